Context: an optimization exercise on an open-source flow, tuned for small area, a short achievable clock period and few clock cycles per item. The choices shown serve that exercise and are no tape-out recipe. Only simulation tests tie the RTL to the original design; equivalence was not proved. The runs stand in the order in which they began. Some may have run side by side, so a run need not build on the results above it, and the first need not be the original design. Some runs may be left out. An edit can pass the tests and still lose a function that they never use.

[design.v]
module aca_alu (
    input  wire        clk,
    input  wire        rst,         
    input  wire        in_valid,
    output wire        in_ready,
    input  wire [4:0]  in_op,
    input  wire [31:0] in_a,
    input  wire [31:0] in_b,
    input  wire [4:0]  in_tag,
    output reg         out_valid,
    input  wire        out_ready,
    output reg  [31:0] out_value,
    output reg  [1:0]  out_fault,
    output reg  [4:0]  out_tag
);
    localparam [4:0] OP_ADD  = 5'h01;
    localparam [4:0] OP_SUB  = 5'h02;
    localparam [4:0] OP_MUL  = 5'h03;
    localparam [4:0] OP_DIV  = 5'h04;
    localparam [4:0] OP_IDIV = 5'h05;
    localparam [4:0] OP_MOD  = 5'h06;
    localparam [4:0] OP_ADDI = 5'h08;
    localparam [4:0] OP_BEQ  = 5'h18;
    localparam [4:0] OP_J    = 5'h1C;
    localparam [1:0] F_NONE  = 2'd0;
    localparam [1:0] F_ARITH = 2'd1;    
    localparam [1:0] F_UNSUP = 2'd2;    
    wire        a_neg = in_a[31];
    wire        b_neg = in_b[31];
    wire [31:0] a_mag = a_neg ? (~in_a + 32'd1) : in_a;
    wire [31:0] b_mag = b_neg ? (~in_b + 32'd1) : in_b;
    reg  [31:0] q_mag;
    reg  [32:0] r_mag;
    integer     i;
    always @(*) begin
        r_mag = 33'd0;
        q_mag = 32'd0;
        for (i = 31; i >= 0; i = i - 1) begin
            r_mag = {r_mag[31:0], a_mag[i]};
            if (r_mag >= {1'b0, b_mag}) begin
                r_mag    = r_mag - {1'b0, b_mag};
                q_mag[i] = 1'b1;
            end
        end
    end
    wire [31:0] quot = (a_neg ^ b_neg) ? (~q_mag + 32'd1) : q_mag;
    wire [31:0] rem  = a_neg ? (~r_mag[31:0] + 32'd1) : r_mag[31:0];
    reg [31:0] value;
    reg [1:0]  fault;
    always @(*) begin
        value = 32'd0;
        fault = F_NONE;
        case (in_op)
            OP_ADD, OP_ADDI: value = in_a + in_b;
            OP_SUB:          value = in_a - in_b;
            OP_MUL:          value = in_a * in_b;
            OP_DIV, OP_IDIV: begin
                value = quot;
                if (in_b == 32'd0) fault = F_ARITH;
            end
            OP_MOD: begin
                value = rem;
                if (in_b == 32'd0) fault = F_ARITH;
            end
            OP_BEQ:          value = {31'd0, in_a == in_b};
            OP_J:            value = 32'd1;
            default:         fault = F_UNSUP;
        endcase
    end
    assign in_ready = !out_valid || out_ready;
    always @(posedge clk) begin
        if (rst) begin
            out_valid <= 1'b0;
        end else if (in_ready) begin
            out_valid <= in_valid;
        end
    end
    always @(posedge clk) begin
        if (in_valid && in_ready) begin
            out_value <= value;
            out_fault <= fault;
            out_tag   <= in_tag;
        end
    end
endmodule
[run.sh]
#!/bin/bash
# synth_recipe.tcl (not shown) runs the flow's synth.tcl, then flattens the netlist and writes it again
# the make line also repeats each setting of config.mk as NAME=value (left out here)
make -C /OpenROAD-flow-scripts/flow DESIGN_CONFIG=/design/flow/config.mk WORK_HOME=/design/flow/orfs CLKGATE_MAP_FILE= SYNTH_SCRIPT=/design/flow/synth_recipe.tcl finish
[config.mk]
export PLATFORM = sky130hd
export DESIGN_NAME = aca_alu
export DESIGN_NICKNAME = aca_alu
export VERILOG_FILES = /design/flow/design.v
export SDC_FILE = /design/flow/constraint.sdc
export NUM_CORES = 4
export LEC_CHECK = 0
export CAP_MARGIN = 20
export CORE_MARGIN = 2
export CORE_UTILIZATION = 30
export SLEW_MARGIN = 20
[constraint.sdc]
create_clock -name core_clock -period 190.0 [get_ports {clk}]
set_input_delay 38.0000 -clock core_clock [delete_from_list [all_inputs] [get_ports {clk}]]
set_output_delay 38.0000 -clock core_clock [all_outputs]
set_load 0.01 [all_outputs]
==> summary.txt, run 1 <==
Placement
  • Place WS: -1.90 ns
  • Gpl congestion: 1.03
  • Placed Area: 97100 um2
  • Number of port buffers: 118
  • Post-DP HPWL: 296000 um

Global routing
  • Total global routing overflow: 0
  • First-pass GRT wire length: 534000 um
  • Initial antenna violation count: 23
  • Vias in the first global route: 84500
  • GRT Total Usage: 25.2%
  • Largest net degree at the start of global routing: 46

Clock network
  • CTS tree: built
  • Clock Path Buffers: 2
  • Root Driver: clkbuf_16
  • Clock-pin transition on the worst setup and hold timing paths: 0.07 ns
  • Skew-Pair Late Insertion Delay: 0.35 ns
  • H-tree depth: 2
  • # hold bufs at CTS: 0
  • Num CTS Buffers: 5
  • Num Clock Sinks: 40

Floorplanning
  • Initial Utilization: 30.1%
  • Die area: 276000 um2
  • Die Span Y: 525 um
  • Total core area: 271000 um2
  • Row cnt: 191
  • Top Ports: 119
  • Die X: 525 um

Synth
  • Mean Syn Cell Area: 7.37 um2
  • Ys Warns: 1
  • Ys async rst share: 0%
  • EDFF count, synth: 39
  • Cells after Synth: 11100
  • Synthesized area: 81500 um2
  • Main synth FF type: edfxtp_1
  • Sequential share of the synthesized area: 1.46%
  • Largest cells by area after synthesis: ha_1, fa_1, mux2_2
  • Synth cell types: 127
  • Share of Yosys cell area claimed by the top area cell type: 18.1%
  • Post-synth top area cell: ha_1
  • Flops & latches, synth: 40

Timing
  • Period utilisation layout: 93.6%
  • Final setup violation count: 0
  • Min Tclk post-route: 177.86 ns
  • Hold Vio Cnt, Final: 0
  • Worst Clk Skew: 0.0224 ns
  • Max Slew Vio Count: 0
  • Tightest Pin Transition: 1.21 ns
  • Setup TNS: 0 ns
  • Achievable Freq: 5.62 MHz
  • Setup ws final: 12.14 ns
  • Worst rel slew slack: 18.9%

Setup path
  • Register-to-Register Path Depth: 3
  • Reg-to-Reg End: out_value[12]
  • Worst Path Required: 190.08 ns
  • RR Startpoint: out_valid
  • Most common cell on crit path: o21ai_1
  • Buf/Inv on CP: 55
  • CP Capture Point: out_value[28]
  • WS Path Type: in2reg
  • Crit-path slowest cell: nor3b_1
  • CP startpoint: in_a[6]
  • Reg2reg setup slack: 188.43 ns
  • CP Launch Type: input port
  • CP endpoint kind: register
  • Cell family with most CP delay: compound AO/OA/AOI/OAI gates
  • Max stage delay on crit path: 0.74 ns
  • Crit path depth: 1135
  • Critical Path AT: 177.93 ns
  • Critical Path Fanout Max: 24

Detailed routing
  • Post-DR vias/cell: 5.57
  • DRC: 0
  • Detailed Routing Iterations Pass 1: 6
  • DR WL/cell: 22.8 um
  • Detail Route Antenna Nets: 0
  • Via count: 88600
  • Iter 0 DRT Violations: 7603
  • Final wirelength: 362000 um

Min path
  • WHS Path Cells: 2
  • Hold_sp: out_valid
  • Hold WC Path Type: reg2reg
  • Worst Hold End: out_valid

Cells and area
  • Fin util: 36.3%
  • Post-route design area: 98100 um2
  • Final Net Count: 14000
  • Layout cell share with drive strength beyond 1: 19.3%
  • Area growth from synthesis to layout: 20.4%

Flow run
  • Max-Cap Viols: 0

Outcome
  • Status: no timing/DRC/antenna violations
sequential cells by signal, indices dropped and copies added (netlist names):
signal	cells
out_tag	5
out_value	32
out_fault	2
out_valid	1
timing repair:
action	CTS	global route
setup buffers	14	12
resized for setup	52	379
pin swaps	11	43
endpoints found under the setup margin	32	32
Yosys cell counts (69+ instances only):
cell and count:
a21oi_1 811, clkbuf_1 207, o21a_1 108, mux2_2 536, nand2b_1 98, nand2_1 1076
o21ai_0 707, mux2i_1 183, a211oi_1 81, nor2b_1 91, xnor2_1 616, and2_1 124
xor2_1 268, ha_1 1182, or3_1 71, nand4_1 201, a21boi_0 198, a21o_1 338
inv_1 1153, nand3_1 148, nor3_1 171, o21bai_1 139, nor2_1 903, a31oi_1 69
fa_1 441
per-stage QoR:
step | hold slack (ns) | instances
final | 0.532 | 15900
after CTS | 0.525 | 15900
after detailed placement | 0.511 | 15900
after floorplan | 0.593 | 11100
after global routing | 0.557 | 15900
after global placement | 0.512 | 15900
kinds of logic (layout without fill, tap and decap cells):
group / count (synthesis) / count (layout) / synth area share [%]
adders and majority gates: 1623 / 1623 / 29.0
xor gates and xnor gates: 884 / 884 / 9.50
DFF: 40 / 40 / 1.46
muxes: 729 / 729 / 9.80
and+or+nand+nor: 3205 / 3205 / 18.4
buffers and inverters: 1497 / 2763 / 7.17
AOI/OAI and AO/OA: 3078 / 3078 / 24.7
other: 0 / 9 / 0
per-layer routing:
| layer | share of wire (%) | global-route usage, % | vias to the layer above |
|---|---|---|---|
| li1 | - | - | 42000 |
| met1 | 43 | 33.8 | 42400 |
| met2 | 43 | 39.8 | 3515 |
| met3 | 7.8 | 3.25 | 716 |
| met4 | 5.4 | 11.6 | 10 |
| met5 | 0.020 | 0 | - |
final cells by class:
type                            count  area [um2]
Timing Repair Buffer             1597       12300
Clock inverter                      3        42.5
Tap cell                         3570        4470
Sequential cell                    40        1190
Antenna cell                        9        22.5
Clock buffer                        5         125
Multi-Input combinational cell   9519       75600
Inverter                         1158        4350
Fill cell                       28700      172000
placed cells by master, fill, tap and decap left out, drive strengths merged, types with 173 or more instances in the layout:
cell type     n
a21oi       814
nor2        909
buf        1491
nand2      1077
ha         1182
a21boi      201
mux2i       185
nor3        173
nand4       201
inv        1157
fa          441
a21o        338
xnor2       616
xor2        268
o21ai       719
mux2        544
Testbench counts, summed over its fixed seeds: cycles 24,008, items 24,000.
Power of run 1 is not shown: the default activity estimate is doubtful for this run.
==> run 2: changes to the inputs <==
==> design.v (replaced) <==
module aca_alu (
    input  wire        clk,
    input  wire        rst,         
    input  wire        in_valid,
    output wire        in_ready,
    input  wire [4:0]  in_op,
    input  wire [31:0] in_a,
    input  wire [31:0] in_b,
    input  wire [4:0]  in_tag,
    output reg         out_valid,
    input  wire        out_ready,
    output reg  [31:0] out_value,
    output reg  [1:0]  out_fault,
    output reg  [4:0]  out_tag
);
    localparam [4:0] OP_ADD  = 5'h01;
    localparam [4:0] OP_SUB  = 5'h02;
    localparam [4:0] OP_MUL  = 5'h03;
    localparam [4:0] OP_DIV  = 5'h04;
    localparam [4:0] OP_IDIV = 5'h05;
    localparam [4:0] OP_MOD  = 5'h06;
    localparam [4:0] OP_ADDI = 5'h08;
    localparam [4:0] OP_BEQ  = 5'h18;
    localparam [4:0] OP_J    = 5'h1C;
    localparam [1:0] F_NONE  = 2'd0;
    localparam [1:0] F_ARITH = 2'd1;
    localparam [1:0] F_UNSUP = 2'd2;
    reg        e_v;
    reg [4:0]  e_op;
    reg [31:0] e_a, e_b;
    reg [4:0]  e_tag;
    reg        s_v;
    reg [31:0] s_value;
    reg [1:0]  s_fault;
    reg [4:0]  s_tag;
    wire can_push = !s_v;
    wire pop      = out_valid && out_ready;
    reg        d_busy;        
    reg        d_done;        
    reg [4:0]  d_cnt;         
    reg [31:0] d_r;           
    reg [31:0] d_q;           
    reg [34:0] d_d;           
    reg        d_ci;          
    reg        d_mod;         
    reg        d_neg;         
    reg [4:0]  d_tag;
    wire e_divop   = (e_op == OP_DIV) || (e_op == OP_IDIV) || (e_op == OP_MOD);
    wire e_bzero   = (e_b == 32'd0);
    wire force_d   = d_done && (d_cnt == 5'd28);
    wire fire      = e_v && can_push && !(e_divop && d_busy) && !force_d;
    wire d_start   = fire && e_divop && !e_bzero;
    wire fast_push = fire && !(e_divop && !e_bzero);
    wire emit      = d_done && can_push && !fast_push;
    wire push      = fast_push || emit;
    assign in_ready = !e_v || fire;
    wire        e_sub = (e_op == OP_SUB) || (e_op == OP_BEQ);
    wire [31:0] sum;
    wire        sum_co;
    rca #(32) u_add (.a(e_a), .b(e_b ^ {32{e_sub}}), .ci(e_sub), .s(sum), .co(sum_co));
    wire [31:0] prod;
    mul32 u_mul (.a(e_a), .b(e_b), .p(prod));
    reg [31:0] f_value;
    reg [1:0]  f_fault;
    always @(*) begin
        f_value = sum;
        f_fault = F_NONE;
        case (e_op)
            OP_ADD, OP_ADDI, OP_SUB: f_value = sum;
            OP_MUL:                  f_value = prod;
            OP_DIV, OP_IDIV, OP_MOD: f_fault = F_ARITH;    
            OP_BEQ:                  f_value = {31'd0, sum == 32'd0};
            OP_J:                    f_value = 32'd1;
            default:                 f_fault = F_UNSUP;
        endcase
    end
    wire [31:0] d_res = d_mod ? d_r : d_q;
    wire [31:0] d_value;
    cneg #(32) u_oneg (.x(d_res), .neg(d_neg), .y(d_value));
    wire [31:0] n_value = fast_push ? f_value : d_value;
    wire [1:0]  n_fault = fast_push ? f_fault : F_NONE;
    wire [4:0]  n_tag   = fast_push ? e_tag   : d_tag;
    wire        sa = e_a[31];
    wire        sb = e_b[31];
    wire [31:0] a_mag;
    cneg #(32) u_aneg (.x(e_a), .neg(sa), .y(a_mag));
    wire [31:0] b_x = e_b ^ {32{sb}};    
    reg [4:0] na, nb;
    integer i;
    always @(*) begin
        na = 5'd0;
        nb = 5'd1;
        for (i = 0; i < 16; i = i + 1) begin
            if (a_mag[2*i +: 2] != 2'b00) na = i + 1;
            if (b_x[2*i +: 2]   != 2'b00) nb = i + 1;
        end
    end
    wire [5:0] m_diff = {1'b0, na} - {1'b0, nb};
    wire       q_zero = m_diff[5];           
    wire [3:0] m      = m_diff[3:0];
    wire [34:0] b_ext  = {{2{e_b[31]}}, e_b, 1'b0};
    wire [34:0] b_sh   = b_ext << {m, 1'b0};
    wire [34:0] d_init = b_sh ^ {35{!sb}};
    wire [31:0] t0, t1;
    wire        c0, c1;
    rca #(32) u_s0 (.a(d_r), .b(d_d[31:0]), .ci(d_ci), .s(t0), .co(c0));
    wire [2:0]  u0  = d_d[34:32] + {2'b00, c0};
    wire        qb0 = !u0[2];
    wire [31:0] r1  = qb0 ? t0 : d_r;
    wire [34:0] d_d1 = {d_d[34], d_d[34:1]};
    rca #(32) u_s1 (.a(r1), .b(d_d1[31:0]), .ci(d_ci), .s(t1), .co(c1));
    wire [2:0]  u1  = d_d1[34:32] + {2'b00, c1};
    wire        qb1 = !u1[2];
    wire [31:0] r2  = qb1 ? t1 : r1;
    always @(posedge clk) begin
        if (rst) begin
            d_busy <= 1'b0;
            d_done <= 1'b0;
        end else if (d_start) begin
            d_busy <= !q_zero;
            d_done <= q_zero;
        end else if (d_busy) begin
            if (d_cnt[3:0] == 4'd0) begin
                d_busy <= 1'b0;
                d_done <= 1'b1;
            end
        end else if (emit) begin
            d_done <= 1'b0;
        end
    end
    always @(posedge clk) begin
        if (d_start) begin
            d_r   <= a_mag;
            d_q   <= 32'd0;
            d_d   <= d_init;
            d_ci  <= !sb;
            d_mod <= (e_op == OP_MOD);
            d_neg <= (e_op == OP_MOD) ? sa : (sa ^ sb);
            d_tag <= e_tag;
            d_cnt <= q_zero ? 5'd0 : {1'b0, m};
        end else if (d_busy) begin
            d_r   <= r2;
            d_q   <= {d_q[29:0], qb0, qb1};
            d_d   <= {{2{d_d[34]}}, d_d[34:2]};
            d_cnt <= (d_cnt[3:0] == 4'd0) ? 5'd0 : d_cnt - 5'd1;
        end else if (d_done && d_cnt != 5'd28) begin
            d_cnt <= d_cnt + 5'd1;
        end
    end
    always @(posedge clk) begin
        if (rst) begin
            e_v <= 1'b0;
        end else if (in_ready) begin
            e_v <= in_valid;
        end
    end
    always @(posedge clk) begin
        if (in_ready) begin
            e_op  <= in_op;
            e_a   <= in_a;
            e_b   <= in_b;
            e_tag <= in_tag;
        end
    end
    always @(posedge clk) begin
        if (rst) begin
            out_valid <= 1'b0;
            s_v       <= 1'b0;
        end else begin
            if (pop) begin
                if (s_v) begin
                    s_v <= 1'b0;
                end else begin
                    out_valid <= push;
                end
            end else if (push) begin
                if (out_valid) s_v <= 1'b1;
                else out_valid <= 1'b1;
            end
        end
    end
    always @(posedge clk) begin
        if (s_v ? pop : (push && (!out_valid || pop))) begin
            out_value <= s_v ? s_value : n_value;
            out_fault <= s_v ? s_fault : n_fault;
            out_tag   <= s_v ? s_tag   : n_tag;
        end
        if (push) begin
            s_value <= n_value;
            s_fault <= n_fault;
            s_tag   <= n_tag;
        end
    end
endmodule
module rca #(parameter N = 32) (
    input  wire [N-1:0] a,
    input  wire [N-1:0] b,
    input  wire         ci,
    output wire [N-1:0] s,
    output wire         co
);
    wire [N:0] c;
    assign c[0] = ci;
    fa_vec #(N) u (.x(a), .y(b), .z(c[N-1:0]), .s(s), .c(c[N:1]));
    assign co = c[N];
endmodule
module cneg #(parameter N = 32) (
    input  wire [N-1:0] x,
    input  wire         neg,
    output wire [N-1:0] y
);
    wire co;
    rca #(N) u (.a(x ^ {N{neg}}), .b({N{1'b0}}), .ci(neg), .s(y), .co(co));
endmodule
module mul32 (
    input  wire [31:0] a,
    input  wire [31:0] b,
    output wire [31:0] p
);
    wire [32:0] bx = {b, 1'b0};
    wire [31:0] s [0:15];
    wire [31:0] c [0:15];
    genvar i;
    generate
        for (i = 0; i < 16; i = i + 1) begin : row
            localparam integer W = 32 - 2 * i;
            wire one = bx[2*i+1] ^ bx[2*i];
            wire two = (bx[2*i+2] & ~bx[2*i+1] & ~bx[2*i]) | (~bx[2*i+2] & bx[2*i+1] & bx[2*i]);
            wire neg = bx[2*i+2];
            wire [W-1:0] pp;
            booth_row #(W) u_pp (.one(one), .two(two), .neg(neg), .a(a[W-1:0]), .p(pp));
            if (i == 0) begin : first
                assign s[0] = pp;
                assign c[0] = {31'd0, neg};
            end else begin : next
                wire [W-1:0] fs, fc;
                fa_vec #(W) u_fa (.x(s[i-1][31:2*i]), .y(c[i-1][31:2*i]), .z(pp), .s(fs), .c(fc));
                assign s[i] = {fs, s[i-1][2*i-1:0]};
                assign c[i] = {fc[W-2:0], neg, c[i-1][2*i-1:0]};
            end
        end
    endgenerate
    wire co;
    rca #(32) u_cpa (.a(s[15]), .b(c[15]), .ci(1'b0), .s(p), .co(co));
endmodule
module booth_row #(parameter W = 32) (
    input  wire         one,
    input  wire         two,
    input  wire         neg,
    input  wire [W-1:0] a,
    output wire [W-1:0] p
);
    wire [W-1:0] a2 = {a[W-2:0], 1'b0};
    assign p = ((a & {W{one}}) | (a2 & {W{two}})) ^ {W{neg}};
endmodule
module fa_vec #(parameter W = 32) (
    input  wire [W-1:0] x,
    input  wire [W-1:0] y,
    input  wire [W-1:0] z,
    output wire [W-1:0] s,
    output wire [W-1:0] c
);
    assign s = x ^ y ^ z;
    assign c = (x & y) | (x & z) | (y & z);
endmodule
--- a/config.mk
+++ b/config.mk
@@ -7,5 +7,7 @@
 export LEC_CHECK = 0
 export CAP_MARGIN = 20
 export CORE_MARGIN = 2
-export CORE_UTILIZATION = 30
+export CORE_UTILIZATION = 40
 export SLEW_MARGIN = 20
+export SYNTH_HIERARCHICAL = 1
+export SYNTH_MINIMUM_KEEP_SIZE = 0
==> run 2 against run 1 <==
- first-iteration DRC count decreased by 75%
- critical path type is now reg2out
- non-clock buffer count decreased by 1397
- largest cell class unchanged
- die area decreased by 72%
==> summary.txt, run 2 <==
Outcome
  • Status: no timing/DRC/antenna violations

Cells and area
  • Number of flip-flops in the largest register: 35 (+9.4%)
  • Layout cell share with drive strength beyond 1: 15.9% (-3.5 points)
  • Largest reg by FF count: d_d
  • Commonest non-fill, non-tap cells in the layout: fa_1, xnor2_1, edfxtp_1
  • Area growth from synthesis to layout: 11.0%
  • Layout fillers: 6845 (-76%)
  • Non-Filler Instances: 3655 (-77%)
  • Final Net Count: 3181 (-77%)
  • Fin util: 44.8% (+8.6 points)
  • Commonest non-fill, non-tap cell in the layout: fa_1

Timing
  • Max Slew Vio Count: 0 (unchanged)
  • Achievable Freq: 24.1 MHz (+330%)
  • Tightest Pin Transition: 1.08 ns (-0.121 ns)
  • Min Tclk post-route: 41.44 ns (-136.42 ns)
  • Period utilisation layout: 21.8% (-72 points)
  • Worst rel slew slack: 27.7% (+8.8 points)
  • Final setup violation count: 0 (unchanged)
  • Setup TNS: 0 ns (unchanged)
  • Worst Clk Skew: 0.0210 ns (-0.00136 ns)
  • Hold Vio Cnt, Final: 0 (unchanged)
  • RSZ-0062 raised after global routing: no

Synth
  • Main synth FF type: edfxtp_1
  • Most frequent cell after synthesis: fa_1
  • Flops & latches, synth: 269 (+570%)
  • Sequential share of the synthesized area: 25.6% (+24 points)
  • Largest cells by area after synthesis: fa_1, edfxtp_1, xnor2_1
  • Cells after Synth: 2517 (-77%)
  • Synth cell count leaders: fa_1, xnor2_1, edfxtp_1, nand2_1, a22oi_2
  • Post-synth top area cell: fa_1
  • Synthesized area: 30100 um2 (-63%)
  • Synth cell types: 65 (-49%)
  • Ys async rst share: 0% (unchanged)
  • Mean Syn Cell Area: 11.9 um2 (+62%)
  • EDFF count, synth: 232 (+490%)
  • Share of Yosys cell area claimed by the top area cell type: 28.8% (+11 points)
  • Ys Warns: 8 (+7)

Detailed routing
  • Detail Route Antenna Nets: 0 (unchanged)
  • DR WL/cell: 24.6 um (+7.8%)
  • Post-DR vias/cell: 5.65 (+1.4%)
  • Via count: 20700 (-77%)
  • Detailed Routing Iterations Pass 1: 5 (-1)
  • Iter 0 DRT Violations: 1887 (-75%)
  • Final wirelength: 89800 um (-75%)
  • DRC: 0 (unchanged)

Clock network
  • Total of cells resized after clock tree synthesis: 0 (-100%)
  • Root Driver: clkbuf_16
  • # hold bufs at CTS: 0 (unchanged)
  • Num Clock Sinks: 269 (+570%)
  • CTS tree: built
  • Skew-Pair Late Insertion Delay: 0.59 ns (+0.24 ns)
  • Clock-pin transition on the worst setup and hold timing paths: 0.06 ns (about the same)
  • H-tree depth: 1 (-1)
  • Clock Path Buffers: 3 (+1)
  • Num CTS Buffers: 31 (+26)
  • Post-CTS setup buffers: 0 (-14)

Placement
  • Post-DP HPWL: 65800 um (-78%)
  • Gpl congestion: 0.880 (-15%)
  • Placed Instances: 3596 (-77%)
  • Number of port buffers: 118 (unchanged)

Global routing
  • Vias in the first global route: 21900 (-74%)
  • First-pass GRT wire length: 138000 um (-74%)
  • Initial antenna violation count: 3 (-87%)
  • GRT Total Usage: 23.4% (-1.7 points)
  • Total global routing overflow: 0 (unchanged)
  • Largest net degree at the start of global routing: 78 (+70%)

Setup path
  • RR Startpoint: d_ci
  • Critical Path Fanout Max: 39 (+63%)
  • Worst Path Required: 152.00 ns (-38.08 ns)
  • CP startpoint: d_cnt[0]
  • Critical Path AT: 3.44 ns (-174.49 ns)
  • WS Path Type: reg2out
  • CP Launch Type: register
  • CP endpoint kind: output port

Floorplanning
  • Die Span Y: 278 um (-47%)
  • Die area: 77400 um2 (-72%)
  • Row cnt: 100 (-48%)
  • Initial Utilization: 40.4% (+10 points)
  • Total core area: 74400 um2 (-72%)
  • Die X: 278 um (-47%)
  • Top Ports: 119 (unchanged)

Flow run
  • Max-Cap Viols: 0 (unchanged)

Min path
  • Hold WC Path Type: reg2reg
  • Hold_sp: e_tag[3]
[run 2: metal layers]
metal	track usage (%)	routed length (um)	part of all wire, %
met3	2.46	4900	5.5
met2	39.9	44200	49
met1	30.9	37200	41
met5	0	0	0
met4	8.80	3600	4.0
[run 2: per-module statistics from Yosys (local to each module, per instance), a selection]
module / cells / area, um2
aca_alu: 1322 / 14500
mul32: 62 / 420
[run 2: kinds of logic (layout without fill, tap and decap cells)]
kind of cell             count (synthesis)  after routing  synth area share [%]
AO/OA/AOI/OAI                          538            538                  13.8
adder cells (fa/ha/maj)                442            442                  29.2
AND/OR/NAND/NOR                        428            428                  6.68
XOR/XNOR                               426            426                  12.4
flip-flops                             269            269                  25.6
multiplexers                           214            214                  7.79
buffers and inverters                  197            272                  4.43
other                                    3             97                0.0374
[run 2: worst paths after layout]
| path | end | slack, ns | cells past startpoint |
|---|---|---|---|
| worst max-delay path | in_ready | 148.56 | 7 |
| worst min-delay path | d_tag[3] | 0.47 | 0 |
| worst max register to register | d_r[1] | 158.99 | 72 |
| worst min register to register | d_tag[3] | 0.47 | 0 |
[run 2: final cells by class]
| class | count | area [um2] | share of cell area [%] |
|---|---|---|---|
| multi-input cells | 2144 | 21600 | 64.6 |
| flip-flops and latches | 269 | 7710 | 23.1 |
| repair buffers | 200 | 1820 | 5.44 |
| well taps | 969 | 1210 | 3.63 |
| clock buffers | 38 | 863 | 2.59 |
| clock inverters | 19 | 161 | 0.483 |
| inverters | 15 | 56.3 | 0.169 |
| diodes | 1 | 2.50 | 0.00749 |
[run 2: per-stage QoR]
stage | hold slack [ns] | worst slack (ns) | cell area, um2
after floorplan | 0.422 | 149.09 | 30400
after global placement | 0.469 | 149.25 | 32300
after detailed placement | 0.467 | 149.17 | 32300
after CTS | 0.482 | 148.51 | 33300
after global routing | 0.492 | 148.36 | 33400
final | 0.473 | 148.56 | 33400
[run 2: worst max-delay path: stages, from the launching register on]
cell and delay, ns:
edfxtp_1 0.39, inv_1 0.10, ha_1 0.28, and4_1 0.25
a21oi_1 0.33, o21ai_0 0.26, nand2_4 0.53, clkdlybuf4s50_1 0.67
Testbench counts for the RTL of run 2, summed over its fixed seeds: cycles 26,922, items 24,000.
Power of run 2 is left out: the tool's default activity adds up to more than one toggle a clock period on the data nets, which glitch-free logic cannot reach.
==> run 3: changes to the inputs <==
--- a/design.v
+++ b/design.v
@@ -2,7 +2,7 @@
     input  wire        clk,
     input  wire        rst,         
     input  wire        in_valid,
-    output wire        in_ready,
+    output reg         in_ready,
     input  wire [4:0]  in_op,
     input  wire [31:0] in_a,
     input  wire [31:0] in_b,
@@ -29,6 +29,7 @@
     reg [4:0]  e_op;
     reg [31:0] e_a, e_b;
     reg [4:0]  e_tag;
+    reg        e_divop;       
     reg        s_v;
     reg [31:0] s_value;
     reg [1:0]  s_fault;
@@ -38,6 +39,7 @@
     reg        d_busy;        
     reg        d_done;        
     reg [4:0]  d_cnt;         
+    reg        d_force;       
     reg [31:0] d_r;           
     reg [31:0] d_q;           
     reg [34:0] d_d;           
@@ -45,15 +47,13 @@
     reg        d_mod;         
     reg        d_neg;         
     reg [4:0]  d_tag;
-    wire e_divop   = (e_op == OP_DIV) || (e_op == OP_IDIV) || (e_op == OP_MOD);
     wire e_bzero   = (e_b == 32'd0);
-    wire force_d   = d_done && (d_cnt == 5'd28);
-    wire fire      = e_v && can_push && !(e_divop && d_busy) && !force_d;
+    wire fire      = e_v && can_push && !(e_divop && d_busy) && !d_force;
     wire d_start   = fire && e_divop && !e_bzero;
     wire fast_push = fire && !(e_divop && !e_bzero);
     wire emit      = d_done && can_push && !fast_push;
     wire push      = fast_push || emit;
-    assign in_ready = !e_v || fire;
+    wire take_en = !e_v || fire;
     wire        e_sub = (e_op == OP_SUB) || (e_op == OP_BEQ);
     wire [31:0] sum;
     wire        sum_co;
@@ -74,9 +74,8 @@
             default:                 f_fault = F_UNSUP;
         endcase
     end
-    wire [31:0] d_res = d_mod ? d_r : d_q;
     wire [31:0] d_value;
-    cneg #(32) u_oneg (.x(d_res), .neg(d_neg), .y(d_value));
+    cneg #(32) u_oneg (.x(d_q), .neg(d_neg), .y(d_value));
     wire [31:0] n_value = fast_push ? f_value : d_value;
     wire [1:0]  n_fault = fast_push ? f_fault : F_NONE;
     wire [4:0]  n_tag   = fast_push ? e_tag   : d_tag;
@@ -112,7 +111,9 @@
     wire [2:0]  u1  = d_d1[34:32] + {2'b00, c1};
     wire        qb1 = !u1[2];
     wire [31:0] r2  = qb1 ? t1 : r1;
-    always @(posedge clk) begin
+    wire d_last = d_busy && (d_cnt[3:0] == 4'd0);
+    always @(posedge clk) begin
+        d_force <= n_d_force;
         if (rst) begin
             d_busy <= 1'b0;
             d_done <= 1'b0;
@@ -129,19 +130,19 @@
         end
     end
     always @(posedge clk) begin
+        d_r <= d_start ? a_mag : r2;
+        d_d <= d_start ? d_init : {{2{d_d[34]}}, d_d[34:2]};
+    end
+    always @(posedge clk) begin
         if (d_start) begin
-            d_r   <= a_mag;
-            d_q   <= 32'd0;
-            d_d   <= d_init;
+            d_q   <= q_zero && (e_op == OP_MOD) ? a_mag : 32'd0;
             d_ci  <= !sb;
             d_mod <= (e_op == OP_MOD);
             d_neg <= (e_op == OP_MOD) ? sa : (sa ^ sb);
             d_tag <= e_tag;
             d_cnt <= q_zero ? 5'd0 : {1'b0, m};
         end else if (d_busy) begin
-            d_r   <= r2;
-            d_q   <= {d_q[29:0], qb0, qb1};
-            d_d   <= {{2{d_d[34]}}, d_d[34:2]};
+            d_q   <= d_last && d_mod ? r2 : {d_q[29:0], qb0, qb1};
             d_cnt <= (d_cnt[3:0] == 4'd0) ? 5'd0 : d_cnt - 5'd1;
         end else if (d_done && d_cnt != 5'd28) begin
             d_cnt <= d_cnt + 5'd1;
@@ -150,17 +151,26 @@
     always @(posedge clk) begin
         if (rst) begin
             e_v <= 1'b0;
-        end else if (in_ready) begin
+        end else if (take_en) begin
             e_v <= in_valid;
         end
     end
     always @(posedge clk) begin
-        if (in_ready) begin
+        if (take_en) begin
+            e_divop <= (in_op == OP_DIV) || (in_op == OP_IDIV) || (in_op == OP_MOD);
             e_op  <= in_op;
             e_a   <= in_a;
             e_b   <= in_b;
             e_tag <= in_tag;
         end
+    end
+    wire n_e_v     = !rst && (take_en ? in_valid : e_v);
+    wire n_e_divop = take_en ? ((in_op == OP_DIV) || (in_op == OP_IDIV) || (in_op == OP_MOD)) : e_divop;
+    wire n_s_v     = !rst && !pop && (s_v || (push && out_valid));
+    wire n_d_busy  = !rst && (d_start ? !q_zero : (d_busy && (d_cnt[3:0] != 4'd0)));
+    wire n_d_force = !rst && d_done && !emit && (d_cnt == 5'd27 || d_cnt == 5'd28);
+    always @(posedge clk) begin
+        in_ready <= !n_e_v || (!n_s_v && !(n_e_divop && n_d_busy) && !n_d_force);
     end
     always @(posedge clk) begin
         if (rst) begin
@@ -209,8 +219,9 @@
     input  wire         neg,
     output wire [N-1:0] y
 );
-    wire co;
-    rca #(N) u (.a(x ^ {N{neg}}), .b({N{1'b0}}), .ci(neg), .s(y), .co(co));
+    wire [N:0] c;
+    assign c[0] = neg;
+    ha_vec #(N) u (.x(x ^ {N{neg}}), .y(c[N-1:0]), .s(y), .c(c[N:1]));
 endmodule
 module mul32 (
     input  wire [31:0] a,
@@ -232,6 +243,11 @@
             if (i == 0) begin : first
                 assign s[0] = pp;
                 assign c[0] = {31'd0, neg};
+            end else if (i == 1) begin : second
+                wire [W-1:0] fs, fc;
+                ha_vec #(W) u_ha (.x(s[0][31:2]), .y(pp), .s(fs), .c(fc));
+                assign s[1] = {fs, s[0][1:0]};
+                assign c[1] = {fc[W-2:0], neg, c[0][1:0]};
             end else begin : next
                 wire [W-1:0] fs, fc;
                 fa_vec #(W) u_fa (.x(s[i-1][31:2*i]), .y(c[i-1][31:2*i]), .z(pp), .s(fs), .c(fc));
@@ -263,3 +279,12 @@
     assign s = x ^ y ^ z;
     assign c = (x & y) | (x & z) | (y & z);
 endmodule
+module ha_vec #(parameter W = 32) (
+    input  wire [W-1:0] x,
+    input  wire [W-1:0] y,
+    output wire [W-1:0] s,
+    output wire [W-1:0] c
+);
+    assign s = x ^ y;
+    assign c = x & y;
+endmodule
--- a/config.mk
+++ b/config.mk
@@ -7,7 +7,8 @@
 export LEC_CHECK = 0
 export CAP_MARGIN = 20
 export CORE_MARGIN = 2
-export CORE_UTILIZATION = 40
+export CORE_UTILIZATION = 50
+export CTS_BUF_LIST = sky130_fd_sc_hd__clkbuf_8
 export SLEW_MARGIN = 20
 export SYNTH_HIERARCHICAL = 1
 export SYNTH_MINIMUM_KEEP_SIZE = 0
==> run 3 against run 2 <==
- global-route usage increased by 4.5 points
- hold slack got worse by 0.013 ns
- register-to-register slack about the same
- cell count fell by 6.0%
- setup slack gained 1.9 ns
==> summary.txt, run 3 <==
Synth
  • Synth cell count leaders: xnor2_1, fa_1, nand2_1, edfxtp_1, o21ai_0
  • Share of Yosys cell area claimed by the top area cell type: 23.4% (-5.4 points)
  • EDFF count, synth: 198 (-15%)
  • Synthesized area: 29000 um2 (-3.7%)
  • Ys Warns: 8 (unchanged)
  • Ys async rst share: 0% (unchanged)
  • Flops & latches, synth: 272 (+1.1%)
  • Most frequent cell after synthesis: xnor2_1
  • Mean Syn Cell Area: 11.3 um2 (-5.4%)
  • Main synth FF type: edfxtp_1
  • Sequential share of the synthesized area: 25.7% (about the same)
  • Post-synth top area cell: fa_1
  • Synth cell types: 68 (+4.6%)
  • Cells after Synth: 2562 (+1.8%)
  • Largest cells by area after synthesis: fa_1, edfxtp_1, xnor2_1

Timing
  • Worst Clk Skew: 0.0190 ns (-0.00205 ns)
  • Achievable Freq: 25.3 MHz (+4.7%)
  • Period utilisation layout: 20.8% (-0.98 points)
  • Tightest Pin Transition: 1.09 ns (+0.00605 ns)
  • Hold Vio Cnt, Final: 0 (unchanged)
  • Final setup violation count: 0 (unchanged)
  • Setup TNS: 0 ns (unchanged)
  • RSZ-0062 raised after global routing: no
  • Max Slew Vio Count: 0 (unchanged)
  • Min Tclk post-route: 39.57 ns (-1.86 ns)
  • Worst rel slew slack: 26.8% (-0.89 points)

Cells and area
  • Commonest non-fill, non-tap cells in the layout: xnor2_1, fa_1, nand2_1
  • Number of flip-flops in the largest register: 35 (unchanged)
  • Largest reg by FF count: d_d
  • Layout fillers: 5035 (-26%)
  • Final Net Count: 3147 (-1.1%)
  • Non-Filler Instances: 3434 (-6.0%)
  • Area growth from synthesis to layout: 9.36%
  • Commonest non-fill, non-tap cell in the layout: xnor2_1
  • Layout cell share with drive strength beyond 1: 14.3% (-1.5 points)

Floorplanning
  • Row cnt: 88 (-12%)
  • Initial Utilization: 50.4% (+10 points)
  • Die X: 245 um (-12%)
  • Die area: 59800 um2 (-23%)
  • Top Ports: 119 (unchanged)
  • Total core area: 57500 um2 (-23%)
  • Die Span Y: 245 um (-12%)

Global routing
  • Total global routing overflow: 0 (unchanged)
  • Initial antenna violation count: 1 (-2)
  • Vias in the first global route: 21200 (-3.2%)
  • GRT Total Usage: 27.9% (+4.5 points)
  • First-pass GRT wire length: 128000 um (-7.6%)
  • Largest net degree at the start of global routing: 78 (unchanged)

Flow run
  • Max-Cap Viols: 0 (unchanged)

Detailed routing
  • Final wirelength: 83100 um (-7.5%)
  • Max layer used: met4
  • DR WL/cell: 24.2 um (-1.5%)
  • Via count: 20600 (-0.13%)
  • DRC: 0 (unchanged)
  • Iter 0 DRT Violations: 1645 (-13%)
  • Post-Route M1 WL: 34300 um (-7.8%)
  • Met2 wire length: 40500 um (-8.4%)
  • Post-DR vias/cell: 6.01 (+6.3%)
  • Detailed Routing Iterations Pass 1: 6 (+1)
  • Detail Route Antenna Nets: 0 (unchanged)
  • Met3 wire length: 5080 um (+3.6%)

Clock network
  • CTS tree: built
  • Clock-pin transition on the worst setup and hold timing paths: 0.06 ns (about the same)
  • Total of cells resized after clock tree synthesis: 0 (unchanged)
  • Post-CTS setup buffers: 0 (unchanged)
  • Num CTS Buffers: 50 (+61%)
  • Root Driver: clkbuf_8
  • Num Clock Sinks: 272 (+1.1%)
  • # hold bufs at CTS: 0 (unchanged)
  • Clock Path Buffers: 3 (unchanged)
  • Skew-Pair Late Insertion Delay: 0.63 ns (+0.04 ns)
  • H-tree depth: 2 (+1)

Setup path
  • Worst Path Required: 152.00 ns (about the same)
  • Critical Path AT: 1.57 ns (-1.87 ns)
  • Crit path cell chain: clkdlybuf4s50_1
  • Crit-path slowest cell: clkdlybuf4s50_1
  • Cell family with most CP delay: buffers and inverters
  • CP endpoint kind: output port
  • CP Launch Type: register
  • Buf/Inv on CP: 1 (-1)
  • WS Path Type: reg2out
  • Critical Path Fanout Max: 6 (-85%)
  • Max stage delay on crit path: 0.56 ns (-0.11 ns)

Placement
  • Placed Instances: 3340 (-7.1%)
  • Post-DP HPWL: 60600 um (-7.8%)
  • Number of port buffers: 118 (unchanged)
  • Gpl congestion: 0.895 (+1.8%)

Min path
  • Hold WC Path Type: reg2reg

Outcome
  • Status: no timing/DRC/antenna violations
-- run 3: cell types whose count changed after synthesis, moves of 37 or more --
cell / previous run / this run
dfxtp_1: 37 / 74
mux2_2: 118 / 45
ha_1: 9 / 103
nand2_1: 187 / 244
o21ai_0: 110 / 157
a21oi_1: 84 / 42
fa_1: 433 / 339
-- run 3: area by class of cell --
cell class	count	area [um2]	area share [%]
diodes	1	2.50	0.00790
clock buffers	57	785	2.48
clock inverters	36	328	1.04
inverters	46	173	0.545
multi-input cells	2057	20200	63.8
flip-flops and latches	272	7430	23.5
well taps	765	957	3.02
repair buffers	200	1800	5.67
-- run 3: Yosys stat by module, one instance, submodules excluded, excerpt --
module / times used / area, um2 / flip-flops and latches
mul32: 1 / 420 / 0
aca_alu: 1 / 14100 / 272
-- run 3: stage by stage --
stage / cell area (um2) / util, % / hold WS [ns] / setup WS [ns]
global placement: 30500 / 53.1 / 0.453 / 150.20
CTS: 31700 / 55.1 / 0.465 / 150.38
finish: 31700 / 55.1 / 0.460 / 150.43
detailed placement: 30500 / 53.1 / 0.458 / 150.15
floorplan: 29000 / - / 0.427 / 150.53
global route: 31700 / 55.1 / 0.483 / 150.36
-- run 3: worst paths after layout --
kind	from	to	slack, ns	cells past startpoint
worst min register to register	e_tag[1]	d_tag[1]	0.46	0
worst min-delay path	e_tag[1]	d_tag[1]	0.46	0
worst max-delay path	out_valid	out_valid	150.43	1
worst max register to register	d_ci	d_q[31]	158.99	74
-- run 3: logic make-up after synthesis --
| family | synth area share [%] |
|---|---|
| xor gates and xnor gates | 12.9 |
| muxes | 5.24 |
| buffers and inverters | 5.19 |
| adders and majority gates | 27.9 |
| AOI/OAI and AO/OA | 16.4 |
| other | 0.0130 |
| DFF | 25.7 |
| and+or+nand+nor | 6.71 |
-- run 3: routing by layer --
layer  up-vias  global-route usage [%]
li1       9196                       -
met1     10600                    36.7
met2       711                    46.8
met3       168                    4.17
met4         0                    10.4
met5         -                       0
Testbench counts for the RTL of run 3, summed over its fixed seeds: cycles 26,922, items 24,000.
Power of run 3 is left out for the same reason.
==> run 4: changes to the inputs <==
==> flow/run.sh (new file) <==
#!/bin/bash
# The standard layout, with the ports buffered by the smallest buffer
# (sky130_fd_sc_hd__buf_1) instead of the default choice.
set -euo pipefail
bash standard.sh "BUFFER_PORTS_ARGS=-buffer_cell sky130_fd_sc_hd__buf_1" finish > make_finish.log 2>&1
==> standard.sh (new file) <==
#!/bin/bash
# synth_recipe.tcl (not shown) runs the flow's synth.tcl, then flattens the netlist and writes it again
# the make line also repeats each setting of config.mk as NAME=value (left out here)
make -C /OpenROAD-flow-scripts/flow DESIGN_CONFIG=/design/flow/config.mk WORK_HOME=/design/flow/orfs CLKGATE_MAP_FILE= SYNTH_SCRIPT=/design/flow/synth_recipe.tcl "${@:-finish}"
removed: run.sh
==> run 4 against run 3 <==
- design area fell by 2.7%
- sequential share of layout area rose by 0.64 points
- hold slack improved by 0.0080 ns
- clock skew rose by 0.060 ns
- global-route usage rose by 0.39 points
- area after synthesis did not move
- die area did not move
- synthesized cell count did not move
- wire length rose by 1.2%
- register-to-register slack got worse by 0.06 ns
- critical path depth did not move
- sequential cell count did not move
- critical endpoint unchanged
==> summary.txt, run 4 <==
Floorplanning
  • Die area: 59800 um2 (unchanged)
  • Die X: 245 um (unchanged)
  • Row cnt: 88 (unchanged)
  • Top Ports: 119 (unchanged)
  • Initial Utilization: 50.4% (unchanged)
  • Die Span Y: 245 um (unchanged)
  • Total core area: 57500 um2 (unchanged)

Setup path
  • Critical Path Fanout Max: 6 (unchanged)
  • CP Capture Point: out_valid
  • CP endpoint kind: output port
  • Critical Path AT: 1.25 ns (-0.32 ns)
  • Max stage delay on crit path: 0.41 ns (-0.15 ns)
  • Reg2reg setup slack: 158.93 ns (-0.06 ns)
  • Crit path cell chain: buf_1
  • Crit path depth: 1 (unchanged)
  • Cell family with most CP delay: flip-flops
  • Register-to-Register Path Depth: 73 (-1.4%)
  • Worst Path Required: 152.00 ns (about the same)
  • RR Startpoint: d_ci
  • Buf/Inv on CP: 1 (unchanged)
  • Reg-to-Reg End: d_q[0]
  • Crit-path slowest cell: dfxtp_1
  • CP Launch Type: register
  • CP startpoint: out_valid
  • WS Path Type: reg2out

Synth
  • Most frequent cell after synthesis: xnor2_1
  • Mean Syn Cell Area: 11.3 um2 (unchanged)
  • Simple-Gate Fraction of Synth Area: 6.71% (unchanged)
  • Synth cell count leaders: xnor2_1, fa_1, nand2_1, edfxtp_1, o21ai_0
  • Cells after Synth: 2562 (unchanged)
  • Sequential share of the synthesized area: 25.7% (unchanged)
  • Ys Warns: 8 (unchanged)
  • Largest family of logic cells by synthesized area: adder cells
  • Share of Yosys cell area claimed by the top area cell type: 23.4% (unchanged)
  • Complex-gate fraction of the synthesized area: 16.4% (unchanged)
  • Post-synth top area cell: fa_1
  • Synth cell types: 68 (unchanged)
  • Main synth FF type: edfxtp_1
  • EDFF count, synth: 198 (unchanged)
  • Ys async rst share: 0% (unchanged)
  • Flops & latches, synth: 272 (unchanged)
  • Synthesized area: 29000 um2 (unchanged)
  • Xor-xnor portion of the synthesized cell area: 12.9% (unchanged)
  • Post-synthesis adder-cell area fraction: 27.9% (unchanged)
  • Largest cells by area after synthesis: fa_1, edfxtp_1, xnor2_1
  • Mux cell area share after synthesis: 5.24% (unchanged)

Clock network
  • H-tree depth: 2 (unchanged)
  • Post-CTS setup buffers: 0 (unchanged)
  • Root Driver: clkbuf_8
  • CTS tree: built
  • Clock Path Buffers: 3 (unchanged)
  • Clock-pin transition on the worst setup and hold timing paths: 0.06 ns (about the same)
  • Skew-Pair Late Insertion Delay: 0.72 ns (+0.09 ns)
  • Total of cells resized after clock tree synthesis: 0 (unchanged)
  • Num CTS Buffers: 50 (unchanged)
  • Num Clock Sinks: 272 (unchanged)
  • # hold bufs at CTS: 0 (unchanged)

Detailed routing
  • Final wirelength: 84100 um (+1.2%)
  • Detail Route Antenna Nets: 0 (unchanged)
  • DR WL/cell: 24.5 um (+1.2%)
  • Iter 0 DRT Violations: 1490 (-9.4%)
  • Via count: 20800 (+1.1%)
  • Detailed Routing Iterations Pass 1: 5 (-1)
  • DRC: 0 (unchanged)
  • Post-DR vias/cell: 6.07 (+1.1%)

Global routing
  • Largest net degree at the start of global routing: 78 (unchanged)
  • First-pass GRT wire length: 130000 um (+1.3%)
  • Initial antenna violation count: 0 (-1)
  • Total global routing overflow: 0 (unchanged)
  • GRT Total Usage: 28.3% (+0.39 points)
  • Vias in the first global route: 21500 (+1.4%)

Timing
  • Worst Clk Skew: 0.0789 ns (+0.0600 ns)
  • Max Slew Vio Count: 0 (unchanged)
  • Setup TNS: 0 ns (unchanged)
  • RSZ-0062 raised after global routing: no
  • Period utilisation layout: 20.7% (-0.17 points)
  • Min Tclk post-route: 39.25 ns (-0.326 ns)
  • Achievable Freq: 25.5 MHz (+0.83%)
  • Tightest Pin Transition: 1.11 ns (+0.0239 ns)
  • Worst rel slew slack: 25.4% (-1.4 points)
  • Final setup violation count: 0 (unchanged)
  • Hold Vio Cnt, Final: 0 (unchanged)

Outcome
  • Status: no timing/DRC/antenna violations

Cells and area
  • Largest reg by FF count: d_d
  • Commonest non-fill, non-tap cells in the layout: xnor2_1, fa_1, nand2_1
  • Layout cell share with drive strength beyond 1: 14.0% (-0.29 points)
  • Commonest non-fill, non-tap cell in the layout: xnor2_1
  • Area growth from synthesis to layout: 6.46%
  • Ant diodes: 0 (-1)
  • Final Net Count: 3149 (+0.064%)
  • Number of flip-flops in the largest register: 35 (unchanged)

Placement
  • Number of port buffers: 118 (unchanged)
  • Post-DP HPWL: 61000 um (+0.50%)
  • Gpl congestion: 0.900 (+0.54%)

Flow run
  • Max-Cap Viols: 0 (unchanged)

Min path
  • Hold WC Path Type: reg2reg
## run 4: worst reg2reg max path: cells and delay by family (launching register included)
family	cells	cell delay, ns
fa+ha+maj	64	27.79
flops	1	0.44
buf+inv	2	0.95
xor+xnor	1	0.15
mux	3	0.97
simple gates	1	0.19
compound gates	2	0.33
## run 4: per-stage QoR
| stage | utilization, % | cells | hold WS (ns) | setup slack [ns] | cell area [um2] |
|---|---|---|---|---|---|
| finish | 53.6 | 3432 | 0.468 | 150.75 | 30800 |
| global route | 53.6 | 3432 | 0.470 | 150.72 | 30800 |
| CTS | 53.6 | 3432 | 0.474 | 150.74 | 30800 |
| detailed placement | 51.9 | 3342 | 0.460 | 150.55 | 29800 |
| global placement | 51.9 | 3342 | 0.456 | 150.62 | 29800 |
| floorplan | - | 2563 | 0.427 | 150.53 | 29000 |
## run 4: Yosys stat by module (local to each module, per instance), a selection
| module | cells inside | flops+latches |
|---|---|---|
| aca_alu | 1369 | 272 |
| mul32 | 62 | 0 |
## run 4: area by class of cell
type	instances	area [um2]
clock buffers	54	743
clock inverters	36	263
fillers	5092	26700
inverters	46	173
multi-input cells	2057	20200
flip-flops and latches	272	7430
well taps	765	957
repair buffers	202	1070
## run 4: how the worst min path moves through the flow
stage                         from  slack (ns)  cells past startpoint        to
after detailed placement  e_tag[0]        0.46                      0  d_tag[0]
after global routing      e_tag[0]        0.47                      0  d_tag[0]
after CTS                 e_tag[0]        0.47                      0  d_tag[0]
after floorplan           e_tag[0]        0.43                      0  d_tag[0]
final                     e_tag[0]        0.47                      0  d_tag[0]
after global placement    e_tag[1]        0.46                      0  d_tag[1]
## run 4: metal layers
metal	vias to the layer above	routed length (um)	global-route usage, %
met2	793	40200	46.1
met5	-	0	0
met3	177	5050	4.42
met4	0	3730	12.5
li1	9193	-	-
met1	10700	35100	37.4
## run 4: cell families (layout without fill, tap and decap cells)
kind of cell / Yosys count / in the layout
DFF: 272 / 272
AOI/OAI and AO/OA: 616 / 616
xor gates and xnor gates: 426 / 426
other: 1 / 2
muxes: 136 / 136
and+or+nand+nor: 435 / 435
adders and majority gates: 442 / 442
buffers and inverters: 234 / 338
Power of run 4 is left out for the same reason.
==> run 5: changes to the inputs <==
==> flow/run.sh (replaced) <==
#!/bin/bash
set -euo pipefail
R="$PWD/orfs/results/sky130hd/aca_alu/base"
bash standard.sh "$R/1_2_yosys.v" > make_synth.log 2>&1
sed -i -E 's/\bsky130_fd_sc_hd__a22oi_(2|4)\b/sky130_fd_sc_hd__a22oi_1/g' "$R/1_2_yosys.v"
grep -c "sky130_fd_sc_hd__a22oi_1" "$R/1_2_yosys.v" > resize.log
bash standard.sh "BUFFER_PORTS_ARGS=-buffer_cell sky130_fd_sc_hd__buf_1" finish > make_finish.log 2>&1
==> run 5 against run 4 <==
- area after synthesis down 2.4%
- via count down 0.38%
- clock skew down 0.031 ns
- sequential cell count unchanged
- die area down 2.3%
- hold slack better by 0.0034 ns
- critical path depth unchanged
- sequential share of layout area up 0.60 points
- critical path type unchanged
- critical endpoint unchanged
==> summary.txt, run 5 <==
Placement
  • Placed Area: 29000 um2 (-2.7%)
  • Number of port buffers: 118 (unchanged)
  • Place WS: 150.55 ns (-0.00300 ns)
  • Post-DP HPWL: 59400 um (-2.5%)
  • Gpl congestion: 0.904 (+0.37%)

Clock network
  • Root Driver: clkbuf_8
  • H-tree depth: 2 (unchanged)
  • Total of cells resized after clock tree synthesis: 0 (unchanged)
  • # hold bufs at CTS: 0 (unchanged)
  • Num CTS Buffers: 51 (+2.0%)
  • Skew-Pair Late Insertion Delay: 0.69 ns (-0.03 ns)
  • Post-CTS setup buffers: 0 (unchanged)
  • Num Clock Sinks: 272 (unchanged)
  • Clock Path Buffers: 3 (unchanged)
  • CTS tree: built
  • Clock-pin transition on the worst setup and hold timing paths: 0.06 ns (about the same)

Detailed routing
  • Detail Route Antenna Nets: 0 (unchanged)
  • DR WL/cell: 24.2 um (-1.1%)
  • Iter 0 DRT Violations: 1643 (+10%)
  • Post-DR vias/cell: 6.07 (-0.12%)
  • Via count: 20800 (-0.38%)
  • DRC: 0 (unchanged)
  • Detailed Routing Iterations Pass 1: 8 (+3)
  • Final wirelength: 82900 um (-1.4%)

Cells and area
  • Final Net Count: 3143 (-0.19%)
  • Number of flip-flops in the largest register: 35 (unchanged)
  • Commonest non-fill, non-tap cell in the layout: xnor2_1
  • Fin util: 53.5% (-0.085 points)
  • Area growth from synthesis to layout: 6.39% (about the same)
  • Largest reg by FF count: d_d
  • Commonest non-fill, non-tap cells in the layout: xnor2_1, fa_1, a22oi_1
  • Layout cell share with drive strength beyond 1: 8.63% (-5.4 points)
  • Post-route design area: 30100 um2 (-2.4%)

Setup path
  • Max stage delay on crit path: 0.40 ns (about the same)
  • Critical Path Fanout Max: 6 (unchanged)
  • Worst Path Required: 152.00 ns (about the same)
  • Crit path cell chain: buf_1
  • Buf/Inv on CP: 1 (unchanged)
  • Cell family with most CP delay: flip-flops
  • Crit-path slowest cell: dfxtp_1
  • CP Launch Type: register
  • Critical Path AT: 1.22 ns (-0.03 ns)
  • CP startpoint: out_valid
  • CP endpoint kind: output port
  • WS Path Type: reg2out
  • RR Startpoint: d_ci

Floorplanning
  • Initial Utilization: 50.3% (about the same)
  • Die area: 58500 um2 (-2.3%)
  • Row cnt: 87 (-1.1%)
  • Total core area: 56200 um2 (-2.3%)
  • Die X: 242 um (-1.2%)
  • Die Span Y: 242 um (-1.2%)
  • Top Ports: 119 (unchanged)

Global routing
  • Largest net degree at the start of global routing: 110 (+41%)
  • First-pass GRT wire length: 126000 um (-2.8%)
  • Total global routing overflow: 0 (unchanged)
  • Vias in the first global route: 20800 (-3.3%)
  • GRT Total Usage: 27.9% (-0.39 points)
  • Initial antenna violation count: 5 (+5)

Synth
  • Synthesized area: 28300 um2 (-2.4%)
  • Cells after Synth: 2562 (unchanged)
  • Mean Syn Cell Area: 11.0 um2 (-2.4%)
  • Ys Warns: 8 (unchanged)

Timing
  • Final setup violation count: 0 (unchanged)
  • Tightest Pin Transition: 1.07 ns (-0.0397 ns)
  • Worst Clk Skew: 0.0475 ns (-0.0315 ns)
  • Worst rel slew slack: 28.3% (+2.9 points)
  • Setup TNS: 0 ns (unchanged)
  • Max Slew Vio Count: 0 (unchanged)
  • Hold Vio Cnt, Final: 0 (unchanged)
  • Achievable Freq: 25.5 MHz (about the same)
  • Period utilisation layout: 20.6% (about the same)
  • Setup ws final: 150.78 ns (+0.0250 ns)
  • RSZ-0062 raised after global routing: no
  • Min Tclk post-route: 39.22 ns (-0.0250 ns)

Min path
  • Hold_sp: e_tag[0]
  • Hold WC Path Type: reg2reg

Outcome
  • Status: no timing/DRC/antenna violations

Flow run
  • Max-Cap Viols: 0 (unchanged)
run 5: area by class of cell:
type                       instances  area [um2]
multi-input combinational       2057       19500
antenna                            2        5.00
tap                              756         946
sequential                       272        7430
clock inverter                    41         278
fill                            4999       26100
clock buffer                      54         743
inverter                          46         173
timing repair buffer             195        1040
run 5: metrics by stage:
stage / hold WS [ns] / cells
final: 0.471 / 3423
after global routing: 0.482 / 3423
after CTS: 0.477 / 3420
after detailed placement: 0.464 / 3325
after global placement: 0.457 / 3325
after floorplan: 0.427 / 2563
run 5: final timing paths:
check | slack [ns] | cells after the start | end
min | 0.47 | 0 | d_tag[0]
min reg2reg | 0.47 | 0 | d_tag[0]
max | 150.78 | 1 | out_valid
max reg2reg | 159.09 | 74 | d_q[30]
run 5: per-layer routing:
metal  part of all wire [%]  routed length (um)  up-vias  track usage (%)
met5                  0.043                  36        -                0
met4                    3.1                2530        6             9.88
met3                    7.6                6260      160             5.24
met2                     47               38600      861             44.5
met1                     43               35500    10600             38.2
li1                       -                   -     9192                -
Power of run 5 is left out for the same reason.
==> run 6: changes to the inputs <==
==> flow/run.sh (replaced) <==
#!/bin/bash
set -euo pipefail
R="$PWD/orfs/results/sky130hd/aca_alu/base"
bash standard.sh "$R/1_2_yosys.v" > make_synth.log 2>&1
sed -i -E 's/\bsky130_fd_sc_hd__a22oi_(2|4)\b/sky130_fd_sc_hd__a22oi_1/g' "$R/1_2_yosys.v"
grep -c "sky130_fd_sc_hd__a22oi_1" "$R/1_2_yosys.v" > resize.log
bash standard.sh "BUFFER_PORTS_ARGS=-buffer_cell sky130_fd_sc_hd__buf_1" REMOVE_ABC_BUFFERS=1 finish > make_finish.log 2>&1
==> run 6 against run 5 <==
- maximum frequency hardly changed
- area after synthesis unchanged
- sequential share of layout area down 0.11 points
- setup slack got worse by 0.015 ns
- largest cell class unchanged
- highest routed layer is now met4
- register-to-register slack got worse by 0.21 ns
- sequential cell count did not move
- cell count increased by 0.18%
- design area up 0.45%
- via count down 0.28%
- critical path type unchanged
==> summary.txt, run 6 <==
Timing
  • Achievable Freq: 25.5 MHz (about the same)
  • Tightest Pin Transition: 1.02 ns (-0.0564 ns)
  • Hold Vio Cnt, Final: 0 (unchanged)
  • Setup TNS: 0 ns (unchanged)
  • Worst Clk Skew: 0.0198 ns (-0.0277 ns)
  • Final setup violation count: 0 (unchanged)
  • Min Tclk post-route: 39.24 ns (+0.0150 ns)
  • Period utilisation layout: 20.7% (about the same)
  • Worst rel slew slack: 32.1% (+3.8 points)
  • Max Slew Vio Count: 0 (unchanged)
  • RSZ-0062 raised after global routing: no

Outcome
  • Status: no timing/DRC/antenna violations

Clock network
  • H-tree depth: 2 (unchanged)
  • Root Driver: clkbuf_8
  • Post-CTS setup buffers: 0 (unchanged)
  • Num CTS Buffers: 52 (+2.0%)
  • Clock-pin transition on the worst setup and hold timing paths: 0.07 ns (about the same)
  • Num Clock Sinks: 272 (unchanged)
  • Total of cells resized after clock tree synthesis: 0 (unchanged)
  • Clock Path Buffers: 3 (unchanged)
  • # hold bufs at CTS: 0 (unchanged)
  • Skew-Pair Late Insertion Delay: 0.65 ns (-0.04 ns)
  • CTS tree: built

Global routing
  • GR peak layer: met2
  • Vias in the first global route: 21300 (+2.2%)
  • GRT Total Usage: 27.2% (-0.68 points)
  • Initial antenna violation count: 2 (-3)
  • First-pass GRT wire length: 124000 um (-1.2%)
  • M2 GR Usage: 43.4% (-1.1 points)
  • Total global routing overflow: 0 (unchanged)
  • Met1 global-route usage: 38.1% (-0.11 points)
  • Largest net degree at the start of global routing: 89 (-19%)
  • Met3 usage: 4.28% (-0.95 points)

Placement
  • Post-DP HPWL: 55800 um (-6.1%)
  • Gpl congestion: 0.869 (-3.8%)
  • Placed Instances: 3329 (+0.12%)
  • Number of port buffers: 118 (unchanged)

Cells and area
  • Fin util: 53.8% (+0.24 points)
  • Commonest non-fill, non-tap cell in the layout: xnor2_1
  • Final Net Count: 3148 (+0.16%)
  • Non-Filler Instances: 3429 (+0.18%)
  • Area growth from synthesis to layout: 6.86%
  • Number of flip-flops in the largest register: 35 (unchanged)
  • Layout cell share with drive strength beyond 1: 9.36% (+0.73 points)
  • Largest reg by FF count: d_d
  • Commonest non-fill, non-tap cells in the layout: xnor2_1, fa_1, a22oi_1

Setup path
  • Crit path cell chain: buf_1
  • Critical Path Fanout Max: 1 (-5)
  • Buf/Inv on CP: 1 (unchanged)
  • Cell family with most CP delay: flip-flops
  • Critical Path AT: 1.24 ns (+0.02 ns)
  • Worst Path Required: 152.00 ns (about the same)
  • Max stage delay on crit path: 0.43 ns (+0.03 ns)
  • Crit-path slowest cell: edfxtp_1
  • CP endpoint kind: output port
  • WS Path Type: reg2out
  • CP Launch Type: register

Floorplanning
  • Initial Utilization: 50.3% (unchanged)
  • Die X: 242 um (unchanged)
  • Row cnt: 87 (unchanged)
  • Top Ports: 119 (unchanged)
  • Die Span Y: 242 um (unchanged)
  • Die area: 58500 um2 (unchanged)
  • Total core area: 56200 um2 (unchanged)

Flow run
  • Max-Cap Viols: 0 (unchanged)

Detailed routing
  • DR WL/cell: 22.9 um (-5.3%)
  • Via count: 20700 (-0.28%)
  • DRC: 0 (unchanged)
  • Detailed Routing Iterations Pass 1: 5 (-3)
  • Final wirelength: 78700 um (-5.1%)
  • Detail Route Antenna Nets: 0 (unchanged)
  • Iter 0 DRT Violations: 1857 (+13%)
  • Post-DR vias/cell: 6.04 (-0.46%)

Synth
  • Synthesized area: 28300 um2 (unchanged)
  • Cells after Synth: 2562 (unchanged)
  • Ys Warns: 8 (unchanged)
  • Mean Syn Cell Area: 11.0 um2 (unchanged)

Min path
  • Hold WC Path Type: reg2reg
## run 6: final timing paths
kind | start | endpoint | slack (ns) | cells past startpoint
max | out_value[21] | out_value[21] | 150.76 | 1
max reg2reg | d_ci | d_q[0] | 158.88 | 73
min reg2reg | e_tag[4] | d_tag[4] | 0.48 | 0
min | e_tag[4] | d_tag[4] | 0.48 | 0
## run 6: per-layer routing
| metal | routed length [um] | vias up |
|---|---|---|
| met1 | 34000 | 10500 |
| li1 | - | 9206 |
| met4 | 2470 | 0 |
| met5 | 0 | - |
| met2 | 36500 | 831 |
| met3 | 5700 | 153 |
## run 6: per-stage QoR
stage	worst slack (ns)	hold WS, ns	cell area, um2
global route	150.72	0.520	30200
global placement	150.45	0.475	29100
finish	150.76	0.483	30200
floorplan	150.53	0.427	26900
CTS	150.71	0.515	30200
detailed placement	150.37	0.481	29100
## run 6: cell type report
type	count	area, um2
antenna	1	2.50
clock buffer	59	812
clock inverter	39	277
fill	5059	26000
inverter	46	173
multi-input combinational	2057	19500
sequential	272	7430
tap	756	946
timing repair buffer	199	1070
Power of run 6 is left out for the same reason.
==> run 7: changes to the inputs <==
--- a/design.v
+++ b/design.v
@@ -55,9 +55,13 @@
     wire push      = fast_push || emit;
     wire take_en = !e_v || fire;
     wire        e_sub = (e_op == OP_SUB) || (e_op == OP_BEQ);
+    wire        add_d = !fast_push;
+    wire [31:0] add_a = e_a & {32{!add_d}};
+    wire [31:0] add_b = add_d ? d_q : e_b;
+    wire        add_s = add_d ? d_neg : e_sub;
     wire [31:0] sum;
     wire        sum_co;
-    rca #(32) u_add (.a(e_a), .b(e_b ^ {32{e_sub}}), .ci(e_sub), .s(sum), .co(sum_co));
+    rca #(32) u_add (.a(add_a), .b(add_b ^ {32{add_s}}), .ci(add_s), .s(sum), .co(sum_co));
     wire [31:0] prod;
     mul32 u_mul (.a(e_a), .b(e_b), .p(prod));
     reg [31:0] f_value;
@@ -74,9 +78,7 @@
             default:                 f_fault = F_UNSUP;
         endcase
     end
-    wire [31:0] d_value;
-    cneg #(32) u_oneg (.x(d_q), .neg(d_neg), .y(d_value));
-    wire [31:0] n_value = fast_push ? f_value : d_value;
+    wire [31:0] n_value = fast_push ? f_value : sum;    
     wire [1:0]  n_fault = fast_push ? f_fault : F_NONE;
     wire [4:0]  n_tag   = fast_push ? e_tag   : d_tag;
     wire        sa = e_a[31];
==> flow/run.sh (replaced) <==
#!/bin/bash
set -euo pipefail
R="$PWD/orfs/results/sky130hd/aca_alu/base"
bash standard.sh "$R/1_2_yosys.v" > make_synth.log 2>&1
sed -i -E 's/\bsky130_fd_sc_hd__a22oi_(2|4)\b/sky130_fd_sc_hd__a22oi_1/g' "$R/1_2_yosys.v"
grep -c "sky130_fd_sc_hd__a22oi_1" "$R/1_2_yosys.v" > resize.log
bash standard.sh "BUFFER_PORTS_ARGS=-buffer_cell sky130_fd_sc_hd__buf_1" finish > make_finish.log 2>&1
--- a/config.mk
+++ b/config.mk
@@ -8,7 +8,9 @@
 export CAP_MARGIN = 20
 export CORE_MARGIN = 2
 export CORE_UTILIZATION = 50
-export CTS_BUF_LIST = sky130_fd_sc_hd__clkbuf_8
+export CTS_BUF_LIST = sky130_fd_sc_hd__clkbuf_16
+export CTS_CLUSTER_DIAMETER = 80
+export CTS_CLUSTER_SIZE = 30
 export SLEW_MARGIN = 20
 export SYNTH_HIERARCHICAL = 1
 export SYNTH_MINIMUM_KEEP_SIZE = 0
==> run 7 against run 6 <==
- still clean
- global-route usage grew 1.8 points
- sequential cell count did not move
- die area decreased by 2.2%
- first-iteration DRC count increased by 18%
- largest cell class unchanged
- area after synthesis fell by 2.3%
- maximum frequency is 0.21% higher
- core utilization up 0.13 points
- design area is 2.1% lower
- setup slack better by 0.084 ns
- register-to-register slack worse by 0.89 ns
==> summary.txt, run 7 <==
Outcome
  • Status: no timing/DRC/antenna violations

Detailed routing
  • Iter 0 DRT Violations: 2194 (+18%)
  • Met2 wire length: 37700 um (+3.3%)
  • Detail Route Antenna Nets: 0 (unchanged)
  • Final wirelength: 82500 um (+4.9%)
  • DR WL/cell: 25.6 um (+12%)
  • Max layer used: met4
  • DRC: 0 (unchanged)
  • Detailed Routing Iterations Pass 1: 6 (+1)
  • Post-DR vias/cell: 6.25 (+3.5%)
  • Via count: 20100 (-2.7%)
  • Post-Route M1 WL: 35500 um (+4.3%)
  • Met3 wire length: 6770 um (+19%)

Clock network
  • Num CTS Buffers: 22 (-58%)
  • CTS tree: built
  • Root Driver: clkbuf_16
  • # hold bufs at CTS: 0 (unchanged)
  • Skew-Pair Late Insertion Delay: 0.59 ns (-0.06 ns)
  • Post-CTS setup buffers: 0 (unchanged)
  • Clock Path Buffers: 3 (unchanged)
  • Clock-pin transition on the worst setup and hold timing paths: 0.10 ns (+0.03 ns)
  • Num Clock Sinks: 272 (unchanged)
  • Total of cells resized after clock tree synthesis: 0 (unchanged)
  • H-tree depth: 1 (-1)

Setup path
  • CP endpoint kind: output port
  • Cell family with most CP delay: flip-flops
  • RR Startpoint: d_ci
  • CP Launch Type: register
  • Register-to-Register Path Depth: 75 (+2.7%)
  • Critical Path Fanout Max: 6 (+5)
  • Buf/Inv on CP: 1 (unchanged)
  • WS Path Type: reg2out
  • Max stage delay on crit path: 0.40 ns (-0.03 ns)
  • Crit path cell chain: buf_1
  • Reg2reg setup slack: 157.99 ns (-0.89 ns)
  • Critical Path AT: 1.15 ns (-0.09 ns)
  • Reg-to-Reg End: d_q[13]
  • Worst Path Required: 152.00 ns (about the same)
  • Crit-path slowest cell: dfxtp_1

Cells and area
  • Largest reg by FF count: d_d
  • Layout cell share with drive strength beyond 1: 9.61% (+0.25 points)
  • Final Net Count: 2991 (-5.0%)
  • Ant diodes: 0 (-1)
  • Post-route design area: 29600 um2 (-2.1%)
  • Commonest non-fill, non-tap cells in the layout: xnor2_1, fa_1, a22oi_1
  • Number of flip-flops in the largest register: 35 (unchanged)
  • Area growth from synthesis to layout: 7.07%
  • Commonest non-fill, non-tap cell in the layout: xnor2_1
  • Non-Filler Instances: 3222 (-6.0%)

Timing
  • Worst Clk Skew: 0.0462 ns (+0.0265 ns)
  • RSZ-0062 raised after global routing: no
  • Hold Vio Cnt, Final: 0 (unchanged)
  • Final setup violation count: 0 (unchanged)
  • Max Slew Vio Count: 0 (unchanged)
  • Achievable Freq: 25.5 MHz (+0.21%)
  • Min Tclk post-route: 39.15 ns (-0.0840 ns)
  • Period utilisation layout: 20.6% (-0.044 points)
  • Tightest Pin Transition: 1.10 ns (+0.0788 ns)
  • Worst rel slew slack: 26.8% (-5.3 points)
  • Setup TNS: 0 ns (unchanged)
  • Setup ws final: 150.85 ns (+0.0840 ns)

Min path
  • Worst Hold End: d_tag[3]
  • Hold WC Path Type: reg2reg
  • Hold_sp: e_tag[3]
  • WHS Path Cells: 0 (unchanged)

Floorplanning
  • Total core area: 54900 um2 (-2.3%)
  • Die Span Y: 239 um (-1.1%)
  • Row cnt: 86 (-1.1%)
  • Die area: 57200 um2 (-2.2%)
  • Die X: 239 um (-1.1%)
  • Initial Utilization: 50.4% (about the same)
  • Top Ports: 119 (unchanged)

Synth
  • Ys Warns: 8 (unchanged)
  • Synthesized area: 27600 um2 (-2.3%)
  • Cells after Synth: 2445 (-4.6%)
  • Mean Syn Cell Area: 11.3 um2 (+2.4%)

Global routing
  • Largest net degree at the start of global routing: 81 (-9.0%)
  • First-pass GRT wire length: 126000 um (+1.2%)
  • Vias in the first global route: 20300 (-4.4%)
  • Total global routing overflow: 0 (unchanged)
  • Initial antenna violation count: 0 (-2)
  • GRT Total Usage: 29.0% (+1.8 points)

Placement
  • Post-DP HPWL: 59100 um (+5.9%)
  • Place WS: 150.23 ns (-0.141 ns)
  • Placed Instances: 3181 (-4.4%)
  • Number of port buffers: 118 (unchanged)
  • Placed Area: 28600 um2 (-1.6%)
  • Gpl congestion: 0.897 (+3.2%)

Flow run
  • Max-Cap Viols: 0 (unchanged)
-- run 7: cell type report --
cell class | instances | area [um2]
clock buffers | 22 | 551
clock inverters | 17 | 392
fillers | 4812 | 25300
inverters | 17 | 63.8
multi-input cells | 1983 | 19100
flip-flops and latches | 272 | 7430
well taps | 704 | 881
repair buffers | 207 | 1150
-- run 7: how the worst max path moves through the flow --
stage	cells past startpoint	slack [ns]	end	from
2_1_floorplan	3	148.45	out_fault[0]	out_ready
3_3_place_gp	4	150.31	out_value[23]	out_ready
3_5_place_dp	4	150.23	out_value[22]	out_ready
4_1_cts	1	150.81	out_valid	out_valid
5_1_grt	1	150.78	out_valid	out_valid
6_report	1	150.85	out_valid	out_valid
-- run 7: metrics by stage --
step                      hold WS [ns]  utilization (%)
after floorplan                  0.426                -
after global placement           0.479             52.1
after detailed placement         0.463             52.1
after CTS                        0.518             53.8
after global routing             0.535             53.9
final                            0.510             53.9
-- run 7: routing by layer --
metal	track usage (%)	up-vias
met5	0	-
met4	8.35	0
met3	4.55	148
met2	46.0	936
met1	41.2	10300
li1	-	8806
Testbench counts for the RTL of run 7, summed over its fixed seeds: cycles 26,922, items 24,000.
Power of run 7 is left out for the same reason.
==> run 8: changes to the inputs <==
--- a/config.mk
+++ b/config.mk
@@ -8,9 +8,9 @@
 export CAP_MARGIN = 20
 export CORE_MARGIN = 2
 export CORE_UTILIZATION = 50
-export CTS_BUF_LIST = sky130_fd_sc_hd__clkbuf_16
-export CTS_CLUSTER_DIAMETER = 80
-export CTS_CLUSTER_SIZE = 30
+export CTS_BUF_LIST = sky130_fd_sc_hd__clkbuf_8
+export CTS_CLUSTER_DIAMETER = 60
+export CTS_CLUSTER_SIZE = 20
 export SLEW_MARGIN = 20
 export SYNTH_HIERARCHICAL = 1
 export SYNTH_MINIMUM_KEEP_SIZE = 0
==> run 8 against run 7 <==
- still clean on timing, DRC and antenna
- hold slack got worse by 0.0083 ns
- area after synthesis did not move
- register-to-register slack barely moved
- via count fell by 0.12%
- cell count rose by 0.56%
- clock skew rose by 0.014 ns
- setup slack got worse by 0.10 ns
- design area fell by 0.70%
- critical path type unchanged
- critical endpoint unchanged
- largest cell class unchanged
==> summary.txt, run 8 <==
Outcome
  • Status: no timing/DRC/antenna violations

Timing
  • Hold Vio Cnt, Final: 0 (unchanged)
  • Final setup violation count: 0 (unchanged)
  • Tightest Pin Transition: 1.09 ns (-0.00709 ns)
  • Achievable Freq: 25.5 MHz (-0.26%)
  • Setup TNS: 0 ns (unchanged)
  • Setup ws final: 150.74 ns (-0.102 ns)
  • Min Tclk post-route: 39.26 ns (+0.102 ns)
  • Max Slew Vio Count: 0 (unchanged)
  • RSZ-0062 raised after global routing: no
  • Worst Clk Skew: 0.0606 ns (+0.0144 ns)
  • Worst rel slew slack: 27.3% (+0.47 points)
  • Period utilisation layout: 20.7% (+0.054 points)

Placement
  • Gpl congestion: 0.897 (unchanged)
  • Place WS: 150.23 ns (unchanged)
  • Post-DP HPWL: 59100 um (unchanged)
  • Number of port buffers: 118 (unchanged)

Detailed routing
  • Detailed Routing Iterations Pass 1: 9 (+3)
  • Detail Route Antenna Nets: 0 (unchanged)
  • Iter 0 DRT Violations: 1980 (-9.8%)
  • Via count: 20100 (-0.12%)
  • Final wirelength: 82500 um (about the same)
  • DR WL/cell: 25.5 um (-0.59%)
  • DRC: 0 (unchanged)
  • Post-DR vias/cell: 6.21 (-0.68%)

Global routing
  • GRT Total Usage: 29.0% (+0.039 points)
  • Initial antenna violation count: 0 (unchanged)
  • Total global routing overflow: 0 (unchanged)
  • First-pass GRT wire length: 126000 um (+0.16%)
  • Vias in the first global route: 20400 (+0.39%)
  • Largest net degree at the start of global routing: 81 (unchanged)

Setup path
  • Crit path cell chain: buf_1
  • Cell family with most CP delay: flip-flops
  • CP Launch Type: register
  • Critical Path Fanout Max: 6 (unchanged)
  • Crit-path slowest cell: dfxtp_1
  • Worst Path Required: 152.00 ns (about the same)
  • Max stage delay on crit path: 0.40 ns (about the same)
  • Buf/Inv on CP: 1 (unchanged)
  • CP endpoint kind: output port
  • WS Path Type: reg2out
  • Critical Path AT: 1.26 ns (+0.11 ns)

Floorplanning
  • Row cnt: 86 (unchanged)
  • Top Ports: 119 (unchanged)
  • Die area: 57200 um2 (unchanged)
  • Initial Utilization: 50.4% (unchanged)
  • Total core area: 54900 um2 (unchanged)
  • Die X: 239 um (unchanged)
  • Die Span Y: 239 um (unchanged)

Cells and area
  • Number of flip-flops in the largest register: 35 (unchanged)
  • Commonest non-fill, non-tap cell in the layout: xnor2_1
  • Layout cell share with drive strength beyond 1: 10.1% (+0.50 points)
  • Area growth from synthesis to layout: 6.32%
  • Final Net Count: 2998 (+0.23%)
  • Commonest non-fill, non-tap cells in the layout: xnor2_1, fa_1, a22oi_1
  • Layout fillers: 4851 (+0.81%)
  • Largest reg by FF count: d_d

Clock network
  • Clock-pin transition on the worst setup and hold timing paths: 0.11 ns (about the same)
  • CTS tree: built
  • Root Driver: clkbuf_8
  • Total of cells resized after clock tree synthesis: 0 (unchanged)
  • Skew-Pair Late Insertion Delay: 0.68 ns (+0.09 ns)
  • Post-CTS setup buffers: 0 (unchanged)
  • Num Clock Sinks: 272 (unchanged)
  • H-tree depth: 1 (unchanged)
  • Clock Path Buffers: 3 (unchanged)
  • Num CTS Buffers: 29 (+32%)
  • # hold bufs at CTS: 0 (unchanged)

Flow run
  • Max-Cap Viols: 0 (unchanged)

Synth
  • Mean Syn Cell Area: 11.3 um2 (unchanged)
  • Ys Warns: 8 (unchanged)
  • Cells after Synth: 2445 (unchanged)
  • Synthesized area: 27600 um2 (unchanged)

Min path
  • Hold WC Path Type: reg2reg
run 8: metrics by stage:
stage | std cells | hold WS (ns) | instance area [um2] | util (%)
after global placement | 3181 | 0.479 | 28600 | 52.1
after floorplan | 2446 | 0.426 | 27600 | -
after detailed placement | 3181 | 0.463 | 28600 | 52.1
after global routing | 3237 | 0.512 | 29400 | 53.5
after CTS | 3235 | 0.500 | 29300 | 53.4
final | 3240 | 0.502 | 29400 | 53.5
run 8: layer usage:
metal / vias up / routed length [um] / track usage [%]
met5: - / 0 / 0
met4: 0 / 2710 / 8.84
met3: 164 / 6450 / 4.67
met2: 889 / 37500 / 45.7
met1: 10200 / 35800 / 41.3
li1: 8827 / - / -
run 8: worst paths after layout:
path / depth (start not counted) / endpoint / slack (ns) / from
setup / recovery: 1 / out_valid / 150.74 / out_valid
hold / removal: 0 / d_tag[3] / 0.50 / e_tag[3]
setup reg to reg: 75 / d_q[13] / 157.98 / d_ci
hold reg to reg: 0 / d_tag[3] / 0.50 / e_tag[3]
run 8: final cells by class:
| cell class | instances | area [um2] | share of cell area, % |
|---|---|---|---|
| diodes | 3 | 7.51 | 0.0256 |
| clock buffers | 29 | 399 | 1.36 |
| clock inverters | 25 | 328 | 1.12 |
| inverters | 17 | 63.8 | 0.217 |
| multi-input cells | 1983 | 19100 | 65.1 |
| flip-flops and latches | 272 | 7430 | 25.3 |
| well taps | 704 | 881 | 3.00 |
| repair buffers | 207 | 1150 | 3.92 |
Power of run 8 is left out for the same reason.
==> run 9: changes to the inputs <==
--- a/config.mk
+++ b/config.mk
@@ -9,8 +9,8 @@
 export CORE_MARGIN = 2
 export CORE_UTILIZATION = 50
 export CTS_BUF_LIST = sky130_fd_sc_hd__clkbuf_8
-export CTS_CLUSTER_DIAMETER = 60
-export CTS_CLUSTER_SIZE = 20
+export CTS_CLUSTER_DIAMETER = 50
+export CTS_CLUSTER_SIZE = 16
 export SLEW_MARGIN = 20
 export SYNTH_HIERARCHICAL = 1
 export SYNTH_MINIMUM_KEEP_SIZE = 0
==> run 9 against run 8 <==
- still clean
- global-route usage is 0.33 points higher
- first-iteration DRC count is 7.1% higher
- count of clock-buffer cells in the layout is 11 higher
- synthesized cell count stayed put
- sequential cell count stayed put
- design area is 0.55% higher
- critical path depth stayed put
- die area stayed put
- maximum frequency is 0.16% higher
==> summary.txt, run 9 <==
Floorplanning
  • Die area: 57200 um2 (unchanged)
  • Die X: 239 um (unchanged)
  • Row cnt: 86 (unchanged)
  • Die Span Y: 239 um (unchanged)
  • Top Ports: 119 (unchanged)
  • Total core area: 54900 um2 (unchanged)
  • Initial Utilization: 50.4% (unchanged)

Clock network
  • CTS tree: built
  • Total of cells resized after clock tree synthesis: 0 (unchanged)
  • # hold bufs at CTS: 0 (unchanged)
  • Clock Path Buffers: 3 (unchanged)
  • Num Clock Sinks: 272 (unchanged)
  • Root Driver: clkbuf_8
  • Post-CTS setup buffers: 0 (unchanged)
  • Skew-Pair Late Insertion Delay: 0.66 ns (-0.02 ns)
  • H-tree depth: 2 (+1)
  • Clock-pin transition on the worst setup and hold timing paths: 0.08 ns (-0.03 ns)
  • Num CTS Buffers: 40 (+38%)

Synth
  • Cells after Synth: 2445 (unchanged)
  • Ys Warns: 8 (unchanged)
  • Mean Syn Cell Area: 11.3 um2 (unchanged)
  • Synthesized area: 27600 um2 (unchanged)

Timing
  • RSZ-0062 raised after global routing: no
  • Worst Clk Skew: 0.0643 ns (+0.00365 ns)
  • Tightest Pin Transition: 1.09 ns (+0.0000101 ns)
  • Achievable Freq: 25.5 MHz (+0.16%)
  • Max Slew Vio Count: 0 (unchanged)
  • Min Tclk post-route: 39.19 ns (-0.0620 ns)
  • Worst rel slew slack: 27.2% (-0.12 points)
  • Setup TNS: 0 ns (unchanged)
  • Hold Vio Cnt, Final: 0 (unchanged)
  • Final setup violation count: 0 (unchanged)
  • Period utilisation layout: 20.6% (-0.033 points)

Global routing
  • Total global routing overflow: 0 (unchanged)
  • Vias in the first global route: 20500 (+0.47%)
  • M2 GR Usage: 45.8% (+0.11 points)
  • First-pass GRT wire length: 127000 um (+0.68%)
  • Initial antenna violation count: 0 (unchanged)
  • GR peak layer: met2
  • Met3 usage: 4.98% (+0.31 points)
  • Met1 global-route usage: 41.7% (+0.36 points)
  • GRT Total Usage: 29.4% (+0.33 points)
  • Largest net degree at the start of global routing: 81 (unchanged)

Setup path
  • Cell family with most CP delay: flip-flops
  • Crit-path slowest cell: dfxtp_1
  • Crit path cell chain: buf_1
  • WS Path Type: reg2out
  • Worst Path Required: 152.00 ns (about the same)
  • Critical Path Fanout Max: 6 (unchanged)
  • Buf/Inv on CP: 1 (unchanged)
  • CP Launch Type: register
  • Max stage delay on crit path: 0.40 ns (about the same)
  • Critical Path AT: 1.19 ns (-0.07 ns)
  • CP endpoint kind: output port

Detailed routing
  • Final wirelength: 83100 um (+0.74%)
  • DRC: 0 (unchanged)
  • Detail Route Antenna Nets: 0 (unchanged)
  • Post-DR vias/cell: 6.24 (+0.52%)
  • Via count: 20400 (+1.1%)
  • Detailed Routing Iterations Pass 1: 6 (-3)
  • DR WL/cell: 25.5 um (+0.13%)
  • Iter 0 DRT Violations: 2121 (+7.1%)

Placement
  • Post-DP HPWL: 59100 um (unchanged)
  • Gpl congestion: 0.897 (unchanged)
  • Number of port buffers: 118 (unchanged)

Cells and area
  • Number of flip-flops in the largest register: 35 (unchanged)
  • Layout fillers: 4822 (-0.60%)
  • Layout cell share with drive strength beyond 1: 10.8% (+0.70 points)
  • Commonest non-fill, non-tap cell in the layout: xnor2_1
  • Commonest non-fill, non-tap cells in the layout: xnor2_1, fa_1, a22oi_1
  • Largest reg by FF count: d_d
  • Final Net Count: 3009 (+0.37%)
  • Area growth from synthesis to layout: 6.90%

Flow run
  • Max-Cap Viols: 0 (unchanged)

Min path
  • Hold WC Path Type: reg2reg

Outcome
  • Status: no timing/DRC/antenna violations
==> run 9: area by class of cell <==
class / count / area [um2] / share of cell area [%]
Antenna cell: 3 / 7.51 / 0.0254
Clock buffer: 40 / 551 / 1.86
Clock inverter: 34 / 337 / 1.14
Inverter: 17 / 63.8 / 0.216
Multi-Input combinational cell: 1983 / 19100 / 64.7
Sequential cell: 272 / 7430 / 25.1
Tap cell: 704 / 881 / 2.98
Timing Repair Buffer: 207 / 1150 / 3.90
==> run 9: per-layer routing <==
layer  share of wire [%]  vias up
met5                   0        -
met4                 3.3        0
met3                 8.3      161
met2                  45      932
met1                  43    10400
li1                    -     8859
==> run 9: final timing paths <==
path / end / start / slack, ns / depth (start not counted)
hold / removal: d_tag[3] / e_tag[3] / 0.50 / 0
hold reg to reg: d_tag[3] / e_tag[3] / 0.50 / 0
setup reg to reg: d_q[11] / d_ci / 157.97 / 75
setup / recovery: out_valid / out_valid / 150.81 / 1
==> run 9: per-stage QoR <==
stage	cell area [um2]	instances	hold slack [ns]	worst slack [ns]	util [%]
finish	29500	3260	0.495	150.81	53.8
global route	29500	3257	0.510	150.72	53.8
CTS	29500	3255	0.495	150.76	53.7
detailed placement	28600	3181	0.463	150.23	52.1
global placement	28600	3181	0.479	150.31	52.1
floorplan	27600	2446	0.426	148.45	-
Power of run 9 is left out for the same reason.
==> run 10: changes to the inputs <==
--- a/config.mk
+++ b/config.mk
@@ -7,10 +7,10 @@
 export LEC_CHECK = 0
 export CAP_MARGIN = 20
 export CORE_MARGIN = 2
-export CORE_UTILIZATION = 50
+export CORE_UTILIZATION = 75
 export CTS_BUF_LIST = sky130_fd_sc_hd__clkbuf_8
-export CTS_CLUSTER_DIAMETER = 50
-export CTS_CLUSTER_SIZE = 16
+export CTS_CLUSTER_DIAMETER = 60
+export CTS_CLUSTER_SIZE = 20
 export SLEW_MARGIN = 20
 export SYNTH_HIERARCHICAL = 1
 export SYNTH_MINIMUM_KEEP_SIZE = 0
==> run 10 against run 9 <==
- highest routed layer is now met5
- critical path type unchanged
- critical path depth unchanged
- largest cell class unchanged
- non-clock buffer count down 5
- setup slack lost 0.056 ns
- global-route usage increased by 12 points
- count of clock-buffer cells in the layout fell by 13
- sequential share of layout area is 0.53 points higher
- still clean
==> summary.txt, run 10 <==
Detailed routing
  • Post-DR vias/cell: 7.06 (+13%)
  • DRC: 0 (unchanged)
  • Via count: 21100 (+3.6%)
  • Iter 0 DRT Violations: 2617 (+23%)
  • DR WL/cell: 26.6 um (+4.2%)
  • Detail Route Antenna Nets: 0 (unchanged)
  • Final wirelength: 79400 um (-4.5%)
  • Detailed Routing Iterations Pass 1: 7 (+1)

Cells and area
  • Commonest non-fill, non-tap cell in the layout: xnor2_1
  • Area growth from synthesis to layout: 4.67%
  • Number of flip-flops in the largest register: 35 (unchanged)
  • Commonest non-fill, non-tap cells in the layout: xnor2_1, fa_1, a22oi_1
  • Final Net Count: 2990 (-0.63%)
  • Layout cell share with drive strength beyond 1: 9.60% (-1.2 points)
  • Fin util: 79.4% (+26 points)
  • Non-Filler Instances: 2988 (-8.3%)
  • Ant diodes: 0 (-3)
  • Largest reg by FF count: d_d

Timing
  • Period utilisation layout: 20.7% (+0.029 points)
  • Tightest Pin Transition: 1.15 ns (+0.0633 ns)
  • Worst rel slew slack: 23.1% (-4.1 points)
  • Max Slew Vio Count: 0 (unchanged)
  • Final setup violation count: 0 (unchanged)
  • RSZ-0062 raised after global routing: no
  • Hold Vio Cnt, Final: 0 (unchanged)
  • Min Tclk post-route: 39.25 ns (+0.0560 ns)
  • Worst Clk Skew: 0.0292 ns (-0.0351 ns)
  • Setup TNS: 0 ns (unchanged)
  • Achievable Freq: 25.5 MHz (-0.14%)

Placement
  • Post-DP HPWL: 56100 um (-5.1%)
  • Gpl congestion: 0.974 (+8.6%)
  • Placed Instances: 2940 (-7.6%)
  • Number of port buffers: 118 (unchanged)

Synth
  • Synthesized area: 27600 um2 (unchanged)
  • Ys Warns: 8 (unchanged)
  • Mean Syn Cell Area: 11.3 um2 (unchanged)
  • Cells after Synth: 2445 (unchanged)

Setup path
  • WS Path Type: reg2out
  • RR Startpoint: d_ci
  • Reg-to-Reg End: d_q[15]
  • Worst Path Required: 152.00 ns (about the same)
  • Critical Path Fanout Max: 6 (unchanged)
  • Register-to-Register Path Depth: 73 (-2.7%)
  • CP Launch Type: register
  • Reg2reg setup slack: 158.29 ns (+0.32 ns)
  • Crit path depth: 1 (unchanged)
  • CP startpoint: out_valid
  • CP Capture Point: out_valid
  • Critical Path AT: 1.25 ns (+0.06 ns)
  • Buf/Inv on CP: 1 (unchanged)
  • CP endpoint kind: output port
  • Cell family with most CP delay: flip-flops
  • Max stage delay on crit path: 0.41 ns (about the same)
  • Crit path cell chain: buf_1
  • Crit-path slowest cell: dfxtp_1

Clock network
  • Num Clock Sinks: 272 (unchanged)
  • Total of cells resized after clock tree synthesis: 0 (unchanged)
  • CTS tree: built
  • # hold bufs at CTS: 0 (unchanged)
  • Clock-pin transition on the worst setup and hold timing paths: 0.11 ns (+0.03 ns)
  • Skew-Pair Late Insertion Delay: 0.68 ns (+0.02 ns)
  • Clock Path Buffers: 3 (unchanged)
  • Num CTS Buffers: 26 (-35%)
  • H-tree depth: 1 (-1)
  • Post-CTS setup buffers: 0 (unchanged)
  • Root Driver: clkbuf_8

Min path
  • WHS Path Cells: 0 (unchanged)
  • Hold WC Path Type: reg2reg

Floorplanning
  • Top Ports: 119 (unchanged)
  • Die Span Y: 196 um (-18%)
  • Die X: 196 um (-18%)
  • Die area: 38400 um2 (-33%)
  • Initial Utilization: 75.8% (+25 points)
  • Row cnt: 70 (-19%)
  • Total core area: 36400 um2 (-34%)

Global routing
  • GRT Total Usage: 41.7% (+12 points)
  • Initial antenna violation count: 0 (unchanged)
  • Largest net degree at the start of global routing: 101 (+25%)
  • First-pass GRT wire length: 123000 um (-3.2%)
  • Total global routing overflow: 0 (unchanged)
  • Vias in the first global route: 21400 (+4.4%)

Outcome
  • Status: no timing/DRC/antenna violations

Flow run
  • Max-Cap Viols: 0 (unchanged)
run 10: changes by cell type in the layout (fill, tap and decap cells not counted), sizes merged:
cell and change:
buf -5, bufinv +3, clkbuf -13, clkinv -2
clkinvlp -4, diode -3, inv -12
run 10: layout make-up:
| type | count | area, um2 |
|---|---|---|
| Timing Repair Buffer | 202 | 1100 |
| Tap cell | 468 | 586 |
| Sequential cell | 272 | 7430 |
| Multi-Input combinational cell | 1983 | 19100 |
| Inverter | 17 | 63.8 |
| Clock inverter | 19 | 317 |
| Clock buffer | 27 | 372 |
| Fill cell | 2343 | 7510 |
run 10: routing by layer:
metal	vias up	share of wire (%)	global-route usage, %
li1	8806	-	-
met2	1562	44	63.7
met4	2	4.7	17.5
met3	261	13	10.2
met5	-	0.076	1.15
met1	10500	38	57.7
run 10: stage by stage:
step | setup slack [ns] | hold slack (ns) | area (um2)
floorplan | 148.45 | 0.426 | 27600
global placement | 150.34 | 0.465 | 28200
detailed placement | 150.25 | 0.451 | 28200
CTS | 150.74 | 0.500 | 28900
global route | 150.72 | 0.505 | 28900
finish | 150.75 | 0.499 | 28900
run 10: worst min-delay path by stage:
stage              from       end  slack, ns
2_1_floorplan  e_tag[0]  d_tag[0]       0.43
3_5_place_dp   e_tag[1]  d_tag[1]       0.45
4_1_cts        e_tag[1]  d_tag[1]       0.50
6_report       e_tag[1]  d_tag[1]       0.50
5_1_grt        e_tag[1]  d_tag[1]       0.50
3_3_place_gp   e_tag[4]  d_tag[4]       0.47
Power of run 10 is left out for the same reason.
==> run 11: changes to the inputs <==
--- a/config.mk
+++ b/config.mk
@@ -7,7 +7,7 @@
 export LEC_CHECK = 0
 export CAP_MARGIN = 20
 export CORE_MARGIN = 2
-export CORE_UTILIZATION = 75
+export CORE_UTILIZATION = 65
 export CTS_BUF_LIST = sky130_fd_sc_hd__clkbuf_8
 export CTS_CLUSTER_DIAMETER = 60
 export CTS_CLUSTER_SIZE = 20
==> run 11 against run 10 <==
- still clean on timing, DRC and antenna
- wire length grew 0.29%
- first-iteration DRC count down 24%
- clock skew shrank 0.00073 ns
- critical path depth is the same
- critical path type unchanged
- highest routed layer is now met4
==> summary.txt, run 11 <==
Clock network
  • # hold bufs at CTS: 0 (unchanged)
  • Num CTS Buffers: 26 (unchanged)
  • Clock-pin transition on the worst setup and hold timing paths: 0.12 ns (about the same)
  • Post-CTS setup buffers: 0 (unchanged)
  • Total of cells resized after clock tree synthesis: 0 (unchanged)
  • Clock Path Buffers: 3 (unchanged)
  • H-tree depth: 1 (unchanged)
  • Root Driver: clkbuf_8
  • Skew-Pair Late Insertion Delay: 0.65 ns (-0.03 ns)
  • CTS tree: built
  • Num Clock Sinks: 272 (unchanged)

Detailed routing
  • Iter 0 DRT Violations: 1982 (-24%)
  • Final wirelength: 79600 um (+0.29%)
  • DR WL/cell: 26.0 um (-2.2%)
  • DRC: 0 (unchanged)
  • Detail Route Antenna Nets: 0 (unchanged)
  • Post-DR vias/cell: 6.66 (-5.6%)
  • Detailed Routing Iterations Pass 1: 5 (-2)
  • Via count: 20400 (-3.2%)

Timing
  • Achievable Freq: 25.5 MHz (about the same)
  • RSZ-0062 raised after global routing: no
  • Min Tclk post-route: 39.24 ns (-0.0120 ns)
  • Worst Clk Skew: 0.0285 ns (-0.000727 ns)
  • Final setup violation count: 0 (unchanged)
  • Setup TNS: 0 ns (unchanged)
  • Hold Vio Cnt, Final: 0 (unchanged)
  • Tightest Pin Transition: 1.10 ns (-0.0507 ns)
  • Period utilisation layout: 20.7% (about the same)
  • WHS: 0.474 ns (-0.0247 ns)
  • Max Slew Vio Count: 0 (unchanged)
  • Worst rel slew slack: 26.5% (+3.4 points)

Synth
  • Ys Warns: 8 (unchanged)
  • Synthesized area: 27600 um2 (unchanged)
  • Cells after Synth: 2445 (unchanged)
  • Mean Syn Cell Area: 11.3 um2 (unchanged)

Outcome
  • Status: no timing/DRC/antenna violations

Cells and area
  • Final Net Count: 2993 (+0.10%)
  • Ant diodes: 0 (unchanged)
  • Post-route design area: 29000 um2 (+0.22%)
  • Largest reg by FF count: d_d
  • Commonest non-fill, non-tap cell in the layout: xnor2_1
  • Commonest non-fill, non-tap cells in the layout: xnor2_1, fa_1, a22oi_1
  • Layout cell share with drive strength beyond 1: 9.70% (+0.10 points)
  • Area growth from synthesis to layout: 4.90%
  • Number of flip-flops in the largest register: 35 (unchanged)
  • Layout fillers: 3162 (+35%)

Setup path
  • Buf/Inv on CP: 1 (unchanged)
  • Cell family with most CP delay: flip-flops
  • Worst Path Required: 152.00 ns (about the same)
  • RR Startpoint: d_ci
  • CP Launch Type: register
  • Crit-path slowest cell: dfxtp_1
  • Reg2reg setup slack: 158.49 ns (+0.20 ns)
  • Crit path cell chain: buf_1
  • Max stage delay on crit path: 0.42 ns (about the same)
  • CP startpoint: out_valid
  • CP endpoint kind: output port
  • Critical Path Fanout Max: 6 (unchanged)
  • WS Path Type: reg2out
  • Critical Path AT: 1.24 ns (about the same)

Placement
  • Placed Area: 28300 um2 (+0.49%)
  • Gpl congestion: 0.956 (-1.9%)
  • Post-DP HPWL: 57300 um (+2.2%)
  • Number of port buffers: 118 (unchanged)

Global routing
  • GRT Total Usage: 36.7% (-5.0 points)
  • Largest net degree at the start of global routing: 101 (unchanged)
  • Total global routing overflow: 0 (unchanged)
  • Initial antenna violation count: 0 (unchanged)
  • First-pass GRT wire length: 124000 um (+0.49%)
  • Vias in the first global route: 21000 (-2.1%)

Floorplanning
  • Top Ports: 119 (unchanged)
  • Die area: 44200 um2 (+15%)
  • Row cnt: 75 (+7.1%)
  • Total core area: 41900 um2 (+15%)
  • Die Span Y: 210 um (+7.3%)
  • Die X: 210 um (+7.3%)
  • Initial Utilization: 65.9% (-10 points)

Min path
  • Hold_sp: e_tag[2]
  • Hold WC Path Type: reg2reg

Flow run
  • Max-Cap Viols: 0 (unchanged)
run 11: cell types whose count changed in the layout (fill, tap and decap cells not counted), moves of 2 or more:
cell       before  now
buf_4          81   85
bufinv_16       3    0
clkinv_2        0    3
clkinv_8        6    3
inv_8           1    4
xor2_2          5    3
xor2_4          0    2
run 11: routing by layer:
layer / part of all wire [%] / vias to the layer above / track usage (%)
li1: - / 8819 / -
met1: 41 / 10200 / 51.5
met2: 45 / 1143 / 55.9
met3: 10 / 202 / 7.99
met4: 4.2 / 0 / 15.0
met5: 0 / - / 0
run 11: worst paths after layout:
kind,cells after the start,to
setup / recovery,1,out_valid
hold / removal,0,d_tag[2]
setup reg to reg,73,d_q[11]
hold reg to reg,0,d_tag[2]
run 11: cell type report:
class | instances | area (um2) | area share, %
Clock inverter | 21 | 235 | 0.811
Multi-Input combinational cell | 1983 | 19100 | 65.8
Timing Repair Buffer | 205 | 1140 | 3.92
Clock buffer | 27 | 372 | 1.28
Tap cell | 539 | 674 | 2.33
Sequential cell | 272 | 7430 | 25.6
Inverter | 17 | 63.8 | 0.220
run 11: through the flow:
| step | setup WS [ns] | cells | utilization, % |
|---|---|---|---|
| after detailed placement | 150.21 | 3014 | 67.5 |
| after global placement | 150.32 | 3014 | 67.5 |
| after global routing | 150.72 | 3064 | 69.1 |
| after CTS | 150.73 | 3062 | 69.0 |
| after floorplan | 148.45 | 2446 | - |
| final | 150.76 | 3064 | 69.1 |
Power of run 11 is left out for the same reason.
==> run 12: changes to the inputs <==
--- a/config.mk
+++ b/config.mk
@@ -8,9 +8,9 @@
 export CAP_MARGIN = 20
 export CORE_MARGIN = 2
 export CORE_UTILIZATION = 65
-export CTS_BUF_LIST = sky130_fd_sc_hd__clkbuf_8
-export CTS_CLUSTER_DIAMETER = 60
-export CTS_CLUSTER_SIZE = 20
+export CTS_BUF_LIST = sky130_fd_sc_hd__clkbuf_4
+export CTS_CLUSTER_DIAMETER = 40
+export CTS_CLUSTER_SIZE = 10
 export SLEW_MARGIN = 20
 export SYNTH_HIERARCHICAL = 1
 export SYNTH_MINIMUM_KEEP_SIZE = 0
==> run 12 against run 11 <==
- wire length grew 0.41%
- sequential share of layout area shrank 0.11 points
- setup slack lost 0.14 ns
- critical path depth is the same
- global-route usage grew 0.28 points
- cell count grew 1.2%
==> summary.txt, run 12 <==
Floorplanning
  • Top Ports: 119 (unchanged)
  • Initial Utilization: 65.9% (unchanged)
  • Die Span Y: 210 um (unchanged)
  • Total core area: 41900 um2 (unchanged)
  • Row cnt: 75 (unchanged)
  • Die area: 44200 um2 (unchanged)
  • Die X: 210 um (unchanged)

Clock network
  • H-tree depth: 2 (+1)
  • # hold bufs at CTS: 0 (unchanged)
  • Root Driver: clkbuf_4
  • Num CTS Buffers: 45 (+73%)
  • Num Clock Sinks: 272 (unchanged)
  • Skew-Pair Late Insertion Delay: 0.82 ns (+0.17 ns)
  • CTS tree: built
  • Post-CTS setup buffers: 0 (unchanged)
  • Clock-pin transition on the worst setup and hold timing paths: 0.10 ns (-0.02 ns)
  • Total of cells resized after clock tree synthesis: 0 (unchanged)
  • Clock Path Buffers: 3 (unchanged)

Timing
  • Min Tclk post-route: 39.38 ns (+0.142 ns)
  • Setup TNS: 0 ns (unchanged)
  • Hold Vio Cnt, Final: 0 (unchanged)
  • WHS: 0.470 ns (-0.00405 ns)
  • Tightest Pin Transition: 1.09 ns (-0.00798 ns)
  • RSZ-0062 raised after global routing: no
  • Max Slew Vio Count: 0 (unchanged)
  • Achievable Freq: 25.4 MHz (-0.36%)
  • Worst Clk Skew: 0.0665 ns (+0.0380 ns)
  • Final setup violation count: 0 (unchanged)
  • Period utilisation layout: 20.7% (+0.075 points)
  • Worst rel slew slack: 27.0% (+0.53 points)

Placement
  • Number of port buffers: 118 (unchanged)
  • Gpl congestion: 0.956 (unchanged)
  • Post-DP HPWL: 57300 um (unchanged)

Global routing
  • GRT Total Usage: 37.0% (+0.28 points)
  • Largest net degree at the start of global routing: 101 (unchanged)
  • Total global routing overflow: 0 (unchanged)
  • Vias in the first global route: 21100 (+0.84%)
  • Initial antenna violation count: 2 (+2)
  • First-pass GRT wire length: 124000 um (+0.46%)

Detailed routing
  • Iter 0 DRT Violations: 2190 (+10%)
  • Detailed Routing Iterations Pass 1: 6 (+1)
  • Detail Route Antenna Nets: 0 (unchanged)
  • Final wirelength: 79900 um (+0.41%)
  • Via count: 20600 (+0.80%)
  • DR WL/cell: 25.8 um (-0.79%)
  • Post-DR vias/cell: 6.63 (-0.40%)
  • DRC: 0 (unchanged)

Cells and area
  • Final Net Count: 3012 (+0.63%)
  • Largest reg by FF count: d_d
  • Layout fillers: 3164 (+0.063%)
  • Multi-input logic area: 19100 um2 (unchanged)
  • Area growth from synthesis to layout: 5.35%
  • Commonest non-fill, non-tap cells in the layout: xnor2_1, fa_1, a22oi_1
  • Layout cell share with drive strength beyond 1: 10.9% (+1.2 points)
  • Seq. cell area: 7430 um2 (unchanged)
  • Number of flip-flops in the largest register: 35 (unchanged)
  • Commonest non-fill, non-tap cell in the layout: xnor2_1

Setup path
  • CP Launch Type: register
  • Max stage delay on crit path: 0.41 ns (about the same)
  • Cell family with most CP delay: flip-flops
  • Critical Path AT: 1.38 ns (+0.14 ns)
  • Worst Path Required: 152.00 ns (about the same)
  • Buf/Inv on CP: 1 (unchanged)
  • Critical Path Fanout Max: 6 (unchanged)
  • CP endpoint kind: output port
  • WS Path Type: reg2out
  • Crit-path slowest cell: dfxtp_1
  • Crit path cell chain: buf_1

Min path
  • Hold WC Path Type: reg2reg

Synth
  • Mean Syn Cell Area: 11.3 um2 (unchanged)
  • Cells after Synth: 2445 (unchanged)
  • Synthesized area: 27600 um2 (unchanged)
  • Ys Warns: 8 (unchanged)

Flow run
  • Max-Cap Viols: 0 (unchanged)

Outcome
  • Status: no timing/DRC/antenna violations
[run 12: cell type report]
type / count / area share [%]
Tap cell: 539 / 2.32
Clock buffer: 55 / 1.42
Multi-Input combinational cell: 1983 / 65.5
Timing Repair Buffer: 205 / 3.90
Clock inverter: 27 / 1.07
Inverter: 17 / 0.219
Sequential cell: 272 / 25.5
Antenna cell: 3 / 0.0258
[run 12: worst paths after layout]
check / from / end / slack, ns / depth (start not counted)
max: out_valid / out_valid / 150.62 / 1
min: e_tag[2] / d_tag[2] / 0.47 / 0
max reg2reg: d_ci / d_q[11] / 158.44 / 73
min reg2reg: e_tag[2] / d_tag[2] / 0.47 / 0
[run 12: stage by stage]
stage / setup slack (ns) / std cells / instance area (um2) / util, %
after CTS: 150.57 / 3096 / 29100 / 69.3
after floorplan: 148.45 / 2446 / 27600 / -
final: 150.62 / 3101 / 29100 / 69.4
after global routing: 150.57 / 3100 / 29100 / 69.4
after detailed placement: 150.21 / 3014 / 28300 / 67.5
after global placement: 150.32 / 3014 / 28300 / 67.5
[run 12: layer usage]
metal	global-route usage, %	share of wire (%)
met1	51.5	41
met2	55.9	44
met3	8.63	9.9
met4	16.1	4.4
met5	0	0
Power of run 12 is left out for the same reason.
==> run 13: changes to the inputs <==
==> config.mk (replaced) <==
export PLATFORM = sky130hd
export DESIGN_NAME = aca_alu
export DESIGN_NICKNAME = aca_alu
export VERILOG_FILES = /design/flow/design.v
export SDC_FILE = /design/flow/constraint.sdc
export NUM_CORES = 4
export LEC_CHECK = 0
export CAP_MARGIN = 10
export CORE_MARGIN = 2
export CORE_UTILIZATION = 65
export CTS_BUF_LIST = sky130_fd_sc_hd__clkbuf_8
export CTS_CLUSTER_DIAMETER = 60
export CTS_CLUSTER_SIZE = 20
export SLEW_MARGIN = 10
export SYNTH_HIERARCHICAL = 1
export SYNTH_MINIMUM_KEEP_SIZE = 0
==> run 13 against run 12 <==
- synthesized cell count stayed put
- sequential cell count stayed put
- first-iteration DRC count is 7.2% lower
- still clean on timing, DRC and antenna
==> summary.txt, run 13 <==
Cells and area
  • Ant diodes: 0 (-3)
  • Final Net Count: 2992 (-0.66%)
  • Seq. cell area: 7430 um2 (unchanged)
  • Layout cell share with drive strength beyond 1: 9.63% (-1.2 points)
  • Commonest non-fill, non-tap cells in the layout: xnor2_1, fa_1, a22oi_1
  • Commonest non-fill, non-tap cell in the layout: xnor2_1
  • Multi-input logic area: 19100 um2 (about the same)
  • Number of flip-flops in the largest register: 35 (unchanged)
  • Largest reg by FF count: d_d
  • Layout fillers: 3171 (+0.22%)
  • Area growth from synthesis to layout: 4.77%

Clock network
  • Root Driver: clkbuf_8
  • # hold bufs at CTS: 0 (unchanged)
  • CTS tree: built
  • Num Clock Sinks: 272 (unchanged)
  • Clock Path Buffers: 3 (unchanged)
  • Total of cells resized after clock tree synthesis: 0 (unchanged)
  • Num CTS Buffers: 26 (-42%)
  • H-tree depth: 1 (-1)
  • Post-CTS setup buffers: 0 (unchanged)
  • Skew-Pair Late Insertion Delay: 0.65 ns (-0.17 ns)
  • Clock-pin transition on the worst setup and hold timing paths: 0.11 ns (about the same)

Detailed routing
  • Detailed Routing Iterations Pass 1: 7 (+1)
  • Final wirelength: 79400 um (-0.60%)
  • DR WL/cell: 25.9 um (+0.64%)
  • Detail Route Antenna Nets: 0 (unchanged)
  • Via count: 20400 (-0.66%)
  • Iter 0 DRT Violations: 2033 (-7.2%)
  • Post-DR vias/cell: 6.67 (+0.57%)
  • DRC: 0 (unchanged)

Synth
  • Ys Warns: 8 (unchanged)
  • Synthesized area: 27600 um2 (unchanged)
  • Mean Syn Cell Area: 11.3 um2 (unchanged)
  • Cells after Synth: 2445 (unchanged)

Floorplanning
  • Total core area: 41900 um2 (unchanged)
  • Row cnt: 75 (unchanged)
  • Initial Utilization: 65.9% (unchanged)
  • Die X: 210 um (unchanged)
  • Die area: 44200 um2 (unchanged)
  • Die Span Y: 210 um (unchanged)
  • Top Ports: 119 (unchanged)

Timing
  • Worst rel slew slack: 17.5% (-9.5 points)
  • Setup TNS: 0 ns (unchanged)
  • Worst Clk Skew: 0.0264 ns (-0.0401 ns)
  • Final setup violation count: 0 (unchanged)
  • Hold Vio Cnt, Final: 0 (unchanged)
  • Achievable Freq: 25.5 MHz (+0.38%)
  • Tightest Pin Transition: 1.24 ns (+0.142 ns)
  • WHS: 0.474 ns (+0.00415 ns)
  • Max Slew Vio Count: 0 (unchanged)
  • Setup ws final: 150.77 ns (+0.150 ns)
  • RSZ-0062 raised after global routing: no
  • Min Tclk post-route: 39.23 ns (-0.150 ns)
  • Period utilisation layout: 20.6% (-0.079 points)

Global routing
  • Met1 global-route usage: 51.5% (+0.096 points)
  • Largest net degree at the start of global routing: 101 (unchanged)
  • First-pass GRT wire length: 124000 um (-0.46%)
  • GRT Total Usage: 36.7% (-0.28 points)
  • GR peak layer: met2
  • Vias in the first global route: 21000 (-0.83%)
  • M2 GR Usage: 55.9% (-0.057 points)
  • Met3 usage: 7.99% (-0.64 points)
  • Total global routing overflow: 0 (unchanged)
  • Initial antenna violation count: 0 (-2)

Placement
  • Post-DP HPWL: 57300 um (unchanged)
  • Number of port buffers: 118 (unchanged)
  • Place WS: 150.21 ns (unchanged)
  • Gpl congestion: 0.956 (unchanged)

Setup path
  • CP Launch Type: register
  • Buf/Inv on CP: 1 (unchanged)
  • Max stage delay on crit path: 0.41 ns (about the same)
  • Cell family with most CP delay: flip-flops
  • CP endpoint kind: output port
  • Crit-path slowest cell: dfxtp_1
  • Worst Path Required: 152.00 ns (about the same)
  • Critical Path Fanout Max: 6 (unchanged)
  • WS Path Type: reg2out
  • Critical Path AT: 1.23 ns (-0.15 ns)
  • Crit path cell chain: buf_1

Flow run
  • Max-Cap Viols: 0 (unchanged)

Outcome
  • Status: no timing/DRC/antenna violations

Min path
  • Hold WC Path Type: reg2reg
-- run 13: metrics by stage --
step	cell area, um2	std cells	utilization [%]
6_report	29000	3063	69.0
5_1_grt	29000	3063	69.0
4_1_cts	28900	3062	69.0
3_5_place_dp	28300	3014	67.5
3_3_place_gp	28300	3014	67.5
2_1_floorplan	27600	2446	-
-- run 13: final cells by class --
class	count	area share, %
clock buffers	27	1.28
clock inverters	21	0.812
well taps	539	2.33
inverters	17	0.220
repair buffers	204	3.80
flip-flops and latches	272	25.7
multi-input cells	1983	65.9
-- run 13: layer usage --
| layer | wire length, um | part of all wire (%) |
|---|---|---|
| met1 | 32700 | 41 |
| met2 | 35200 | 44 |
| met3 | 8010 | 10 |
| met4 | 3540 | 4.5 |
| met5 | 0 | 0 |
-- run 13: final timing paths --
path / start / to / slack [ns] / cells past startpoint
max: out_valid / out_valid / 150.77 / 1
min: e_tag[2] / d_tag[2] / 0.47 / 0
max reg2reg: d_ci / d_q[11] / 158.51 / 73
min reg2reg: e_tag[2] / d_tag[2] / 0.47 / 0
Power of run 13 is left out for the same reason.

[static timing again, ports no longer ideal]
The results above use ideal ports. As a check the final layouts listed here were re-extracted and re-timed, cells and wires unchanged.
Step 1: set_driving_cell puts a clkbuf_16 on clk and a buf_2 on each other input, an assumption about the parent block.
Step 2 also shifts input and output timing later by t, the mid clock arrival at the registers, as if the neighbouring blocks saw the same clock.
a / b / c = no drivers / after step 1 / after step 2; a / b = the first two.
run | t (ns) | setup slack, ns | latest minus earliest clock arrival (ns) | slew at the worst register clock pin (ns) | worst slew at a driven data input, ns
run 1 | 0.414 | 12.144 / 12.191 / 11.777 | 0.027 / 0.027 | 0.10 / 0.10 | 0.15
run 2 | 0.643 | 148.562 / 148.503 / 149.147 | 0.021 / 0.021 | 0.07 / 0.07 | 0.12
run 3 | 0.680 | 150.426 / 150.369 / 150.137 | 0.019 / 0.019 | 0.07 / 0.07 | 0.06
run 4 | 0.740 | 150.752 / 150.694 / 150.539 | 0.079 / 0.079 | 0.07 / 0.07 | 0.04
run 5 | 0.729 | 150.777 / 150.715 / 150.569 | 0.047 / 0.048 | 0.08 / 0.08 | 0.04
run 6 | 0.707 | 150.762 / 150.699 / 150.715 | 0.020 / 0.020 | 0.07 / 0.07 | 0.04
run 7 | 0.627 | 150.846 / 150.788 / 150.491 | 0.046 / 0.046 | 0.11 / 0.11 | 0.04
run 8 | 0.700 | 150.744 / 150.691 / 150.486 | 0.061 / 0.061 | 0.12 / 0.12 | 0.04
run 9 | 0.677 | 150.806 / 150.752 / 150.435 | 0.064 / 0.064 | 0.10 / 0.10 | 0.04
run 10 | 0.721 | 150.750 / 150.697 / 150.580 | 0.030 / 0.030 | 0.12 / 0.12 | 0.04
run 11 | 0.696 | 150.762 / 150.706 / 150.544 | 0.028 / 0.028 | 0.12 / 0.12 | 0.04
run 12 | 0.841 | 150.620 / 150.563 / 150.535 | 0.067 / 0.067 | 0.12 / 0.12 | 0.04
run 13 | 0.696 | 150.770 / 150.714 / 150.621 | 0.026 / 0.026 | 0.12 / 0.12 | 0.04
After both steps setup and hold are still met in every run listed. For run 9, which loses most, drivers alone change the setup slack by -0.054 ns; drivers and shift together by -0.371 ns.
